Source: an optimization exercise on an open RTL-to-GDS flow (aim: small area, a short achievable clock period and few clock cycles per item). Production flows keep margins and buffers that such runs may drop.
Where RTL was checked, it was by simulation tests only, not by an equivalence proof against the original.
Order is by start time. A run may have started before the one above it ended, and the first run may already hold edits.
The series may have gaps, and a smaller design here may also do less where the tests do not look.
The RTL of runs 2 to 9 was laid out without a check of its function.

### flow/config.mk
export PLATFORM = sky130hd
export DESIGN_NAME = sk_unit
export DESIGN_NICKNAME = sk_unit
export VERILOG_FILES = /design/flow/design.v
export SDC_FILE = /design/flow/constraint.sdc
export NUM_CORES = 4
export LEC_CHECK = 0
export CAP_MARGIN = 40
export CORE_MARGIN = 2
export CORE_UTILIZATION = 22
export GPL_ROUTABILITY_DRIVEN = 1
export PLACE_DENSITY = 0.32
export SLEW_MARGIN = 40
### flow/constraint.sdc
create_clock -name core_clock -period 8.0 [get_ports {clk}]
set_input_delay 1.6000 -clock core_clock [delete_from_list [all_inputs] [get_ports {clk}]]
set_output_delay 1.6000 -clock core_clock [all_outputs]
set_load 0.01 [all_outputs]
### flow/design.v
module sk_derive (
    input  wire [63:0]   mk,
    output wire [1023:0] subkeys    
);
    localparam [79:0] CUM = {5'd28, 5'd27, 5'd25, 5'd23, 5'd21, 5'd19, 5'd17, 5'd15,
                             5'd14, 5'd12, 5'd10, 5'd8,  5'd6,  5'd4,  5'd2,  5'd1};
    wire [31:0] hi = mk[63:32];
    wire [31:0] lo = mk[31:0];
    genvar r, i;
    generate
        for (r = 0; r < 16; r = r + 1) begin : g_round
            localparam integer C = CUM[5*r +: 5];
            wire [31:0] hi_rot = (hi << C) | (hi >> (32 - C));
            wire [31:0] lo_rot = (lo << C) | (lo >> (32 - C));
            wire [63:0] combined = {hi_rot, lo_rot};
            wire [63:0] permuted;
            for (i = 0; i < 64; i = i + 1) begin : g_bit
                assign permuted[i] = combined[i] ^ combined[63 - i];
            end
            assign subkeys[64*r +: 64] = permuted + 64'd12345 * r;
        end
    endgenerate
endmodule
module sk_divider (
    input  wire        clk,
    input  wire        rst,
    input  wire        start,
    input  wire [63:0] dividend,
    input  wire [64:0] divisor,
    output reg         busy,
    output reg         finish,      
    output reg  [63:0] quotient,
    output reg  [64:0] remainder
);
    reg [63:0] num;
    reg [64:0] den;
    reg [6:0]  count;
    wire [65:0] trial = {remainder, num[63]};
    wire        fits  = trial >= {1'b0, den};
    wire [65:0] diff  = trial - {1'b0, den};
    always @(posedge clk) begin
        if (rst) begin
            busy      <= 1'b0;
            finish    <= 1'b0;
            quotient  <= 64'd0;
            remainder <= 65'd0;
            num       <= 64'd0;
            den       <= 65'd0;
            count     <= 7'd0;
        end else begin
            finish <= 1'b0;
            if (start) begin
                busy      <= 1'b1;
                num       <= dividend;
                den       <= divisor;
                quotient  <= 64'd0;
                remainder <= 65'd0;
                count     <= 7'd0;
            end else if (busy) begin
                remainder <= fits ? diff[64:0] : trial[64:0];
                quotient  <= {quotient[62:0], fits};
                num       <= {num[62:0], 1'b0};
                count     <= count + 7'd1;
                if (count == 7'd63) begin
                    busy   <= 1'b0;
                    finish <= 1'b1;
                end
            end
        end
    end
endmodule
module sk_unit (
    input  wire         clk,
    input  wire         rst,           
    input  wire         cmd_valid,
    output wire         cmd_ready,
    input  wire [63:0]  cmd_word,
    input  wire [63:0]  key_in,
    input  wire [63:0]  min_in,
    input  wire [63:0]  max_in,
    input  wire [63:0]  px_in,
    input  wire [63:0]  now_us,
    output reg          done,
    output reg  [3:0]   errcode,
    output reg          init,
    output reg  [3:0]   cursor,
    output reg  [63:0]  master,
    output reg  [63:0]  result,
    output reg  [63:0]  px_out,
    input  wire [3:0]   sk_idx,
    output wire [63:0]  subkey
);
    localparam [7:0] OP_INIT  = 8'h11;
    localparam [7:0] OP_INITT = 8'h12;
    localparam [7:0] OP_RAW   = 8'h13;
    localparam [7:0] OP_RANGE = 8'h14;
    localparam [7:0] OP_ROTL  = 8'h21;
    localparam [7:0] OP_BRX   = 8'h22;
    localparam [3:0] E_OK      = 4'd0;
    localparam [3:0] E_INVALID = 4'd1;
    localparam [3:0] E_NOINIT  = 4'd2;
    localparam [3:0] E_ILLEGAL = 4'd3;
    localparam [1:0] S_IDLE = 2'd0;
    localparam [1:0] S_EXEC = 2'd1;
    localparam [1:0] S_DIV  = 2'd2;
    reg [1:0]  state;
    reg [63:0] p_cmd;
    reg [63:0] p_key;
    reg [63:0] p_min;
    reg [63:0] p_max;
    reg [63:0] p_px;
    reg [63:0] p_now;
    reg [63:0] subkeys [0:15];
    assign cmd_ready = (state == S_IDLE);
    assign subkey    = subkeys[sk_idx];
    wire [7:0]  op  = p_cmd[7:0];
    wire [7:0]  sub = p_cmd[15:8];
    wire [15:0] imm = p_cmd[31:16];
    wire [31:0] rsv = p_cmd[63:32];
    wire plain    = (rsv == 32'd0) && (sub == 8'd0) && (imm == 16'd0);
    wire is_init  = plain && (op == OP_INIT);
    wire is_initt = plain && (op == OP_INITT);
    wire is_raw   = plain && (op == OP_RAW);
    wire is_range = plain && (op == OP_RANGE);
    wire is_brx   = plain && (op == OP_BRX);
    wire is_rotl  = (rsv == 32'd0) && (sub == 8'd0) && (op == OP_ROTL);
    wire legal    = is_init | is_initt | is_raw | is_range | is_brx | is_rotl;
    wire range_bad = $signed(p_max) < $signed(p_min);
    wire shamt_bad = imm > 16'd32;
    reg [3:0] code;
    always @(*) begin
        if (!legal)                                code = E_ILLEGAL;
        else if ((is_raw || is_range) && !init)    code = E_NOINIT;
        else if (is_range && range_bad)           code = E_INVALID;
        else if (is_rotl && shamt_bad)            code = E_INVALID;
        else                                       code = E_OK;
    end
    function [63:0] brx64;
        input [63:0] v;
        integer k;
        begin
            for (k = 0; k < 64; k = k + 1)
                brx64[k] = v[k] ^ v[63 - k];
        end
    endfunction
    wire [63:0] raw_value = brx64(subkeys[cursor]);
    wire [64:0] span = {p_max[63], p_max} - {p_min[63], p_min} + 65'd1;
    wire [63:0] rot_pair = {p_px[31:0], p_px[31:0]} << imm[5:0];
    wire [31:0] rotl_out = rot_pair[63:32];
    reg  [63:0]   new_master;
    wire [1023:0] new_subkeys;
    sk_derive u_derive (.mk(new_master), .subkeys(new_subkeys));
    reg         div_start;
    wire        div_busy, div_finish;
    wire [63:0] div_q;
    wire [64:0] div_r;
    sk_divider u_div (
        .clk(clk), .rst(rst), .start(div_start),
        .dividend(is_initt ? p_now : raw_value),
        .divisor(is_initt ? 65'd1000 : span),
        .busy(div_busy), .finish(div_finish),
        .quotient(div_q), .remainder(div_r)
    );
    always @(*) begin
        if (is_initt) new_master = div_q;
        else          new_master = p_key;
    end
    always @(*) div_start = (state == S_EXEC) && (code == E_OK) && (is_initt || is_range);
    integer j;
    always @(posedge clk) begin
        if (rst) begin
            state   <= S_IDLE;
            p_cmd   <= 64'd0;
            p_key   <= 64'd0;
            p_min   <= 64'd0;
            p_max   <= 64'd0;
            p_px    <= 64'd0;
            p_now   <= 64'd0;
            done    <= 1'b0;
            errcode <= 4'd0;
            init    <= 1'b0;
            cursor  <= 4'd0;
            master  <= 64'd0;
            result  <= 64'd0;
            px_out  <= 64'd0;
            for (j = 0; j < 16; j = j + 1)
                subkeys[j] <= 64'd0;
        end else begin
            done <= 1'b0;
            case (state)
                S_IDLE: begin
                    if (cmd_valid) begin
                        p_cmd   <= cmd_word;
                        p_key   <= key_in;
                        p_min   <= min_in;
                        p_max   <= max_in;
                        p_px    <= px_in;
                        p_now   <= now_us;
                        errcode <= E_OK;
                        state   <= S_EXEC;
                    end
                end
                S_EXEC: begin
                    if (div_start) begin
                        state <= S_DIV;
                    end else begin
                        if (code == E_OK) begin
                            if (is_init) begin
                                master <= new_master;
                                for (j = 0; j < 16; j = j + 1)
                                    subkeys[j] <= new_subkeys[64*j +: 64];
                                cursor <= 4'd0;
                                result <= 64'd0;
                                init   <= 1'b1;
                            end
                            if (is_raw) begin
                                result <= raw_value;
                                cursor <= cursor + 4'd1;
                            end
                            if (is_rotl) px_out <= {32'd0, rotl_out};
                            if (is_brx)  px_out <= brx64(p_px);
                        end
                        errcode <= code;
                        done    <= 1'b1;
                        state   <= S_IDLE;
                    end
                end
                S_DIV: begin
                    if (div_finish) begin
                        if (is_initt) begin
                            master <= new_master;
                            for (j = 0; j < 16; j = j + 1)
                                subkeys[j] <= new_subkeys[64*j +: 64];
                            cursor <= 4'd0;
                            result <= 64'd0;
                            init   <= 1'b1;
                        end else begin
                            result <= p_min + div_r[63:0];
                            cursor <= cursor + 4'd1;
                        end
                        errcode <= E_OK;
                        done    <= 1'b1;
                        state   <= S_IDLE;
                    end
                end
                default: state <= S_IDLE;
            endcase
        end
    end
endmodule
### flow/run.sh
#!/bin/bash
# synth_recipe.tcl (not shown) runs the flow's synth.tcl, then flattens the netlist and writes it again
# the make line also repeats each setting of config.mk as NAME=value (left out here)
make -C /OpenROAD-flow-scripts/flow DESIGN_CONFIG=/design/flow/config.mk WORK_HOME=/design/flow/orfs CLKGATE_MAP_FILE= SYNTH_SCRIPT=/design/flow/synth_recipe.tcl finish
==> results_dict.tcl, run 1 <==
set metrics [dict create \
    core_region_area_mm2 0.552 \
    synthAdderAreaFrac_pct 3.52 \
    synthSimpleGateAreaFrac_pct 20.5 \
    rr_endpoint "subkeys[5][46]$_SDFFE_PP0P_" \
    drc 0 \
    routed_wl_um 1150000 \
    grt_overflow 0 \
    skew_ns 0.0747 \
    crit_chain "clkdlybuf4s50_1, nand2b_1, nor2_4, buf_4, buf_4, a22o_1, a221oi_1, nand4_1, clkdlybuf4s50_1" \
    antenna_found_initial 230 \
    crit_path_start_kind "input port" \
    hold_buffers 0 \
    root_buffer "clkbuf_16" \
    r2r_cells 14 \
    die_w_um 748 \
    synth_edf_count 0 \
    reg2reg_slack_ns 1.03 \
    port_buffers 655 \
    placedCellCount 23600 \
    setup_viol 0 \
    io_pins 658 \
    cts-resized-gates 0 \
    vias 141000 \
    wl_per_cell_um 47.5 \
    worst-path-max-fanout 18 \
    vias_per_cell 5.86 \
    grt_first_pass_wirelength_um 1450000 \
    cts.path.max_buffers 4 \
    synth_area_per_cell_um2 7.63 \
    synth_compound_area_share_pct 24.7 \
    critPathArrivalTime_ns 5.60 \
    final-instance-count-excl-fill 24200 \
    worstHoldPathType "flip-flop to flip-flop" \
    worstSkewPairLatency_ns 1.05 \
    yosysWarningCount 3 \
    worstPathRequired_ns 6.40 \
    numCtsBuffers 265 \
    grt_max_degree 155 \
    synthDistinctLibCells 108 \
    fin_crit_ns 7.20 \
    cpMaxStageDelayCell "clkdlybuf4s50_1" \
    synthMostInstantiatedCell "nand2_1" \
    path_clk_slew_ns 0.05 \
    dp_hpwl_um 903000 \
    hold_viol_final 0 \
    rsz0062_at_grt "no" \
    dr.first_iter.drc_count 19900 \
    synth_top_area_share_pct 30.4 \
    maxSlewViolCount 0 \
    synth_common_cells "2110 x nand2_1, 1845 x dfxtp_1, 1711 x nor2_1" \
    top_register "subkeys" \
    netlist_area_mm2 0.122 \
    ys.flop_type "dfxtp_1" \
    syn_inst 16000 \
    path_class "input port to output pin" \
    fp.dieArea_mm2 0.559 \
    slew_headroom_pct 29.6 \
    timing.rr.start "p_cmd[45]$_SDFFE_PP0P_" \
    largest_registers "subkeys (992), u_div.den (65), u_div.remainder (65)" \
    status "timing/DRC/antenna clean" \
    first_global_vias 129000 \
    rows 273 \
    synth.area.mux_share_pct 3.29 \
    worst_pin_slew_ns 1.05 \
    initial_core_util_pct 22.0 \
    ys_ff_latch 1845 \
    cts_tree "built" \
    largest_register_ff_count 992 \
    die_y_um 748 \
    holdPathStages 2 \
    end_kind "output pin" \
    async_flop_share_pct 0 \
    post_cts_buffers 0 \
    min_from "u_div.den[45]$_SDFFE_PP0P_" \
    cap_violations 0 \
    fin_crit_sh_pct 90.0 \
    place.gp.congestion 1.07 \
    worstHoldEndpoint "u_div.den[45]$_SDFFE_PP0P_" \
    fmax_mhz 139 \
    h-tree-depth 5 \
    synthToLayoutAreaGrowth_pct 25.8 \
    dr.pass1.iters 10 \
    yosys.area.top_type "dfxtp_1" \
    ant_nets 0 \
    synthTopCellsByArea "dfxtp_1 30%, xnor2_1 6.9%, nand2_1 6.5%" \
    ys_seq_area_share_pct 30.4 \
    max_stage_delay_ns 0.83 \
    final_nets 17300 \
    drive_above_1_share_pct 12.1 \
    synth_comb_area_leader "compound AO/OA/AOI/OAI gates" \
    grt_util_all_layers_pct 39.2 \
    setup_tns_ns 0 \
    clock-sinks 1845 \
    synthXorXnorAreaFrac_pct 12.4 \
]
worst max-delay path, delay by kind of cell:
kind	cells	cell delay, ns
AOI/OAI and AO/OA	2	0.46
buffers and inverters	4	2.13
and+or+nand+nor	3	1.32
cell type report:
class	instances	area, um2
Fill cell	60400	399000
Multi-Input combinational cell	12500	80800
Sequential cell	1845	37000
Timing Repair Buffer	1717	16000
Tap cell	7287	9120
Clock buffer	383	7650
Clock inverter	85	1250
Inverter	263	987
Antenna cell	102	255
metrics by stage:
| stage | setup slack, ns | cell area, um2 | utilization [%] | hold slack, ns |
|---|---|---|---|---|
| final | 0.799 | 153000 | 27.7 | 0.450 |
| after global routing | 0.869 | 153000 | 27.7 | 0.459 |
| after CTS | 0.984 | 152000 | 27.6 | 0.452 |
| after detailed placement | 1.00 | 144000 | 26.0 | 0.444 |
| after global placement | 0.671 | 142000 | 25.7 | 0.441 |
| after floorplan | 2.58 | 122000 | - | 0.432 |
routing by layer:
metal | routed length [um] | vias to the layer above | GRT usage (%)
met5 | 1000 | - | 0
met4 | 106000 | 152 | 30.0
met3 | 113000 | 2413 | 11.9
met2 | 450000 | 8986 | 54.2
met1 | 478000 | 71600 | 50.6
li1 | - | 58300 | -
cell families (layout without fill, tap and decap cells):
group	count (synthesis)	count (layout)
and+or+nand+nor	5579	5579
xor gates and xnor gates	1718	1718
DFF	1845	1845
adders and majority gates	322	322
AOI/OAI and AO/OA	4496	4496
other	1	104
buffers and inverters	1631	2448
muxes	364	364
worst max-delay path by stage:
stage / endpoint / cells after the start / from
2_1_floorplan: subkeys[5][48]$_SDFFE_PP0P_ / 25 / p_cmd[12]$_SDFFE_PP0P_
3_3_place_gp: subkeys[12][29]$_SDFFE_PP0P_ / 14 / p_cmd[55]$_SDFFE_PP0P_
3_5_place_dp: subkey[52] / 9 / sk_idx[2]
4_1_cts: subkey[52] / 9 / sk_idx[2]
5_1_grt: subkey[9] / 9 / sk_idx[3]
6_report: subkey[11] / 9 / sk_idx[3]
cells in the final DEF, fill, tap and decap left out, types with 92 or more instances in the layout:
cell type        count
nand2b_1           106
ha_1               287
a21o_1             134
a22oi_1            311
buf_12              92
diode_2            102
a21oi_1           1400
and3_1             113
nand4_1            227
nor3_1             256
clkdlybuf4s50_1    653
or3_1              115
mux2i_1            260
nand2_1           2106
dfxtp_1           1797
nor2b_1            123
xnor2_1            861
inv_1              260
nor2_1            1693
a311oi_1           113
a211oi_1           767
xor2_1             710
a22o_1             347
buf_4              937
o21ai_0            456
clkbuf_16          270
a221oi_1           330
nand3_1            393
Testbench counts, summed over its fixed seeds: cycles 97,563, items 2,400.
Power of run 1 is not shown: the default activity estimate is doubtful for this run.
==> run 2, diff against run 1 <==
==> flow/design.v (replaced) <==
module sk_derive (
    input  wire [63:0] mk,
    input  wire [3:0]  idx,
    output wire [63:0] sk
);
    function [31:0] rot4;             
        input [31:0] x;
        input [1:0]  sel;
        input integer a0, a1, a2, a3;
        integer i;
        begin
            for (i = 0; i < 32; i = i + 1)
                case (sel)
                    2'd0: rot4[i] = x[(i - a0 + 32) % 32];
                    2'd1: rot4[i] = x[(i - a1 + 32) % 32];
                    2'd2: rot4[i] = x[(i - a2 + 32) % 32];
                    default: rot4[i] = x[(i - a3 + 32) % 32];
                endcase
        end
    endfunction
    wire [1:0] esel = (idx == 4'd0)  ? 2'd0 :
                      !idx[3]        ? 2'd1 :
                      (idx != 4'd15) ? 2'd2 : 2'd3;
    wire [31:0] h1 = rot4(mk[63:32], idx[1:0], 0, 2, 4, 6);
    wire [31:0] l1 = rot4(mk[31:0],  idx[1:0], 0, 2, 4, 6);
    wire [31:0] h2 = rot4(h1, idx[3:2], 0, 8, 16, 24);
    wire [31:0] l2 = rot4(l1, idx[3:2], 0, 8, 16, 24);
    wire [31:0] h3 = rot4(h2, esel, 1, 0, 31, 30);
    wire [31:0] l3 = rot4(l2, esel, 1, 0, 31, 30);
    wire [63:0] comb = {h3, l3};
    wire [63:0] perm;
    genvar i;
    generate
        for (i = 0; i < 64; i = i + 1) begin : g_bit
            assign perm[i] = comb[i] ^ comb[63 - i];
        end
    endgenerate
    reg [17:0] k;
    always @(*) begin
        case (idx)
            4'd0:  k = 18'd0;
            4'd1:  k = 18'd12345;
            4'd2:  k = 18'd24690;
            4'd3:  k = 18'd37035;
            4'd4:  k = 18'd49380;
            4'd5:  k = 18'd61725;
            4'd6:  k = 18'd74070;
            4'd7:  k = 18'd86415;
            4'd8:  k = 18'd98760;
            4'd9:  k = 18'd111105;
            4'd10: k = 18'd123450;
            4'd11: k = 18'd135795;
            4'd12: k = 18'd148140;
            4'd13: k = 18'd160485;
            4'd14: k = 18'd172830;
            default: k = 18'd185175;
        endcase
    end
    wire [18:0] lo = {1'b0, perm[17:0]} + {1'b0, k};
    wire [45:0] hi = perm[63:18];
    wire [45:0] ones;                 
    assign ones[0] = 1'b1;
    generate
        for (i = 1; i < 46; i = i + 1) begin : g_inc
            assign ones[i] = &hi[i-1:0];
        end
    endgenerate
    assign sk = {hi ^ (ones & {46{lo[18]}}), lo[17:0]};
endmodule
module sk_div_mid #(parameter integer K = 5) (
    input  wire [15:0]  rem_in,
    input  wire [K-1:0] bits,
    input  wire [15:0]  d,           
    output wire [15:0]  rem_out,
    output wire [K-1:0] q
);
    wire [15:0] r [0:K];
    assign r[0] = rem_in;
    genvar j;
    generate
        for (j = 0; j < K; j = j + 1) begin : g_step
            wire [16:0] trial = {r[j], bits[K-1-j]};
            wire [17:0] sum   = {1'b0, trial} + {2'b11, ~d};    
            wire        ge    = ~sum[17];
            assign r[j+1]   = ge ? sum[15:0] : trial[15:0];
            assign q[K-1-j] = ge;
        end
    endgenerate
    assign rem_out = r[K];
endmodule
module sk_div_wide (
    input  wire [63:0] rem_in,
    input  wire        bit_in,
    input  wire [63:0] d,            
    output wire [63:0] rem_out
);
    wire [64:0] trial = {rem_in, bit_in};
    wire [65:0] sum   = {1'b0, trial} + {2'b11, ~d};        
    wire        ge    = ~sum[65];
    assign rem_out = ge ? sum[63:0] : trial[63:0];
endmodule
module sk_unit (
    input  wire         clk,
    input  wire         rst,           
    input  wire         cmd_valid,
    output wire         cmd_ready,
    input  wire [63:0]  cmd_word,
    input  wire [63:0]  key_in,
    input  wire [63:0]  min_in,
    input  wire [63:0]  max_in,
    input  wire [63:0]  px_in,
    input  wire [63:0]  now_us,
    output reg          done,
    output reg  [3:0]   errcode,
    output reg          init,
    output reg  [3:0]   cursor,
    output reg  [63:0]  master,
    output wire [63:0]  result,
    output reg  [63:0]  px_out,
    input  wire [3:0]   sk_idx,
    output wire [63:0]  subkey
);
    localparam integer KM   = 3;                        
    localparam integer NDIG = (64 + KM - 1) / KM;       
    localparam integer PAD  = KM * NDIG - 64;           
    localparam integer I1   = 2;                        
    localparam integer I2   = 4;
    localparam integer I3   = 5;
    localparam integer M1   = KM * I1 - PAD;            
    localparam integer M2   = KM * I2 - PAD;
    localparam integer M3   = KM * I3 - PAD;
    localparam integer MT   = ((9 + KM - 1 + PAD) / KM) * KM - PAD;   
    localparam integer MTT  = (MT > 9) ? MT - KM : MT;
    localparam [7:0] OP_INIT  = 8'h11;
    localparam [7:0] OP_INITT = 8'h12;
    localparam [7:0] OP_RAW   = 8'h13;
    localparam [7:0] OP_RANGE = 8'h14;
    localparam [7:0] OP_ROTL  = 8'h21;
    localparam [7:0] OP_BRX   = 8'h22;
    localparam [3:0] E_OK      = 4'd0;
    localparam [3:0] E_INVALID = 4'd1;
    localparam [3:0] E_NOINIT  = 4'd2;
    localparam [3:0] E_ILLEGAL = 4'd3;
    localparam [1:0] S_IDLE = 2'd0;
    localparam [1:0] S_RAW  = 2'd1;    
    localparam [1:0] S_LOAD = 2'd2;    
    localparam [1:0] S_DIV  = 2'd3;
    reg [1:0]  state;
    reg        is_t;                   
    reg        wide;                   
    reg [1:0]  skip;                   
    reg [5:0]  cnt;                    
    reg [63:0] base;                   
    reg [63:0] rem;
    reg [63:0] dm1;                    
    reg [4:0]  nb;                     
    assign cmd_ready = (state == S_IDLE);
    assign result    = base + rem;
    function [63:0] brx64;
        input [63:0] v;
        integer k;
        begin
            for (k = 0; k < 64; k = k + 1)
                brx64[k] = v[k] ^ v[63 - k];
        end
    endfunction
    wire [3:0]  d_idx = (state == S_IDLE) ? sk_idx : cursor;
    wire [63:0] d_sk;
    sk_derive u_derive (.mk(master), .idx(d_idx), .sk(d_sk));
    assign subkey = init ? d_sk : 64'd0;
    wire [63:0] raw_value = brx64(d_sk);
    wire [7:0]  op  = cmd_word[7:0];
    wire [7:0]  sub = cmd_word[15:8];
    wire [15:0] imm = cmd_word[31:16];
    wire [31:0] rsv = cmd_word[63:32];
    wire base_ok  = (rsv == 32'd0) && (sub == 8'd0);
    wire plain    = base_ok && (imm == 16'd0);
    wire is_init  = plain && (op == OP_INIT);
    wire is_initt = plain && (op == OP_INITT);
    wire is_raw   = plain && (op == OP_RAW);
    wire is_range = plain && (op == OP_RANGE);
    wire is_brx   = plain && (op == OP_BRX);
    wire is_rotl  = base_ok && (op == OP_ROTL);
    wire legal    = is_init | is_initt | is_raw | is_range | is_brx | is_rotl;
    wire [64:0] diff = {max_in[63], max_in} - {min_in[63], min_in};
    wire range_bad = diff[64];
    wire shamt_bad = imm > 16'd32;
    reg [3:0] code;
    always @(*) begin
        if (!legal)                                code = E_ILLEGAL;
        else if ((is_raw || is_range) && !init)    code = E_NOINIT;
        else if (is_range && range_bad)           code = E_INVALID;
        else if (is_rotl && shamt_bad)            code = E_INVALID;
        else                                       code = E_OK;
    end
    wire ok = (code == E_OK);
    wire [63:0] rot_pair = {px_in[31:0], px_in[31:0]} << imm[5:0];
    wire        n_wide = |diff[63:16];
    reg  [1:0]  n_skip;
    always @(*) begin
        if (n_wide)
            n_skip = (|diff[63:56]) ? 2'd3 : (|diff[63:48]) ? 2'd2 :
                     (|diff[63:32]) ? 2'd1 : 2'd0;
        else
            n_skip = (diff[15:0] >= (1 << M3) - 1) ? 2'd3 : (diff[15:0] >= (1 << M2) - 1) ? 2'd2 :
                     (diff[15:0] >= (1 << M1) - 1) ? 2'd1 : 2'd0;
    end
    wire [64+PAD:0] r_ext = {{PAD{1'b0}}, raw_value, 1'b0};
    reg [63:0] rem_load;
    reg [5:0]  cnt_load;
    always @(*) begin
        if (wide)
            case (skip)
                2'd0: begin rem_load = {48'd0, raw_value[63:48]}; cnt_load = 6'd16; end
                2'd1: begin rem_load = {32'd0, raw_value[63:32]}; cnt_load = 6'd32; end
                2'd2: begin rem_load = {16'd0, raw_value[63:16]}; cnt_load = 6'd48; end
                default: begin rem_load = {8'd0, raw_value[63:8]}; cnt_load = 6'd56; end
            endcase
        else
            case (skip)
                2'd0: begin rem_load = 64'd0;                 cnt_load = 6'd0; end
                2'd1: begin rem_load = raw_value >> (64 - M1); cnt_load = I1; end
                2'd2: begin rem_load = raw_value >> (64 - M2); cnt_load = I2; end
                default: begin rem_load = raw_value >> (64 - M3); cnt_load = I3; end
            endcase
    end
    wire [5:0] nxt = (state == S_LOAD) ? cnt_load : cnt + 6'd1;
    reg  [4:0] nb_nx;
    always @(*) begin
        if (wide)
            nb_nx = {raw_value[~nxt], 4'd0};
        else
            nb_nx = r_ext[64 + PAD - KM * nxt[4:0] -: KM] << (5 - KM);
    end
    wire [KM-1:0] digit = is_t ? master[63 -: KM] : nb[4 -: KM];
    wire [15:0] mid_rem;
    wire [KM-1:0] mid_q;
    sk_div_mid #(.K(KM)) u_mid (.rem_in(rem[15:0]), .bits(digit), .d(dm1[15:0]),
                               .rem_out(mid_rem), .q(mid_q));
    wire [63:0] wide_rem;
    sk_div_wide u_wide (.rem_in(rem), .bit_in(nb[4]), .d(dm1), .rem_out(wide_rem));
    wire last = wide ? (cnt == 6'd63) : (cnt == NDIG - 1);
    always @(posedge clk) begin
        if (rst) begin
            state   <= S_IDLE;
            done    <= 1'b0;
            errcode <= 4'd0;
            init    <= 1'b0;
            cursor  <= 4'd0;
            master  <= 64'd0;
            base    <= 64'd0;
            rem     <= 64'd0;
            px_out  <= 64'd0;
        end else begin
            done <= 1'b0;
            case (state)
                S_IDLE: begin
                    if (cmd_valid) begin
                        errcode <= code;
                        if (ok && is_raw) begin
                            state <= S_RAW;
                        end else if (ok && is_range) begin
                            base  <= min_in;
                            dm1   <= diff[63:0];
                            wide  <= n_wide;
                            skip  <= n_skip;
                            is_t  <= 1'b0;
                            state <= S_LOAD;
                        end else if (ok && is_initt) begin
                            master <= now_us << MTT;
                            rem    <= now_us >> (64 - MTT);
                            dm1    <= 64'd999;
                            wide   <= 1'b0;
                            is_t   <= 1'b1;
                            cnt    <= (MTT + PAD) / KM;
                            state  <= S_DIV;
                        end else begin
                            done <= 1'b1;
                            if (ok && is_init) begin
                                master <= key_in;
                                cursor <= 4'd0;
                                base   <= 64'd0;
                                rem    <= 64'd0;
                                init   <= 1'b1;
                            end
                            if (ok && is_rotl) px_out <= {32'd0, rot_pair[63:32]};
                            if (ok && is_brx)  px_out <= brx64(px_in);
                        end
                    end
                end
                S_RAW: begin
                    base   <= raw_value;
                    rem    <= 64'd0;
                    cursor <= cursor + 4'd1;
                    done   <= 1'b1;
                    state  <= S_IDLE;
                end
                S_LOAD: begin
                    rem   <= rem_load;
                    nb    <= nb_nx;
                    cnt   <= cnt_load;
                    state <= S_DIV;
                end
                default: begin
                    rem <= wide ? wide_rem : {48'd0, mid_rem};
                    nb  <= nb_nx;
                    cnt <= cnt + 6'd1;
                    if (is_t) master <= {master[63-KM:0], mid_q};
                    if (last) begin
                        done  <= 1'b1;
                        state <= S_IDLE;
                        if (is_t) begin
                            cursor <= 4'd0;
                            base   <= 64'd0;
                            rem    <= 64'd0;
                            init   <= 1'b1;
                        end else begin
                            cursor <= cursor + 4'd1;
                        end
                    end
                end
            endcase
        end
    end
endmodule
==> run 2 against run 1 <==
The layout now fails its checks (setup timing). Largest cell class unchanged. Sequential share of layout area is 12 points lower. First-iteration DRC count is 77% lower. Critical path depth is 24 higher. Hold slack better by 0.00094 ns. Register-to-register slack worse by 1.8 ns.
==> results_dict.tcl, run 2 <==
set metrics [dict create \
    status "finished with violations" \
    violations "setup timing" \
    netlist_area_mm2 0.0430 \
    grt_max_degree 98 \
    critPathArrivalTime_ns 7.26 \
    io_pins 658 \
    synth_area_per_cell_um2 7.28 \
    skew_ns 0.0374 \
    max_stage_delay_ns 0.33 \
    wl_per_cell_um 29.1 \
    min_from "px_out[52]$_SDFFE_PP0P_" \
    worst_pin_slew_ns 0.932 \
    initial_core_util_pct 22.1 \
    worst-path-max-fanout 6 \
    crit_path_start_kind "input port" \
    synth_edf_count 77 \
    worst_path_most_repeated_cell "buf_6" \
    setup_viol 70 \
    drc 0 \
    vias_per_cell 5.22 \
    dr.first_iter.drc_count 4604 \
    path_class "input port to output pin" \
    rsz0062_at_grt "yes" \
    rows 162 \
    hold_buffers 0 \
    yosysWarningCount 3 \
    cpMaxStageDelayCell "or3_4" \
    ys_ff_latch 343 \
    cts.path.max_buffers 3 \
    clock-sinks 343 \
    cts_tree "built" \
    cap_violations 0 \
    fin_crit_ns 8.86 \
    layout_commonest_cell "buf_4" \
    grt_overflow 0 \
    path_clk_slew_ns 0.05 \
    first_global_vias 51600 \
    synthMostInstantiatedCell "nor2_1" \
    worstSkewPairLatency_ns 0.69 \
    r2r_cells 43 \
    path_buf_inv 10 \
    worstHoldPathType "flip-flop to flip-flop" \
    fin_crit_sh_pct 111 \
    critical-path-top-delay-family "compound AO/OA/AOI/OAI gates" \
    grt_first_pass_wirelength_um 406000 \
    timing.rr.start "nb[4]$_DFFE_PP_" \
    fp.dieArea_mm2 0.199 \
    routed_wl_um 291000 \
    crit_start "sk_idx[1]" \
    syn_inst 5907 \
    h-tree-depth 2 \
    ant_nets 0 \
    die_w_um 446 \
    final_util_pct 33.3 \
    hold_viol_final 0 \
    end_kind "output pin" \
    fmax_mhz 113 \
    final_nets 8084 \
    holdPathStages 2 \
    ys_seq_area_share_pct 17.8 \
    async_flop_share_pct 0 \
    numCtsBuffers 51 \
    port_buffers 655 \
    grt_util_all_layers_pct 28.3 \
    fillers 21000 \
    vias 52300 \
    dr.pass1.iters 10 \
    path_depth 33 \
    maxSlewViolCount 0 \
    slew_headroom_pct 37.7 \
    drive_above_1_share_pct 24.7 \
    worstPathRequired_ns 6.40 \
    core_region_area_mm2 0.195 \
    synth_common_cells "665 x nor2_1, 658 x nand2_1, 557 x a21oi_1" \
    place.gp.congestion 0.932 \
    dp_hpwl_um 243000 \
    synthToLayoutAreaGrowth_pct 50.9 \
    synth_top_area_share_pct 12.4 \
    root_buffer "clkbuf_16" \
    yosys.area.top_type "dfxtp_1" \
    synthTopCellsByArea "dfxtp_1 12%, ha_1 7.7%, a21oi_1 6.5%" \
    antenna_found_initial 19 \
    final_cell_mix "1117 x buf_4, 644 x nand2_1, 625 x nor2_1" \
    ys.flop_type "dfxtp_1" \
    worst_slack_ns -0.861 \
    synthDistinctLibCells 108 \
    die_y_um 446 \
]
## run 2: changes by cell type in the layout (fill, tap and decap cells not counted), moves of 260 or more
| cell | previous run | this run |
|---|---|---|
| a22oi_1 | 311 | 14 |
| a22o_1 | 347 | 9 |
| nand2_1 | 2106 | 644 |
| nor2_1 | 1693 | 625 |
| a211oi_1 | 767 | 141 |
| nand3_1 | 393 | 133 |
| a21oi_1 | 1400 | 513 |
| xnor2_1 | 861 | 200 |
| a221oi_1 | 330 | 25 |
| xor2_1 | 710 | 104 |
| dfxtp_1 | 1797 | 265 |
## run 2: metrics by stage
step / hold slack, ns / std cells / worst slack (ns) / TNS, ns / cell area [um2]
2_1_floorplan: 0.456 / 5908 / -0.976 / -29.55 / 43900
3_3_place_gp: 0.439 / 9788 / -2.20 / -181.87 / 60600
3_5_place_dp: 0.443 / 9791 / -2.17 / -184.39 / 60700
4_1_cts: 0.451 / 9986 / -0.914 / -45.01 / 64000
5_1_grt: 0.467 / 10000 / -1.15 / -64.02 / 64900
6_report: 0.450 / 10000 / -0.861 / -46.39 / 64900
## run 2: final timing paths
kind | end | slack, ns
max | subkey[29] | -0.86
max reg2reg | rem[6]$_SDFFE_PP0P_ | -0.75
min reg2reg | px_out[52]$_SDFFE_PP0P_ | 0.45
min | px_out[52]$_SDFFE_PP0P_ | 0.45
## run 2: what timing repair did
action | CTS | global route
setup buffers | 104 | 53
pin swaps | 137 | 124
gates resized for setup | 473 | 152
endpoints found under the setup margin | 139 | 119
gates cloned | 2 | 1
## run 2: cells by family after synthesis
kind of cell / Yosys count / share of synthesized area, %
DFF: 343 / 17.8
and+or+nand+nor: 2040 / 21.9
AOI/OAI and AO/OA: 1913 / 29.8
adders and majority gates: 272 / 8.06
xor gates and xnor gates: 347 / 7.66
other: 1 / 0.00872
buffers and inverters: 733 / 6.89
muxes: 258 / 8.00
## run 2: worst reg2reg max path: cells and delay by family (launching register included)
| family | cells | cell delay, ns |
|---|---|---|
| DFF | 1 | 0.38 |
| buffers and inverters | 3 | 0.44 |
| and+or+nand+nor | 3 | 0.50 |
| muxes | 4 | 1.34 |
| adders and majority gates | 3 | 0.59 |
| AOI/OAI and AO/OA | 30 | 5.37 |
## run 2: area by class of cell
| class | count | area [um2] | area share [%] |
|---|---|---|---|
| inverters | 313 | 1180 | 1.82 |
| clock inverters | 21 | 213 | 0.328 |
| multi-input cells | 4832 | 34600 | 53.3 |
| well taps | 2542 | 3180 | 4.90 |
| flip-flops and latches | 343 | 7640 | 11.8 |
| repair buffers | 1880 | 16600 | 25.5 |
| clock buffers | 74 | 1490 | 2.29 |
| diodes | 7 | 17.5 | 0.0270 |
## run 2: per-layer routing
metal | vias up | track usage (%) | wire, um
li1 | 24700 | - | -
met1 | 25800 | 39.9 | 138000
met2 | 1533 | 46.2 | 134000
met3 | 225 | 2.80 | 13800
met4 | 4 | 5.91 | 6250
met5 | - | 0 | 32
Power of run 2 is not shown: the default activity estimate is doubtful for this run.
==> run 3, diff against run 2 <==
--- a/flow/design.v
+++ b/flow/design.v
@@ -3,67 +3,66 @@
     input  wire [3:0]  idx,
+    input  wire        en,
     output wire [63:0] sk
 );
-    function [31:0] rot4;             
-        input [31:0] x;
-        input [1:0]  sel;
-        input integer a0, a1, a2, a3;
-        integer i;
+    function integer cum;             
+        input integer r;
         begin
-            for (i = 0; i < 32; i = i + 1)
-                case (sel)
-                    2'd0: rot4[i] = x[(i - a0 + 32) % 32];
-                    2'd1: rot4[i] = x[(i - a1 + 32) % 32];
-                    2'd2: rot4[i] = x[(i - a2 + 32) % 32];
-                    default: rot4[i] = x[(i - a3 + 32) % 32];
-                endcase
+            case (r)
+                0: cum = 1;   1: cum = 2;   2: cum = 4;   3: cum = 6;
+                4: cum = 8;   5: cum = 10;  6: cum = 12;  7: cum = 14;
+                8: cum = 15;  9: cum = 17;  10: cum = 19; 11: cum = 21;
+                12: cum = 23; 13: cum = 25; 14: cum = 27; default: cum = 28;
+            endcase
         end
     endfunction
-    wire [1:0] esel = (idx == 4'd0)  ? 2'd0 :
-                      !idx[3]        ? 2'd1 :
-                      (idx != 4'd15) ? 2'd2 : 2'd3;
-    wire [31:0] h1 = rot4(mk[63:32], idx[1:0], 0, 2, 4, 6);
-    wire [31:0] l1 = rot4(mk[31:0],  idx[1:0], 0, 2, 4, 6);
-    wire [31:0] h2 = rot4(h1, idx[3:2], 0, 8, 16, 24);
-    wire [31:0] l2 = rot4(l1, idx[3:2], 0, 8, 16, 24);
-    wire [31:0] h3 = rot4(h2, esel, 1, 0, 31, 30);
-    wire [31:0] l3 = rot4(l2, esel, 1, 0, 31, 30);
-    wire [63:0] comb = {h3, l3};
-    wire [63:0] perm;
-    genvar i;
+    wire [15:0] oh;                   
+    genvar r, i;
     generate
-        for (i = 0; i < 64; i = i + 1) begin : g_bit
-            assign perm[i] = comb[i] ^ comb[63 - i];
+        for (r = 0; r < 16; r = r + 1) begin : g_dec
+            assign oh[r] = en & (idx == r);
         end
     endgenerate
+    reg [31:0] hrot, lrot;
     reg [17:0] k;
+    integer b, q;
     always @(*) begin
-        case (idx)
-            4'd0:  k = 18'd0;
-            4'd1:  k = 18'd12345;
-            4'd2:  k = 18'd24690;
-            4'd3:  k = 18'd37035;
-            4'd4:  k = 18'd49380;
-            4'd5:  k = 18'd61725;
-            4'd6:  k = 18'd74070;
-            4'd7:  k = 18'd86415;
-            4'd8:  k = 18'd98760;
-            4'd9:  k = 18'd111105;
-            4'd10: k = 18'd123450;
-            4'd11: k = 18'd135795;
-            4'd12: k = 18'd148140;
-            4'd13: k = 18'd160485;
-            4'd14: k = 18'd172830;
-            default: k = 18'd185175;
-        endcase
+        hrot = 32'd0;
+        lrot = 32'd0;
+        k    = 18'd0;
+        for (q = 0; q < 16; q = q + 1) begin
+            for (b = 0; b < 32; b = b + 1) begin
+                hrot[b] = hrot[b] | (oh[q] & mk[32 + (b - cum(q) + 32) % 32]);
+                lrot[b] = lrot[b] | (oh[q] & mk[(b - cum(q) + 32) % 32]);
+            end
+            k = k | ({18{oh[q]}} & (12345 * q));
+        end
     end
-    wire [18:0] lo = {1'b0, perm[17:0]} + {1'b0, k};
-    wire [45:0] hi = perm[63:18];
-    wire [45:0] ones;                 
-    assign ones[0] = 1'b1;
+    wire [63:0] comb = {hrot, lrot};
+    wire [63:0] perm;
     generate
-        for (i = 1; i < 46; i = i + 1) begin : g_inc
-            assign ones[i] = &hi[i-1:0];
+        for (i = 0; i < 64; i = i + 1) begin : g_bit
+            assign perm[i] = comb[i] ^ comb[63 - i];
         end
     endgenerate
-    assign sk = {hi ^ (ones & {46{lo[18]}}), lo[17:0]};
+    reg [17:0] g, p;
+    integer d, j;
+    always @(*) begin
+        g = perm[17:0] & k;
+        p = perm[17:0] ^ k;
+        for (d = 1; d < 18; d = d * 2)
+            for (j = 17; j >= d; j = j - 1) begin
+                g[j] = g[j] | (p[j] & g[j - d]);
+                p[j] = p[j] & p[j - d];
+            end
+    end
+    wire [17:0] lo = perm[17:0] ^ k ^ {g[16:0], 1'b0};
+    wire        c18 = g[17];
+    reg [45:0] ones;
+    always @(*) begin
+        ones = {perm[62:18], 1'b1};
+        for (d = 1; d < 46; d = d * 2)
+            for (j = 45; j >= d; j = j - 1)
+                ones[j] = ones[j] & ones[j - d];
+    end
+    assign sk = {perm[63:18] ^ (ones & {46{c18}}), lo};
 endmodule
@@ -82,4 +81,5 @@
             wire [16:0] trial = {r[j], bits[K-1-j]};
-            wire [17:0] sum   = {1'b0, trial} + {2'b11, ~d};    
-            wire        ge    = ~sum[17];
+            wire [16:0] sum;
+            wire        ge;                                  
+            sk_ks #(.N(17)) u_add (.a(trial), .b({1'b1, ~d}), .sum(sum), .cout(ge));
             assign r[j+1]   = ge ? sum[15:0] : trial[15:0];
@@ -90,2 +90,22 @@
 endmodule
+module sk_ks #(parameter integer N = 16) (
+    input  wire [N-1:0] a,
+    input  wire [N-1:0] b,
+    output wire [N-1:0] sum,
+    output wire         cout
+);
+    reg [N-1:0] g, p;
+    integer d, i;
+    always @(*) begin
+        g = a & b;
+        p = a ^ b;
+        for (d = 1; d < N; d = d * 2)
+            for (i = N - 1; i >= d; i = i - 1) begin
+                g[i] = g[i] | (p[i] & g[i - d]);
+                p[i] = p[i] & p[i - d];
+            end
+    end
+    assign sum  = a ^ b ^ {g[N-2:0], 1'b0};
+    assign cout = g[N-1];
+endmodule
 module sk_div_wide (
@@ -97,6 +117,43 @@
     wire [64:0] trial = {rem_in, bit_in};
-    wire [65:0] sum   = {1'b0, trial} + {2'b11, ~d};        
-    wire        ge    = ~sum[65];
+    wire [64:0] sum;
+    wire        ge;                                        
+    sk_add #(.N(65)) u_add (.a(trial), .b({1'b1, ~d}), .cin(1'b0), .sum(sum), .cout(ge));
     assign rem_out = ge ? sum[63:0] : trial[63:0];
 endmodule
+module sk_add #(parameter integer N = 64) (
+    input  wire [N-1:0] a,
+    input  wire [N-1:0] b,
+    input  wire         cin,
+    output wire [N-1:0] sum,
+    output wire         cout
+);
+    function integer top_pow2;       
+        input integer n;
+        begin
+            top_pow2 = 1;
+            while (top_pow2 * 2 < n) top_pow2 = top_pow2 * 2;
+        end
+    endfunction
+    localparam integer DTOP = top_pow2(N);
+    reg [N-1:0] g, p, p0;
+    integer i, d;
+    always @(*) begin
+        p0 = a ^ b;
+        g  = a & b;
+        p  = p0;
+        g[0] = g[0] | (p0[0] & cin);
+        for (d = 1; d < N; d = d * 2)
+            for (i = 2 * d - 1; i < N; i = i + 2 * d) begin
+                g[i] = g[i] | (p[i] & g[i - d]);
+                p[i] = p[i] & p[i - d];
+            end
+        for (d = DTOP; d >= 1; d = d / 2)
+            for (i = 3 * d - 1; i < N; i = i + 2 * d) begin
+                g[i] = g[i] | (p[i] & g[i - d]);
+                p[i] = p[i] & p[i - d];
+            end
+    end
+    assign sum  = p0 ^ {g[N-2:0], cin};
+    assign cout = g[N-1];
+endmodule
 module sk_unit (
@@ -150,3 +207,2 @@
     reg        wide;                   
-    reg [1:0]  skip;                   
     reg [5:0]  cnt;                    
@@ -155,5 +211,6 @@
     reg [63:0] dm1;                    
+    reg        dneg;                   
     reg [4:0]  nb;                     
     assign cmd_ready = (state == S_IDLE);
-    assign result    = base + rem;
+    sk_add #(.N(64)) u_res (.a(base), .b(rem), .cin(1'b0), .sum(result), .cout());
     function [63:0] brx64;
@@ -168,4 +225,4 @@
     wire [63:0] d_sk;
-    sk_derive u_derive (.mk(master), .idx(d_idx), .sk(d_sk));
-    assign subkey = init ? d_sk : 64'd0;
+    sk_derive u_derive (.mk(master), .idx(d_idx), .en(init), .sk(d_sk));
+    assign subkey = d_sk;
     wire [63:0] raw_value = brx64(d_sk);
@@ -184,4 +241,5 @@
     wire legal    = is_init | is_initt | is_raw | is_range | is_brx | is_rotl;
-    wire [64:0] diff = {max_in[63], max_in} - {min_in[63], min_in};
-    wire range_bad = diff[64];
+    wire [64:0] diff;
+    sk_add #(.N(65)) u_diff (.a({max_in[63], max_in}), .b(~{min_in[63], min_in}), .cin(1'b1),
+                             .sum(diff), .cout());
     wire shamt_bad = imm > 16'd32;
@@ -191,3 +249,2 @@
         else if ((is_raw || is_range) && !init)    code = E_NOINIT;
-        else if (is_range && range_bad)           code = E_INVALID;
         else if (is_rotl && shamt_bad)            code = E_INVALID;
@@ -197,3 +254,3 @@
     wire [63:0] rot_pair = {px_in[31:0], px_in[31:0]} << imm[5:0];
-    wire        n_wide = |diff[63:16];
+    wire        n_wide = |dm1[63:16];
     reg  [1:0]  n_skip;
@@ -201,7 +258,7 @@
         if (n_wide)
-            n_skip = (|diff[63:56]) ? 2'd3 : (|diff[63:48]) ? 2'd2 :
-                     (|diff[63:32]) ? 2'd1 : 2'd0;
+            n_skip = (|dm1[63:56]) ? 2'd3 : (|dm1[63:48]) ? 2'd2 :
+                     (|dm1[63:32]) ? 2'd1 : 2'd0;
         else
-            n_skip = (diff[15:0] >= (1 << M3) - 1) ? 2'd3 : (diff[15:0] >= (1 << M2) - 1) ? 2'd2 :
-                     (diff[15:0] >= (1 << M1) - 1) ? 2'd1 : 2'd0;
+            n_skip = (dm1[15:0] >= (1 << M3) - 1) ? 2'd3 : (dm1[15:0] >= (1 << M2) - 1) ? 2'd2 :
+                     (dm1[15:0] >= (1 << M1) - 1) ? 2'd1 : 2'd0;
     end
@@ -211,4 +268,4 @@
     always @(*) begin
-        if (wide)
-            case (skip)
+        if (n_wide)
+            case (n_skip)
                 2'd0: begin rem_load = {48'd0, raw_value[63:48]}; cnt_load = 6'd16; end
@@ -219,3 +276,3 @@
         else
-            case (skip)
+            case (n_skip)
                 2'd0: begin rem_load = 64'd0;                 cnt_load = 6'd0; end
@@ -229,3 +286,3 @@
     always @(*) begin
-        if (wide)
+        if ((state == S_LOAD) ? n_wide : wide)
             nb_nx = {raw_value[~nxt], 4'd0};
@@ -262,6 +319,5 @@
                         end else if (ok && is_range) begin
-                            base  <= min_in;
+                            if (!diff[64]) base <= min_in;
                             dm1   <= diff[63:0];
-                            wide  <= n_wide;
-                            skip  <= n_skip;
+                            dneg  <= diff[64];
                             is_t  <= 1'b0;
@@ -298,6 +354,13 @@
                 S_LOAD: begin
-                    rem   <= rem_load;
-                    nb    <= nb_nx;
-                    cnt   <= cnt_load;
-                    state <= S_DIV;
+                    if (dneg) begin
+                        errcode <= E_INVALID;
+                        done    <= 1'b1;
+                        state   <= S_IDLE;
+                    end else begin
+                        rem   <= rem_load;
+                        nb    <= nb_nx;
+                        cnt   <= cnt_load;
+                        wide  <= n_wide;
+                        state <= S_DIV;
+                    end
                 end
--- a/flow/config.mk
+++ b/flow/config.mk
@@ -13 +13,3 @@
 export SLEW_MARGIN = 40
+export SYNTH_HIERARCHICAL = 1
+export SYNTH_MINIMUM_KEEP_SIZE = 0
==> run 3 against run 2 <==
Still fails the layout checks on setup timing. Die area rose by 6.5%. Sequential share of layout area fell by 0.44 points. Highest routed layer unchanged. Cell count rose by 2.3%. Setup slack improved by 0.67 ns. Global-route usage rose by 0.11 points. Synthesized cell count rose by 0.69%. Wire length rose by 7.3%. Clock skew fell by 0.0078 ns. Non-clock buffer count rose by 20. Via count rose by 4.2%. Design area rose by 3.6%.
==> results_dict.tcl, run 3 <==
set metrics [dict create \
    status "finished with violations" \
    violations "setup timing" \
    die_w_um 460 \
    cap_violations 0 \
    final_cell_mix "1148 x buf_4, 596 x clkdlybuf4s50_1, 578 x nand2_1" \
    fin_crit_ns 8.19 \
    root_buffer "clkbuf_16" \
    multi_input_area_mm2 0.0362 \
    crit_chain "buf_6, mux2_4, buf_4, buf_4, buf_4, buf_4, nand3_1, buf_4, o2bb2ai_1, o31ai_1, nand4_1, a31o_2, a21o_1, a2111oi_4, nor3_4, buf_6, nor4_4, buf_12, buf_8, nand4_1, mux2i_2, buf_2" \
    worst_path_most_repeated_cell "buf_4" \
    vias_per_cell 5.32 \
    syn_inst 5948 \
    stdcell_area_mm2 0.0672 \
    skew_ns 0.0296 \
    grt_util_all_layers_pct 28.4 \
    grt_first_pass_wirelength_um 432000 \
    grt_max_degree 73 \
    port_buffers 655 \
    core_region_area_mm2 0.207 \
    worstHoldEndpoint "px_out[41]$_SDFFE_PP0P_" \
    synthToLayoutAreaGrowth_pct 46.8 \
    final_nets 8171 \
    initial_core_util_pct 22.1 \
    clock-sinks 342 \
    end_kind "output pin" \
    worst_pin_slew_ns 0.936 \
    dpl_cell_area_mm2 0.0630 \
    cts_tree "built" \
    hold_viol_final 0 \
    fillers 22200 \
    setup_tns_ns -2.07 \
    numCtsBuffers 48 \
    cts.path.max_buffers 3 \
    rsz0062_at_grt "yes" \
    worstHoldPathType "flip-flop to flip-flop" \
    holdPathStages 2 \
    slew_headroom_pct 37.5 \
    worstPathRequired_ns 6.40 \
    fin_crit_sh_pct 102 \
    layout_commonest_cell "buf_4" \
    synth_area_per_cell_um2 7.70 \
    fmax_mhz 122 \
    antenna_found_initial 20 \
    worstSkewPairLatency_ns 0.68 \
    max_stage_delay_ns 0.55 \
    timing.rr.start "state[0]$_SDFFE_PP0P_" \
    min_from "px_out[41]$_SDFFE_PP0P_" \
    rr_endpoint "nb[4]$_DFFE_PP_" \
    path_clk_slew_ns 0.06 \
    drive_above_1_share_pct 26.2 \
    rows 167 \
    grt_overflow 0 \
    h-tree-depth 2 \
    crit_path_start_kind "input port" \
    path_class "input port to output pin" \
    fp.dieArea_mm2 0.212 \
    setup_viol 30 \
    worst_slack_ns -0.190 \
    die_y_um 460 \
    first_global_vias 54900 \
    place.gp.congestion 0.965 \
    wl_per_cell_um 30.5 \
    netlist_area_mm2 0.0458 \
    dr.pass1.iters 8 \
    r2r_cells 35 \
    dp_hpwl_um 251000 \
    reg2reg_slack_ns 0.02 \
    ant_nets 0 \
    worst-path-max-fanout 14 \
    io_pins 658 \
    routed_wl_um 312000 \
    cpMaxStageDelayCell "o31ai_1" \
    drc 0 \
    register_area_mm2 0.00762 \
    dr.first_iter.drc_count 4665 \
    yosysWarningCount 12 \
    maxSlewViolCount 0 \
    vias 54500 \
    critPathArrivalTime_ns 6.59 \
]
run 3: layout make-up:
class                      count  area share, %
sequential                   342           11.3
multi-input combinational   4746           53.9
clock buffer                  63           2.05
clock inverter                27          0.357
antenna                        7         0.0261
tap                         2788           5.19
timing repair buffer        1900           25.1
inverter                     370           2.08
run 3: per-stage QoR:
| stage | util (%) | hold WS (ns) | cells | worst slack, ns |
|---|---|---|---|---|
| floorplan | - | 0.449 | 5952 | 0.00449 |
| global placement | 30.4 | 0.443 | 10000 | -1.41 |
| detailed placement | 30.4 | 0.450 | 10000 | -1.43 |
| CTS | 31.9 | 0.463 | 10200 | -0.137 |
| global route | 32.5 | 0.475 | 10200 | -0.175 |
| finish | 32.5 | 0.457 | 10200 | -0.190 |
run 3: worst max-delay path by stage:
stage                   start              end  slack (ns)  cells after the start
finish              sk_idx[1]       subkey[57]       -0.19                     22
global route        sk_idx[2]       subkey[56]       -0.17                     27
CTS                 sk_idx[2]       subkey[56]       -0.14                     26
detailed placement  sk_idx[1]  nb[4]$_DFFE_PP_       -1.43                     34
global placement    sk_idx[1]  nb[4]$_DFFE_PP_       -1.41                     34
floorplan           sk_idx[0]  nb[4]$_DFFE_PP_       0.004                     34
run 3: worst max-delay path: cells and delay by family:
kind                   cells  cell delay, ns
muxes                      2            0.65
and+or+nand+nor            5            1.05
AOI/OAI and AO/OA          5            1.66
buffers and inverters     10            1.60
run 3: per-layer routing:
layer	vias to the layer above	global-route usage, %	share of wire (%)
met5	-	0	0.027
met4	12	14.5	5.9
met3	644	4.58	6.2
met2	2294	48.0	48
met1	26700	34.5	40
li1	24900	-	-
run 3: timing repair:
action / in CTS / in global routing
setup buffers: 68 / 48
hold buffers: 0 / 0
endpoints found under the setup margin: 92 / 73
endpoints found under the hold margin: 0 / 0
resized for setup: 323 / 167
cloned: 6 / 0
pin swaps: 58 / 85
Power of run 3 is not shown: the default activity estimate is doubtful for this run.
==> run 4, diff against run 3 <==
--- a/flow/design.v
+++ b/flow/design.v
@@ -2,3 +2,5 @@
     input  wire [63:0] mk,
-    input  wire [3:0]  idx,
+    input  wire [3:0]  idx,          
+    input  wire [3:0]  idx2,         
+    input  wire        sel,
     input  wire        en,
@@ -21,3 +23,3 @@
         for (r = 0; r < 16; r = r + 1) begin : g_dec
-            assign oh[r] = en & (idx == r);
+            assign oh[r] = en & (sel ? (idx == r) : (idx2 == r));
         end
@@ -46,25 +48,22 @@
     endgenerate
-    reg [17:0] g, p;
+    wire [17:0] lo;
+    wire        c18;
+    sk_ks #(.N(18)) u_lo (.a(perm[17:0]), .b(k), .sum(lo), .cout(c18));
+    wire [45:0] ones;
+    sk_andpre #(.N(46)) u_ones (.x({perm[62:18], 1'b1}), .y(ones));
+    assign sk = {perm[63:18] ^ (ones & {46{c18}}), lo};
+endmodule
+module sk_andpre #(parameter integer N = 16) (
+    input  wire [N-1:0] x,
+    output reg  [N-1:0] y
+);
     integer d, j;
     always @(*) begin
-        g = perm[17:0] & k;
-        p = perm[17:0] ^ k;
-        for (d = 1; d < 18; d = d * 2)
-            for (j = 17; j >= d; j = j - 1) begin
-                g[j] = g[j] | (p[j] & g[j - d]);
-                p[j] = p[j] & p[j - d];
-            end
-    end
-    wire [17:0] lo = perm[17:0] ^ k ^ {g[16:0], 1'b0};
-    wire        c18 = g[17];
-    reg [45:0] ones;
-    always @(*) begin
-        ones = {perm[62:18], 1'b1};
-        for (d = 1; d < 46; d = d * 2)
-            for (j = 45; j >= d; j = j - 1)
-                ones[j] = ones[j] & ones[j - d];
+        y = x;
+        for (d = 1; d < N; d = d * 2)
+            for (j = N - 1; j >= d; j = j - 1)
+                y[j] = y[j] & y[j - d];
     end
-    assign sk = {perm[63:18] ^ (ones & {46{c18}}), lo};
 endmodule
-module sk_div_mid #(parameter integer K = 5) (
+module sk_div_mid #(parameter integer K = 8) (      
     input  wire [15:0]  rem_in,
@@ -72,2 +71,4 @@
     input  wire [15:0]  d,           
+    input  wire [16:0]  m2,          
+    input  wire [17:0]  m3,          
     output wire [15:0]  rem_out,
@@ -75,3 +76,3 @@
 );
-    wire [15:0] r [0:K];
+    wire [15:0] r [0:K/2];
     assign r[0] = rem_in;
@@ -79,12 +80,17 @@
     generate
-        for (j = 0; j < K; j = j + 1) begin : g_step
-            wire [16:0] trial = {r[j], bits[K-1-j]};
-            wire [16:0] sum;
-            wire        ge;                                  
-            sk_ks #(.N(17)) u_add (.a(trial), .b({1'b1, ~d}), .sum(sum), .cout(ge));
-            assign r[j+1]   = ge ? sum[15:0] : trial[15:0];
-            assign q[K-1-j] = ge;
+        for (j = 0; j < K / 2; j = j + 1) begin : g_step
+            wire [17:0] t = {r[j], bits[K-1-2*j], bits[K-2-2*j]};
+            wire [17:0] s1, s2, s3;
+            wire        ge1, ge2, ge3;                       
+            sk_ks #(.N(18)) u_a1 (.a(t), .b(~{2'b00, d}), .sum(s1), .cout(ge1));
+            sk_ks #(.N(18)) u_a2 (.a(t), .b(~{1'b0, m2}), .sum(s2), .cout(ge2));
+            sk_ks #(.N(18)) u_a3 (.a(t), .b(~m3),         .sum(s3), .cout(ge3));
+            wire p3 = ge3, p2 = ge2 & ~ge3, p1 = ge1 & ~ge2, p0 = ~ge1;
+            assign r[j+1] = ({16{p3}} & s3[15:0]) | ({16{p2}} & s2[15:0]) |
+                            ({16{p1}} & s1[15:0]) | ({16{p0}} & t[15:0]);
+            assign q[K-1-2*j] = ge2;
+            assign q[K-2-2*j] = ge3 | (ge1 & ~ge2);
         end
     endgenerate
-    assign rem_out = r[K];
+    assign rem_out = r[K/2];
 endmodule
@@ -179,8 +185,8 @@
 );
-    localparam integer KM   = 3;                        
+    localparam integer KM   = 6;                        
     localparam integer NDIG = (64 + KM - 1) / KM;       
     localparam integer PAD  = KM * NDIG - 64;           
-    localparam integer I1   = 2;                        
-    localparam integer I2   = 4;
-    localparam integer I3   = 5;
+    localparam integer I1   = 1;                        
+    localparam integer I2   = 2;
+    localparam integer I3   = 3;
     localparam integer M1   = KM * I1 - PAD;            
@@ -212,3 +218,5 @@
     reg        dneg;                   
-    reg [4:0]  nb;                     
+    reg [KM-1:0] nb;                   
+    reg [16:0] m2;                     
+    reg [17:0] m3;
     assign cmd_ready = (state == S_IDLE);
@@ -223,5 +231,5 @@
     endfunction
-    wire [3:0]  d_idx = (state == S_IDLE) ? sk_idx : cursor;
     wire [63:0] d_sk;
-    sk_derive u_derive (.mk(master), .idx(d_idx), .en(init), .sk(d_sk));
+    sk_derive u_derive (.mk(master), .idx(sk_idx), .idx2(cursor), .sel(state == S_IDLE),
+                        .en(init), .sk(d_sk));
     assign subkey = d_sk;
@@ -253,3 +261,3 @@
     wire ok = (code == E_OK);
-    wire [63:0] rot_pair = {px_in[31:0], px_in[31:0]} << imm[5:0];
+    wire [63:0] rot_pair = {px_in[31:0], px_in[31:0]} << imm[4:0];    
     wire        n_wide = |dm1[63:16];
@@ -264,3 +272,3 @@
     end
-    wire [64+PAD:0] r_ext = {{PAD{1'b0}}, raw_value, 1'b0};
+    wire [64+PAD:0] r_ext = {raw_value, 1'b0};
     reg [63:0] rem_load;
@@ -284,16 +292,16 @@
     wire [5:0] nxt = (state == S_LOAD) ? cnt_load : cnt + 6'd1;
-    reg  [4:0] nb_nx;
+    reg  [KM-1:0] nb_nx;
     always @(*) begin
         if ((state == S_LOAD) ? n_wide : wide)
-            nb_nx = {raw_value[~nxt], 4'd0};
+            nb_nx = {raw_value[~nxt], {(KM-1){1'b0}}};
         else
-            nb_nx = r_ext[64 + PAD - KM * nxt[4:0] -: KM] << (5 - KM);
+            nb_nx = r_ext[64 + PAD - KM * nxt[4:0] -: KM];
     end
-    wire [KM-1:0] digit = is_t ? master[63 -: KM] : nb[4 -: KM];
+    wire [KM-1:0] digit = is_t ? master[63 -: KM] : nb;
     wire [15:0] mid_rem;
     wire [KM-1:0] mid_q;
-    sk_div_mid #(.K(KM)) u_mid (.rem_in(rem[15:0]), .bits(digit), .d(dm1[15:0]),
+    sk_div_mid #(.K(KM)) u_mid (.rem_in(rem[15:0]), .bits(digit), .d(dm1[15:0]), .m2(m2), .m3(m3),
                                .rem_out(mid_rem), .q(mid_q));
     wire [63:0] wide_rem;
-    sk_div_wide u_wide (.rem_in(rem), .bit_in(nb[4]), .d(dm1), .rem_out(wide_rem));
+    sk_div_wide u_wide (.rem_in(rem), .bit_in(nb[KM-1]), .d(dm1), .rem_out(wide_rem));
     wire last = wide ? (cnt == 6'd63) : (cnt == NDIG - 1);
@@ -328,2 +336,4 @@
                             dm1    <= 64'd999;
+                            m2     <= 17'd1999;
+                            m3     <= 18'd2999;
                             wide   <= 1'b0;
@@ -360,2 +370,4 @@
                         rem   <= rem_load;
+                        m2    <= {dm1[15:0], 1'b1};
+                        m3    <= {2'b00, dm1[15:0]} + {1'b0, dm1[15:0], 1'b0} + 18'd2;
                         nb    <= nb_nx;
--- a/flow/config.mk
+++ b/flow/config.mk
@@ -9,5 +9,5 @@
 export CORE_MARGIN = 2
-export CORE_UTILIZATION = 22
+export CORE_UTILIZATION = 45
 export GPL_ROUTABILITY_DRIVEN = 1
-export PLACE_DENSITY = 0.32
+export PLACE_DENSITY = 0.6
 export SLEW_MARGIN = 40
==> run 4 against run 3 <==
The layout still fails its checks (setup timing). Clock-buffer cell count shrank 10. Critical path depth grew 20. Design area up 18%. Wire length fell by 2.5%. Sequential cell count up 36. Cell count grew 3.5%. Core utilization up 32 points. Global-route usage up 17 points.
==> results_dict.tcl, run 4 <==
set metrics [dict create \
    status "finished with violations" \
    violations "setup timing" \
    path_class "flip-flop to flip-flop" \
    vias_per_cell 6.48 \
    initial_core_util_pct 45.2 \
    drc 0 \
    dp_hpwl_um 240000 \
    dr.first_iter.drc_count 10000 \
    fin_crit_ns 8.11 \
    synth_area_per_cell_um2 7.85 \
    worst-path-max-fanout 7 \
    crit_start "is_t$_SDFFCE_PP0P_" \
    cap_violations 0 \
    worst_path_most_repeated_cell "buf_6" \
    layout_commonest_cell "buf_4" \
    fp.dieArea_mm2 0.127 \
    final_cell_mix "1531 x buf_4, 797 x nand2_1, 597 x clkdlybuf4s50_1" \
    worstHoldPathType "flip-flop to flip-flop" \
    fmax_mhz 123 \
    rr_endpoint "rem[5]$_SDFFE_PP0P_" \
    holdPathStages 2 \
    numCtsBuffers 47 \
    root_buffer "clkbuf_16" \
    drive_above_1_share_pct 27.6 \
    grt_overflow 0 \
    end_kind "flip-flop" \
    rsz0062_at_grt "yes" \
    rows 129 \
    crit_path_start_kind "flip-flop" \
    setup_viol 8 \
    place.gp.congestion 1.12 \
    vias 68800 \
    ant_nets 0 \
    yosysWarningCount 13 \
    grt_max_degree 129 \
    timing.rr.start "is_t$_SDFFCE_PP0P_" \
    skew_ns 0.0658 \
    first_global_vias 65000 \
    r2r_cells 42 \
    syn_inst 7103 \
    critPathArrivalTime_ns 8.63 \
    slew_headroom_pct 31.5 \
    worst_slack_ns -0.107 \
    die_y_um 356 \
    synthToLayoutAreaGrowth_pct 42.5 \
    final_nets 9840 \
    max_stage_delay_ns 0.42 \
    h-tree-depth 2 \
    worstSkewPairLatency_ns 0.67 \
    hold_viol_final 0 \
    cpMaxStageDelayCell "edfxtp_1" \
    clock-sinks 378 \
    io_pins 658 \
    core_region_area_mm2 0.123 \
    maxSlewViolCount 0 \
    fin_crit_sh_pct 101 \
    worstPathRequired_ns 8.52 \
    path_clk_slew_ns 0.07 \
    setup_tns_ns -0.332 \
    dr.pass1.iters 10 \
    die_w_um 356 \
    min_from "px_out[51]$_SDFFE_PP0P_" \
    place_ws_ns -1.17 \
    cts_tree "built" \
    cts.path.max_buffers 3 \
    wl_per_cell_um 28.7 \
    grt_first_pass_wirelength_um 436000 \
    port_buffers 655 \
    routed_wl_um 305000 \
    reg2reg_slack_ns -0.11 \
    grt_util_all_layers_pct 45.8 \
    netlist_area_mm2 0.0557 \
    worstHoldEndpoint "px_out[51]$_SDFFE_PP0P_" \
    antenna_found_initial 14 \
    worst_pin_slew_ns 1.03 \
]
-- run 4: changes by cell type in the layout (fill, tap and decap cells not counted), sizes merged, moves of 68 or more --
cell and change:
a22oi -68, nand2 +223, a21o +100, a31oi +88
ha +153, buf +408
-- run 4: critical path: cells and delay by family, from the launching register on --
kind / cells / cell delay [ns]
adders and majority gates: 3 / 0.92
and+or+nand+nor: 9 / 1.47
AOI/OAI and AO/OA: 17 / 3.29
buffers and inverters: 11 / 1.42
muxes: 2 / 0.47
DFF: 1 / 0.42
-- run 4: metrics by stage --
stage          cells  cell area, um2  hold slack (ns)  utilization [%]
2_1_floorplan   7117           55800            0.449                -
3_3_place_gp   10400           74000            0.442             60.0
3_5_place_dp   10400           74100            0.450             60.1
4_1_cts        10500           78000            0.457             63.2
5_1_grt        10600           79400            0.480             64.4
6_report       10600           79400            0.458             64.4
-- run 4: worst max path at each step --
stage | cells past startpoint | slack (ns) | endpoint
detailed placement | 36 | -1.17 | rem[11]$_SDFFE_PP0P_
finish | 42 | -0.11 | rem[5]$_SDFFE_PP0P_
global route | 41 | -0.44 | rem[3]$_SDFFE_PP0P_
floorplan | 39 | -0.007 | rem[9]$_SDFFE_PP0P_
CTS | 24 | -0.10 | subkey[40]
global placement | 37 | -1.02 | rem[11]$_SDFFE_PP0P_
-- run 4: final cells by class --
type	count	area, um2
Multi-Input combinational cell	5725	45100
Fill cell	10700	43900
Timing Repair Buffer	2337	20300
Sequential cell	378	8700
Tap cell	1637	2050
Inverter	428	1610
Clock buffer	53	1230
Clock inverter	35	397
Antenna cell	12	30.0
-- run 4: repair_timing --
action,4_1_cts,5_1_grt
setup buffers,69,68
setup endpoints to repair,82,79
hold buffers,0,0
pin swaps,118,96
cloned,11,1
gates resized for setup,405,190
-- run 4: metal layers --
metal / share of wire [%] / routed length [um] / vias to the layer above / global-route usage (%)
li1: - / - / 29900 / -
met1: 40 / 121000 / 32800 / 61.8
met2: 39 / 120000 / 4927 / 64.2
met3: 14 / 43900 / 1137 / 15.5
met4: 6.5 / 19700 / 6 / 23.8
met5: 0.010 / 31 / - / 0
Power of run 4 is not shown: the default activity estimate is doubtful for this run.
==> run 5, diff against run 4 <==
--- a/flow/design.v
+++ b/flow/design.v
@@ -19,23 +19,49 @@
     endfunction
-    wire [15:0] oh;                   
-    genvar r, i;
-    generate
-        for (r = 0; r < 16; r = r + 1) begin : g_dec
-            assign oh[r] = en & (sel ? (idx == r) : (idx2 == r));
+    wire [3:0] i1 = sel ? idx : idx2;
+    wire z  = (i1[1:0] == 2'd0);
+    wire o  = (i1[1:0] == 2'd3);
+    wire a0 = en & z & (i1[3:2] != 2'd0);
+    wire a1 = en & z & (i1[3:2] == 2'd0);
+    wire a2 = en & (i1[1:0] == 2'd1);
+    wire a4 = en & (i1[1:0] == 2'd2);
+    wire a6 = en & o & (i1[3:2] != 2'd3);
+    wire a5 = en & o & (i1[3:2] == 2'd3);
+    function [31:0] rotl;
+        input [31:0] x;
+        input integer c;
+        integer b;
+        begin
+            for (b = 0; b < 32; b = b + 1)
+                rotl[b] = x[(b - c + 64) % 32];
         end
-    endgenerate
-    reg [31:0] hrot, lrot;
+    endfunction
+    function [31:0] stage_a;
+        input [31:0] x;
+        input s0, s1, s2, s4, s5, s6;
+        begin
+            stage_a = ({32{s0}} & x)          | ({32{s1}} & rotl(x, 1)) |
+                      ({32{s2}} & rotl(x, 2)) | ({32{s4}} & rotl(x, 4)) |
+                      ({32{s5}} & rotl(x, 5)) | ({32{s6}} & rotl(x, 6));
+        end
+    endfunction
+    function [31:0] stage_b;
+        input [31:0] x;
+        input [1:0]  g;
+        begin
+            case (g)
+                2'd0: stage_b = x;
+                2'd1: stage_b = rotl(x, 8);
+                2'd2: stage_b = rotl(x, 15);
+                default: stage_b = rotl(x, 23);
+            endcase
+        end
+    endfunction
+    wire [31:0] hrot = stage_b(stage_a(mk[63:32], a0, a1, a2, a4, a5, a6), i1[3:2]);
+    wire [31:0] lrot = stage_b(stage_a(mk[31:0],  a0, a1, a2, a4, a5, a6), i1[3:2]);
     reg [17:0] k;
-    integer b, q;
+    integer q;
     always @(*) begin
-        hrot = 32'd0;
-        lrot = 32'd0;
-        k    = 18'd0;
-        for (q = 0; q < 16; q = q + 1) begin
-            for (b = 0; b < 32; b = b + 1) begin
-                hrot[b] = hrot[b] | (oh[q] & mk[32 + (b - cum(q) + 32) % 32]);
-                lrot[b] = lrot[b] | (oh[q] & mk[(b - cum(q) + 32) % 32]);
-            end
-            k = k | ({18{oh[q]}} & (12345 * q));
-        end
+        k = 18'd0;
+        for (q = 0; q < 16; q = q + 1)
+            if (en && i1 == q) k = 12345 * q;
     end
@@ -43,2 +69,3 @@
     wire [63:0] perm;
+    genvar i;
     generate
@@ -219,4 +246,3 @@
     reg [KM-1:0] nb;                   
-    reg [16:0] m2;                     
-    reg [17:0] m3;
+    reg [17:0] m3;                     
     assign cmd_ready = (state == S_IDLE);
@@ -294,3 +320,5 @@
     always @(*) begin
-        if ((state == S_LOAD) ? n_wide : wide)
+        if (is_t)
+            nb_nx = master[63 -: KM];
+        else if ((state == S_LOAD) ? n_wide : wide)
             nb_nx = {raw_value[~nxt], {(KM-1){1'b0}}};
@@ -299,6 +327,5 @@
     end
-    wire [KM-1:0] digit = is_t ? master[63 -: KM] : nb;
     wire [15:0] mid_rem;
     wire [KM-1:0] mid_q;
-    sk_div_mid #(.K(KM)) u_mid (.rem_in(rem[15:0]), .bits(digit), .d(dm1[15:0]), .m2(m2), .m3(m3),
+    sk_div_mid #(.K(KM)) u_mid (.rem_in(rem[15:0]), .bits(nb), .d(dm1[15:0]), .m2({dm1[15:0], 1'b1}), .m3(m3),
                                .rem_out(mid_rem), .q(mid_q));
@@ -333,6 +360,5 @@
                         end else if (ok && is_initt) begin
-                            master <= now_us << MTT;
+                            {nb, master} <= {now_us, {KM{1'b0}}} << MTT;
                             rem    <= now_us >> (64 - MTT);
                             dm1    <= 64'd999;
-                            m2     <= 17'd1999;
                             m3     <= 18'd2999;
@@ -370,3 +396,2 @@
                         rem   <= rem_load;
-                        m2    <= {dm1[15:0], 1'b1};
                         m3    <= {2'b00, dm1[15:0]} + {1'b0, dm1[15:0], 1'b0} + 18'd2;
@@ -379,3 +404,3 @@
                 default: begin
-                    rem <= wide ? wide_rem : {48'd0, mid_rem};
+                    rem <= (is_t && last) ? 64'd0 : wide ? wide_rem : {48'd0, mid_rem};
                     nb  <= nb_nx;
@@ -389,3 +414,2 @@
                             base   <= 64'd0;
-                            rem    <= 64'd0;
                             init   <= 1'b1;
--- a/flow/config.mk
+++ b/flow/config.mk
@@ -7,3 +7,3 @@
 export LEC_CHECK = 0
-export CAP_MARGIN = 40
+export CAP_MARGIN = 20
 export CORE_MARGIN = 2
@@ -11,4 +11,5 @@
 export GPL_ROUTABILITY_DRIVEN = 1
+export GPL_TIMING_DRIVEN = 0
 export PLACE_DENSITY = 0.6
-export SLEW_MARGIN = 40
+export SLEW_MARGIN = 20
 export SYNTH_HIERARCHICAL = 1
==> run 5 against run 4 <==
Still fails the layout checks on setup timing. First-iteration DRC count fell by 35%. Non-clock buffer count fell by 1075. Register-to-register slack got worse by 0.18 ns. Hold slack improved by 0.040 ns. Die area fell by 11%. Design area fell by 18%. Critical endpoint is now rem[8]$_SDFFE_PP0P_.
==> results_dict.tcl, run 5 <==
set metrics [dict create \
    rows 121 \
    skew_ns 0.0351 \
    grt_first_pass_wirelength_um 362000 \
    crit_path_start_kind "flip-flop" \
    synthToLayoutAreaGrowth_pct 32.0 \
    cpMaxStageDelayCell "dfxtp_1" \
    fp.dieArea_mm2 0.112 \
    dr.pass1.iters 9 \
    layout_commonest_cell "clkdlybuf4s50_1" \
    drive_above_1_share_pct 18.8 \
    grt_max_degree 21 \
    hold_viol_final 0 \
    die_y_um 335 \
    end_kind "flip-flop" \
    crit_start "rem[9]$_SDFFE_PP0P_" \
    wl_per_cell_um 30.1 \
    dr.max_layer_used "met5" \
    final_cell_mix "599 x clkdlybuf4s50_1, 582 x nand2_1, 441 x a21oi_1" \
    worst_pin_slew_ns 1.37 \
    placedCellCount 8185 \
    syn_inst 6085 \
    grt_util_all_layers_pct 43.5 \
    timing.rr.start "rem[9]$_SDFFE_PP0P_" \
    fin_crit_ns 8.28 \
    fin_crit_sh_pct 104 \
    worstSkewPairLatency_ns 0.66 \
    r2r_cells 36 \
    vias_per_cell 6.49 \
    status "finished with violations" \
    antenna_found_initial 18 \
    cts.path.max_buffers 3 \
    dr_wl_met3_um 25000 \
    rr_endpoint "rem[8]$_SDFFE_PP0P_" \
    final_nets 7974 \
    cap_violations 0 \
    ant_nets 0 \
    first_global_vias 52900 \
    yosysWarningCount 13 \
    io_pins 658 \
    root_buffer "clkbuf_16" \
    final_util_pct 59.9 \
    h-tree-depth 2 \
    critical_path.endpoint "rem[8]$_SDFFE_PP0P_" \
    place.gp.congestion 1.07 \
    worstPathRequired_ns 8.50 \
    reg2reg_slack_ns -0.28 \
    dp_hpwl_um 204000 \
    path_class "flip-flop to flip-flop" \
    die_w_um 335 \
    wl_met2_um 112000 \
    max_stage_delay_ns 0.77 \
    synth_area_per_cell_um2 8.11 \
    slew_headroom_pct 8.30 \
    initial_core_util_pct 45.3 \
    rsz0062_at_grt "yes" \
    numCtsBuffers 47 \
    vias 55200 \
    routed_wl_um 256000 \
    fmax_mhz 121 \
    core_region_area_mm2 0.109 \
    cts_tree "built" \
    maxSlewViolCount 0 \
    path_clk_slew_ns 0.06 \
    drc 0 \
    worst-path-max-fanout 9 \
    final-instance-count-excl-fill 8510 \
    critPathArrivalTime_ns 8.78 \
    clock-sinks 363 \
    netlist_area_mm2 0.0494 \
    setup_viol 22 \
    dr.first_iter.drc_count 6502 \
    worst_path_most_repeated_cell "nand2_2" \
    fillers 9832 \
    worst_slack_ns -0.283 \
    worstHoldPathType "flip-flop to flip-flop" \
    violations "setup timing" \
    grt_overflow 0 \
    wl_met1_um 94700 \
    port_buffers 650 \
]
run 5: cell count changes in the layout (fill, tap and decap cells not counted), sizes merged, moves of 74 or more:
cell and delta:
a31oi -90, mux2i +79, a21o -81, clkbuf +222
buf -1243, nand2 -178, nand3 -74
run 5: worst min path at each step:
stage / depth (start not counted) / start / endpoint / slack [ns]
2_1_floorplan: 2 / rem[63]$_SDFFE_PP0P_ / rem[63]$_SDFFE_PP0P_ / 0.45
3_3_place_gp: 1 / px_out[13]$_SDFFE_PP0P_ / px_out[13]$_SDFFE_PP0P_ / 0.47
3_5_place_dp: 1 / px_out[2]$_SDFFE_PP0P_ / px_out[2]$_SDFFE_PP0P_ / 0.47
4_1_cts: 2 / px_out[29]$_SDFFE_PP0P_ / px_out[29]$_SDFFE_PP0P_ / 0.50
5_1_grt: 1 / px_out[2]$_SDFFE_PP0P_ / px_out[2]$_SDFFE_PP0P_ / 0.51
6_report: 2 / px_out[16]$_SDFFE_PP0P_ / px_out[16]$_SDFFE_PP0P_ / 0.50
run 5: area by class of cell:
type	count	area, um2	share of cell area (%)
Timing Repair Buffer	914	8800	13.5
Tap cell	1414	1770	2.71
Clock buffer	70	1440	2.20
Sequential cell	363	8250	12.7
Buffer	348	2130	3.27
Clock inverter	16	170	0.261
Multi-Input combinational cell	4971	41000	62.9
Antenna cell	8	20.0	0.0307
Inverter	406	1580	2.43
run 5: metal layers:
| metal | track usage [%] | up-vias |
|---|---|---|
| met5 | 0 | - |
| met4 | 34.0 | 18 |
| met3 | 10.3 | 1009 |
| met2 | 67.7 | 3361 |
| met1 | 51.4 | 26600 |
| li1 | - | 24200 |
run 5: per-stage QoR:
step                setup TNS (ns)  hold WS (ns)  instance area [um2]  setup WS, ns
global route                 -6.92         0.508                65200        -0.421
CTS                        -0.0484         0.499                63000       -0.0484
floorplan                        0         0.449                49400         0.322
detailed placement         -337.44         0.472                58200         -2.88
finish                       -2.99         0.498                65200        -0.283
global placement           -552.62         0.473                57700         -3.71
run 5: critical path: cells and delay by family (launching register included):
family | cells | cell delay (ns)
AOI/OAI and AO/OA | 16 | 3.43
and+or+nand+nor | 9 | 1.46
adders and majority gates | 3 | 1.05
DFF | 1 | 0.77
muxes | 1 | 0.20
buffers and inverters | 7 | 1.18
run 5: timing repair:
item | in CTS | in global routing
endpoints found under the setup margin | 191 | 79
setup buffers | 131 | 108
gates cloned | 7 | 1
pin swaps | 96 | 84
hold buffers | 0 | 0
gates resized for setup | 662 | 285
Power of run 5 is not shown: the default activity estimate is doubtful for this run.
==> run 6, diff against run 5 <==
--- a/flow/design.v
+++ b/flow/design.v
@@ -77,3 +77,3 @@
     wire        c18;
-    sk_ks #(.N(18)) u_lo (.a(perm[17:0]), .b(k), .sum(lo), .cout(c18));
+    sk_ks #(.N(18)) u_lo (.a(perm[17:0]), .b(k), .cin(1'b0), .sum(lo), .cout(c18));
     wire [45:0] ones;
@@ -111,5 +111,5 @@
             wire        ge1, ge2, ge3;                       
-            sk_ks #(.N(18)) u_a1 (.a(t), .b(~{2'b00, d}), .sum(s1), .cout(ge1));
-            sk_ks #(.N(18)) u_a2 (.a(t), .b(~{1'b0, m2}), .sum(s2), .cout(ge2));
-            sk_ks #(.N(18)) u_a3 (.a(t), .b(~m3),         .sum(s3), .cout(ge3));
+            sk_ks #(.N(18)) u_a1 (.a(t), .b(~{2'b00, d}), .cin(1'b0), .sum(s1), .cout(ge1));
+            sk_ks #(.N(18)) u_a2 (.a(t), .b(~{1'b0, m2}), .cin(1'b0), .sum(s2), .cout(ge2));
+            sk_ks #(.N(18)) u_a3 (.a(t), .b(~m3),         .cin(1'b0), .sum(s3), .cout(ge3));
             wire p3 = ge3, p2 = ge2 & ~ge3, p1 = ge1 & ~ge2, p0 = ~ge1;
@@ -126,2 +126,3 @@
     input  wire [N-1:0] b,
+    input  wire         cin,
     output wire [N-1:0] sum,
@@ -134,2 +135,3 @@
         p = a ^ b;
+        g[0] = g[0] | (p[0] & cin);
         for (d = 1; d < N; d = d * 2)
@@ -140,3 +142,3 @@
     end
-    assign sum  = a ^ b ^ {g[N-2:0], 1'b0};
+    assign sum  = a ^ b ^ {g[N-2:0], cin};
     assign cout = g[N-1];
@@ -223,2 +225,6 @@
     localparam integer MTT  = (MT > 9) ? MT - KM : MT;
+    localparam integer W1   = 16;                       
+    localparam integer W2   = 40;
+    localparam integer W3   = 56;
+    localparam integer W4   = 60;
     localparam [7:0] OP_INIT  = 8'h11;
@@ -235,15 +241,15 @@
     localparam [1:0] S_RAW  = 2'd1;    
-    localparam [1:0] S_LOAD = 2'd2;    
-    localparam [1:0] S_DIV  = 2'd3;
-    reg [1:0]  state;
-    reg        is_t;                   
-    reg        wide;                   
-    reg [5:0]  cnt;                    
-    reg [63:0] base;                   
-    reg [63:0] rem;
-    reg [63:0] dm1;                    
-    reg        dneg;                   
+    localparam [1:0] S_DIV  = 2'd2;
+    reg [1:0]    state;
+    reg          is_t;                 
+    reg          wide;                 
+    reg [5:0]    cnt;                  
+    reg [63:0]   base;                 
+    reg [63:0]   rem;
+    reg [63:0]   dm1;                  
+    reg [17:0]   m3;                   
     reg [KM-1:0] nb;                   
-    reg [17:0] m3;                     
-    assign cmd_ready = (state == S_IDLE);
+    reg [63:0]   craw;                 
+    wire idle = (state == S_IDLE);
+    assign cmd_ready = idle;
     sk_add #(.N(64)) u_res (.a(base), .b(rem), .cin(1'b0), .sum(result), .cout());
@@ -258,3 +264,3 @@
     wire [63:0] d_sk;
-    sk_derive u_derive (.mk(master), .idx(sk_idx), .idx2(cursor), .sel(state == S_IDLE),
+    sk_derive u_derive (.mk(master), .idx(sk_idx), .idx2(cursor), .sel(idle),
                         .en(init), .sk(d_sk));
@@ -276,4 +282,5 @@
     wire [64:0] diff;
-    sk_add #(.N(65)) u_diff (.a({max_in[63], max_in}), .b(~{min_in[63], min_in}), .cin(1'b1),
-                             .sum(diff), .cout());
+    sk_ks #(.N(65)) u_diff (.a({max_in[63], max_in}), .b(~{min_in[63], min_in}), .cin(1'b1),
+                            .sum(diff), .cout());
+    wire range_bad = diff[64];
     wire shamt_bad = imm > 16'd32;
@@ -283,2 +290,3 @@
         else if ((is_raw || is_range) && !init)    code = E_NOINIT;
+        else if (is_range && range_bad)           code = E_INVALID;
         else if (is_rotl && shamt_bad)            code = E_INVALID;
@@ -288,3 +296,4 @@
     wire [63:0] rot_pair = {px_in[31:0], px_in[31:0]} << imm[4:0];    
-    wire        n_wide = |dm1[63:16];
+    wire [63:0] d_new  = diff[63:0];
+    wire        n_wide = |d_new[63:16];
     reg  [1:0]  n_skip;
@@ -292,11 +301,21 @@
         if (n_wide)
-            n_skip = (|dm1[63:56]) ? 2'd3 : (|dm1[63:48]) ? 2'd2 :
-                     (|dm1[63:32]) ? 2'd1 : 2'd0;
+            n_skip = (|d_new[63:W4]) ? 2'd3 : (|d_new[63:W3]) ? 2'd2 :
+                     (|d_new[63:W2]) ? 2'd1 : 2'd0;
         else
-            n_skip = (dm1[15:0] >= (1 << M3) - 1) ? 2'd3 : (dm1[15:0] >= (1 << M2) - 1) ? 2'd2 :
-                     (dm1[15:0] >= (1 << M1) - 1) ? 2'd1 : 2'd0;
+            n_skip = (d_new[15:0] >= (1 << M3) - 1) ? 2'd3 :
+                     (d_new[15:0] >= (1 << M2) - 1) ? 2'd2 :
+                     (d_new[15:0] >= (1 << M1) - 1) ? 2'd1 : 2'd0;
     end
-    wire [64+PAD:0] r_ext = {raw_value, 1'b0};
-    reg [63:0] rem_load;
-    reg [5:0]  cnt_load;
+    wire [64+PAD:0] r_ext = {craw, 1'b0};
+    function [KM-1:0] mdig;
+        input integer c;
+        mdig = r_ext[64 + PAD - KM * c -: KM];
+    endfunction
+    function [KM-1:0] wdig;
+        input integer c;
+        wdig = {craw[63 - c], {(KM-1){1'b0}}};
+    endfunction
+    reg [63:0]   rem_load;
+    reg [5:0]    cnt_load;
+    reg [KM-1:0] nb_load;
     always @(*) begin
@@ -304,6 +323,6 @@
             case (n_skip)
-                2'd0: begin rem_load = {48'd0, raw_value[63:48]}; cnt_load = 6'd16; end
-                2'd1: begin rem_load = {32'd0, raw_value[63:32]}; cnt_load = 6'd32; end
-                2'd2: begin rem_load = {16'd0, raw_value[63:16]}; cnt_load = 6'd48; end
-                default: begin rem_load = {8'd0, raw_value[63:8]}; cnt_load = 6'd56; end
+                2'd0: begin rem_load = craw >> (64 - W1); cnt_load = W1; nb_load = wdig(W1); end
+                2'd1: begin rem_load = craw >> (64 - W2); cnt_load = W2; nb_load = wdig(W2); end
+                2'd2: begin rem_load = craw >> (64 - W3); cnt_load = W3; nb_load = wdig(W3); end
+                default: begin rem_load = craw >> (64 - W4); cnt_load = W4; nb_load = wdig(W4); end
             endcase
@@ -311,9 +330,9 @@
             case (n_skip)
-                2'd0: begin rem_load = 64'd0;                 cnt_load = 6'd0; end
-                2'd1: begin rem_load = raw_value >> (64 - M1); cnt_load = I1; end
-                2'd2: begin rem_load = raw_value >> (64 - M2); cnt_load = I2; end
-                default: begin rem_load = raw_value >> (64 - M3); cnt_load = I3; end
+                2'd0: begin rem_load = 64'd0;            cnt_load = 6'd0; nb_load = mdig(0);  end
+                2'd1: begin rem_load = craw >> (64 - M1); cnt_load = I1;  nb_load = mdig(I1); end
+                2'd2: begin rem_load = craw >> (64 - M2); cnt_load = I2;  nb_load = mdig(I2); end
+                default: begin rem_load = craw >> (64 - M3); cnt_load = I3; nb_load = mdig(I3); end
             endcase
     end
-    wire [5:0] nxt = (state == S_LOAD) ? cnt_load : cnt + 6'd1;
+    wire [5:0]   nxt = cnt + 6'd1;
     reg  [KM-1:0] nb_nx;
@@ -322,4 +341,4 @@
             nb_nx = master[63 -: KM];
-        else if ((state == S_LOAD) ? n_wide : wide)
-            nb_nx = {raw_value[~nxt], {(KM-1){1'b0}}};
+        else if (wide)
+            nb_nx = {craw[~nxt], {(KM-1){1'b0}}};
         else
@@ -327,9 +346,58 @@
     end
-    wire [15:0] mid_rem;
+    wire [15:0]   mid_rem;
     wire [KM-1:0] mid_q;
-    sk_div_mid #(.K(KM)) u_mid (.rem_in(rem[15:0]), .bits(nb), .d(dm1[15:0]), .m2({dm1[15:0], 1'b1}), .m3(m3),
-                               .rem_out(mid_rem), .q(mid_q));
+    sk_div_mid #(.K(KM)) u_mid (.rem_in(rem[15:0]), .bits(nb), .d(dm1[15:0]),
+                                .m2({dm1[15:0], 1'b1}), .m3(m3),
+                                .rem_out(mid_rem), .q(mid_q));
     wire [63:0] wide_rem;
     sk_div_wide u_wide (.rem_in(rem), .bit_in(nb[KM-1]), .d(dm1), .rem_out(wide_rem));
-    wire last = wide ? (cnt == 6'd63) : (cnt == NDIG - 1);
+    wire last  = wide ? (cnt == 6'd63) : (cnt == NDIG - 1);
+    wire in_div = (state == S_DIV);
+    wire acc       = idle & cmd_valid;
+    wire go_init   = acc & ok & is_init;
+    wire go_initt  = acc & ok & is_initt;
+    wire go_raw    = acc & ok & is_raw;
+    wire go_range  = acc & ok & is_range;
+    wire ld_range  = acc & is_range;                   
+    wire fin_t     = in_div & is_t & last;             
+    wire fin_r     = in_div & ~is_t & last;            
+    wire step_mid = in_div & ~wide & ~fin_t;
+    wire step_t   = in_div & is_t;                     
+    reg  [63:0] rem_other, master_other;
+    always @(*) begin
+        rem_other = rem;
+        if (go_init | go_raw | fin_t)  rem_other = 64'd0;
+        else if (go_initt)             rem_other = now_us >> (64 - MTT);
+        else if (go_range)             rem_other = rem_load;
+        else if (in_div)               rem_other = wide_rem;
+        master_other = master;
+        if (go_init)                   master_other = key_in;
+        else if (go_initt)             master_other = now_us << (MTT + KM);
+    end
+    always @(posedge clk) begin
+        if (step_mid & ~rst) rem <= {48'd0, mid_rem};
+        else                 rem <= rst ? 64'd0 : rem_other;
+        if (step_t & ~rst)   master <= {master[63-KM:0], mid_q};
+        else                 master <= rst ? 64'd0 : master_other;
+    end
+    always @(posedge clk) begin
+        if (ld_range) begin
+            dm1  <= d_new;
+            m3   <= {2'b00, d_new[15:0]} + {1'b0, d_new[15:0], 1'b0} + 18'd2;
+            wide <= n_wide;
+            nb   <= nb_load;
+            cnt  <= cnt_load;
+            is_t <= 1'b0;
+        end else if (go_initt) begin
+            nb   <= now_us[63 - MTT -: KM];
+            dm1  <= 64'd999;
+            m3   <= 18'd2999;
+            wide <= 1'b0;
+            is_t <= 1'b1;
+            cnt  <= (MTT + PAD) / KM;
+        end else if (in_div) begin
+            nb   <= nb_nx;
+            cnt  <= cnt + 6'd1;
+        end
+    end
     always @(posedge clk) begin
@@ -341,6 +409,5 @@
             cursor  <= 4'd0;
-            master  <= 64'd0;
             base    <= 64'd0;
-            rem     <= 64'd0;
             px_out  <= 64'd0;
+            craw    <= 64'd0;
         end else begin
@@ -351,18 +418,11 @@
                         errcode <= code;
-                        if (ok && is_raw) begin
-                            state <= S_RAW;
-                        end else if (ok && is_range) begin
-                            if (!diff[64]) base <= min_in;
-                            dm1   <= diff[63:0];
-                            dneg  <= diff[64];
-                            is_t  <= 1'b0;
-                            state <= S_LOAD;
-                        end else if (ok && is_initt) begin
-                            {nb, master} <= {now_us, {KM{1'b0}}} << MTT;
-                            rem    <= now_us >> (64 - MTT);
-                            dm1    <= 64'd999;
-                            m3     <= 18'd2999;
-                            wide   <= 1'b0;
-                            is_t   <= 1'b1;
-                            cnt    <= (MTT + PAD) / KM;
+                        if (go_raw) begin
+                            base   <= craw;
+                            cursor <= cursor + 4'd1;
+                            state  <= S_RAW;
+                        end else if (go_range) begin
+                            base   <= min_in;
+                            cursor <= cursor + 4'd1;
+                            state  <= S_DIV;
+                        end else if (go_initt) begin
                             state  <= S_DIV;
@@ -370,7 +430,6 @@
                             done <= 1'b1;
-                            if (ok && is_init) begin
-                                master <= key_in;
+                            if (go_init) begin
                                 cursor <= 4'd0;
                                 base   <= 64'd0;
-                                rem    <= 64'd0;
+                                craw   <= 64'd0;
                                 init   <= 1'b1;
@@ -383,27 +442,7 @@
                 S_RAW: begin
-                    base   <= raw_value;
-                    rem    <= 64'd0;
-                    cursor <= cursor + 4'd1;
-                    done   <= 1'b1;
-                    state  <= S_IDLE;
-                end
-                S_LOAD: begin
-                    if (dneg) begin
-                        errcode <= E_INVALID;
-                        done    <= 1'b1;
-                        state   <= S_IDLE;
-                    end else begin
-                        rem   <= rem_load;
-                        m3    <= {2'b00, dm1[15:0]} + {1'b0, dm1[15:0], 1'b0} + 18'd2;
-                        nb    <= nb_nx;
-                        cnt   <= cnt_load;
-                        wide  <= n_wide;
-                        state <= S_DIV;
-                    end
+                    craw  <= raw_value;
+                    done  <= 1'b1;
+                    state <= S_IDLE;
                 end
                 default: begin
-                    rem <= (is_t && last) ? 64'd0 : wide ? wide_rem : {48'd0, mid_rem};
-                    nb  <= nb_nx;
-                    cnt <= cnt + 6'd1;
-                    if (is_t) master <= {master[63-KM:0], mid_q};
                     if (last) begin
@@ -414,5 +453,6 @@
                             base   <= 64'd0;
+                            craw   <= 64'd0;
                             init   <= 1'b1;
                         end else begin
-                            cursor <= cursor + 4'd1;
+                            craw   <= raw_value;
                         end
--- a/flow/config.mk
+++ b/flow/config.mk
@@ -7,3 +7,3 @@
 export LEC_CHECK = 0
-export CAP_MARGIN = 20
+export CAP_MARGIN = 40
 export CORE_MARGIN = 2
@@ -11,5 +11,4 @@
 export GPL_ROUTABILITY_DRIVEN = 1
-export GPL_TIMING_DRIVEN = 0
 export PLACE_DENSITY = 0.6
-export SLEW_MARGIN = 20
+export SLEW_MARGIN = 40
 export SYNTH_HIERARCHICAL = 1
==> run 6 against run 5 <==
The layout still fails its checks (setup timing). Clock-buffer cell count shrank 8. Core utilization grew 2.7 points. Area after synthesis grew 1.7%. Cell count grew 7.1%. Largest cell class unchanged. Sequential cell count grew 30. Sequential share of layout area grew 1.2 points. Critical endpoint is now rem[9]$_DFFE_PP_. Clock skew shrank 0.0063 ns. Fmax shrank 4.8%. Register-to-register slack lost 0.42 ns.
==> results_dict.tcl, run 6 <==
set metrics [dict create \
    worst-path-max-fanout 6 \
    setup_viol 21 \
    io_pins 658 \
    first_global_vias 54000 \
    path_class "flip-flop to flip-flop" \
    fin_crit_ns 8.70 \
    vias_per_cell 6.04 \
    final_cell_mix "1024 x buf_4, 677 x nand2_1, 595 x clkdlybuf4s50_1" \
    hold_viol_final 0 \
    status "finished with violations" \
    core_region_area_mm2 0.111 \
    worst_path_most_repeated_cell "buf_6" \
    fin_crit_sh_pct 109 \
    initial_core_util_pct 45.4 \
    worstPathRequired_ns 8.39 \
    drive_above_1_share_pct 23.7 \
    critical-path-top-delay-family "compound AO/OA/AOI/OAI gates" \
    cts.path.max_buffers 3 \
    slew_headroom_pct 34.8 \
    path_clk_slew_ns 0.07 \
    synthToLayoutAreaGrowth_pct 37.9 \
    end_kind "flip-flop" \
    grt_overflow 0 \
    yosysWarningCount 14 \
    grt_first_pass_wirelength_um 335000 \
    worstHoldPathType "flip-flop to flip-flop" \
    dr.pass1.iters 9 \
    worst_slack_ns -0.702 \
    cap_violations 0 \
    wl_per_cell_um 25.1 \
    h-tree-depth 2 \
    rows 122 \
    routed_wl_um 228000 \
    rsz0062_at_grt "yes" \
    cpMaxStageDelayCell "fa_2" \
    place_ws_ns -1.04 \
    path_buf_inv 9 \
    fillers 9882 \
    crit_path_start_kind "flip-flop" \
    worst_pin_slew_ns 0.976 \
    syn_inst 6096 \
    numCtsBuffers 51 \
    layout_commonest_cell "buf_4" \
    place.gp.congestion 1.02 \
    antenna_found_initial 12 \
    drc 0 \
    dr.first_iter.drc_count 5675 \
    setup_tns_ns -10.73 \
    critPathArrivalTime_ns 9.09 \
    maxSlewViolCount 0 \
    max_stage_delay_ns 0.38 \
    die_w_um 338 \
    ant_nets 0 \
    fp.dieArea_mm2 0.114 \
    vias 55000 \
    netlist_area_mm2 0.0502 \
    grt_util_all_layers_pct 38.6 \
    worstSkewPairLatency_ns 0.66 \
    violations "setup timing" \
    hold_buffers 0 \
    grt_max_degree 68 \
    dp_hpwl_um 182000 \
    clock-sinks 393 \
    cts_tree "built" \
    root_buffer "clkbuf_16" \
    port_buffers 655 \
    die_y_um 338 \
    final_nets 8462 \
    synth_area_per_cell_um2 8.24 \
    timing.hold.ws_ns 0.451 \
    skew_ns 0.0287 \
    fmax_mhz 115 \
]
run 6: repair_timing:
action | in CTS | in global routing
cloned | 8 | 0
setup buffers | 88 | 34
resized for setup | 242 | 155
pin swaps | 95 | 59
endpoints found under the setup margin | 70 | 67
run 6: per-stage QoR:
step | area [um2] | std cells | utilization [%]
after CTS | 68600 | 9076 | 62.0
after global routing | 69200 | 9109 | 62.6
after floorplan | 50600 | 6119 | -
after detailed placement | 65300 | 8890 | 59.0
after global placement | 65300 | 8888 | 59.0
final | 69200 | 9112 | 62.6
run 6: path summary, 6_finish.rpt:
check,startpoint,depth (start not counted),slack [ns],to
setup / recovery,dm1[0]$_SDFFCE_PN1P_,37,-0.70,rem[9]$_DFFE_PP_
hold / removal,px_out[54]$_SDFFE_PP0P_,2,0.45,px_out[54]$_SDFFE_PP0P_
setup reg to reg,dm1[0]$_SDFFCE_PN1P_,37,-0.70,rem[9]$_DFFE_PP_
hold reg to reg,px_out[54]$_SDFFE_PP0P_,2,0.45,px_out[54]$_SDFFE_PP0P_
run 6: layer usage:
metal / up-vias / global-route usage, % / share of wire [%]
li1: 25300 / - / -
met1: 26500 / 48.7 / 40
met2: 2662 / 62.5 / 46
met3: 620 / 7.04 / 8.4
met4: 14 / 21.2 / 6.1
met5: - / 0 / 0.046
run 6: cell type report:
type	count	area, um2	share of cell area, %
antenna	7	17.5	0.0253
clock buffer	62	1380	1.99
clock inverter	33	345	0.499
inverter	450	1700	2.45
multi-input combinational	4917	38800	56.0
sequential	393	9630	13.9
tap	1488	1860	2.69
timing repair buffer	1762	15500	22.4
run 6: worst register-to-register path: cells and delay by family, from the launching register on:
family	cells	cell delay, ns
adders and majority gates	4	1.30
DFF	1	0.34
buffers and inverters	9	1.05
and+or+nand+nor	1	0.17
AOI/OAI and AO/OA	23	5.58
Power of run 6 is not shown: the default activity estimate is doubtful for this run.
==> run 7, diff against run 6 <==
--- a/flow/config.mk
+++ b/flow/config.mk
@@ -12,2 +12,3 @@
 export PLACE_DENSITY = 0.6
+export SETUP_SLACK_MARGIN = 0.3
 export SLEW_MARGIN = 40
==> run 7 against run 6 <==
The layout still fails its checks (setup timing). Clock skew grew 0.010 ns. Clock-buffer cell count grew 3. Wire length grew 0.60%. Cell count grew 0.63%. Critical path depth grew 5. Setup slack lost 0.080 ns.
==> results_dict.tcl, run 7 <==
set metrics [dict create \
    numCtsBuffers 50 \
    crit_start "dm1[0]$_SDFFCE_PN1P_" \
    ant_nets 0 \
    crit_path_start_kind "flip-flop" \
    skew_ns 0.0392 \
    fin_crit_sh_pct 110 \
    path_clk_slew_ns 0.08 \
    die_y_um 338 \
    drc 0 \
    io_pins 658 \
    placedCellCount 8912 \
    grt_util_all_layers_pct 38.6 \
    min_from "base[3]$_SDFFE_PP0P_" \
    fp.dieArea_mm2 0.114 \
    worstHoldEndpoint "base[3]$_SDFFE_PP0P_" \
    path_class "flip-flop to flip-flop" \
    worst_pin_slew_ns 0.842 \
    grt_max_degree 65 \
    place.gp.congestion 1.06 \
    vias 55700 \
    worst-path-max-fanout 6 \
    violations "setup timing" \
    dp_hpwl_um 180000 \
    critPathArrivalTime_ns 9.19 \
    final_nets 8522 \
    dr.pass1.iters 8 \
    worst_slack_ns -0.781 \
    synthToLayoutAreaGrowth_pct 40.6 \
    end_kind "flip-flop" \
    grt_overflow 0 \
    max_stage_delay_ns 0.42 \
    h-tree-depth 2 \
    rows 122 \
    synth_area_per_cell_um2 8.24 \
    maxSlewViolCount 0 \
    syn_inst 6096 \
    final_cell_mix "1060 x buf_4, 643 x nand2_1, 591 x clkdlybuf4s50_1" \
    initial_core_util_pct 45.4 \
    rr_endpoint "rem[3]$_DFFE_PP_" \
    port_buffers 655 \
    worstPathRequired_ns 8.41 \
    r2r_cells 42 \
    path_buf_inv 10 \
    grt_first_pass_wirelength_um 334000 \
    worst_path_most_repeated_cell "buf_4" \
    routed_wl_um 230000 \
    clock-sinks 393 \
    drive_above_1_share_pct 25.0 \
    rsz0062_at_grt "yes" \
    wl_per_cell_um 25.0 \
    root_buffer "clkbuf_16" \
    setup_viol 61 \
    hold_viol_final 0 \
    timing.rr.start "dm1[0]$_SDFFCE_PN1P_" \
    setup_tns_ns -18.04 \
    fillers 9575 \
    fin_crit_ns 8.78 \
    holdPathStages 2 \
    reg2reg_slack_ns -0.78 \
    die_w_um 338 \
    cpMaxStageDelayCell "a222oi_1" \
    yosysWarningCount 14 \
    netlist_area_mm2 0.0502 \
    antenna_found_initial 10 \
    worstHoldPathType "flip-flop to flip-flop" \
    dr.first_iter.drc_count 5822 \
    cts_tree "built" \
    final_util_pct 63.8 \
    layout_commonest_cell "buf_4" \
    slew_headroom_pct 43.8 \
    worstSkewPairLatency_ns 0.68 \
    core_region_area_mm2 0.111 \
    final-instance-count-excl-fill 9169 \
    fmax_mhz 114 \
    first_global_vias 53500 \
    critical-path-top-delay-family "compound AO/OA/AOI/OAI gates" \
    cap_violations 0 \
    status "finished with violations" \
    cts.path.max_buffers 3 \
    vias_per_cell 6.08 \
]
-- run 7: changes by cell type in the layout (fill, tap and decap cells not counted), sizes merged --
cell | previous run | this run
buf | 1137 | 1221
dlygate4sd2 | 16 | 0
clkinv | 22 | 16
bufinv | 4 | 8
clkdlybuf4s50 | 595 | 591
inv | 453 | 449
clkdlybuf4s15 | 5 | 2
dlymetal6s2s | 1 | 4
diode | 7 | 5
a21o | 117 | 118
bufbuf | 1 | 0
clkinvlp | 4 | 5
-- run 7: repair_timing --
item / 4_1_cts / 5_1_grt
pin swaps: 109 / 92
hold buffers: 0 / 0
gates resized for setup: 480 / 108
gates cloned: 9 / 3
setup buffers: 92 / 55
endpoints found under the setup margin: 76 / 72
-- run 7: worst max-delay path by stage --
stage	slack [ns]	cells after the start	end
detailed placement	-1.05	40	rem[3]$_DFFE_PP_
finish	-0.78	42	rem[3]$_DFFE_PP_
global placement	-0.93	20	subkey[59]
CTS	-0.73	41	rem[4]$_DFFE_PP_
floorplan	-0.11	41	rem[9]$_DFFE_PP_
global route	-1.10	39	rem[3]$_DFFE_PP_
-- run 7: final cells by class --
type / count / area (um2) / share of cell area (%)
tap: 1488 / 1860 / 2.64
timing repair buffer: 1822 / 16100 / 22.8
clock buffer: 65 / 1370 / 1.94
multi-input combinational: 4918 / 39500 / 56.0
clock inverter: 28 / 413 / 0.585
sequential: 393 / 9620 / 13.6
inverter: 450 / 1690 / 2.40
antenna: 5 / 12.5 / 0.0177
-- run 7: worst reg2reg max path: cells and delay by family (launching register included) --
kind	cells	cell delay, ns
DFF	1	0.36
adders and majority gates	4	1.14
buffers and inverters	10	1.36
AOI/OAI and AO/OA	22	4.89
and+or+nand+nor	6	0.74
-- run 7: metrics by stage --
step                      instance area [um2]  hold WS, ns  setup WS, ns
after global placement                  65400        0.434        -0.929
after global routing                    70600        0.465         -1.10
after floorplan                         50600        0.425        -0.114
after detailed placement                65400        0.445         -1.05
after CTS                               69500        0.456        -0.726
final                                   70600        0.457        -0.781
-- run 7: per-layer routing --
layer	up-vias	part of all wire, %	global-route usage [%]
met5	-	0.030	0
met4	10	6.8	21.3
met3	725	8.8	6.94
met2	3026	45	62.2
met1	26600	39	48.8
li1	25400	-	-
Power of run 7 is not shown: the default activity estimate is doubtful for this run.
==> run 8, diff against run 7 <==
--- a/flow/design.v
+++ b/flow/design.v
@@ -111,5 +111,5 @@
             wire        ge1, ge2, ge3;                       
-            sk_ks #(.N(18)) u_a1 (.a(t), .b(~{2'b00, d}), .cin(1'b0), .sum(s1), .cout(ge1));
-            sk_ks #(.N(18)) u_a2 (.a(t), .b(~{1'b0, m2}), .cin(1'b0), .sum(s2), .cout(ge2));
-            sk_ks #(.N(18)) u_a3 (.a(t), .b(~m3),         .cin(1'b0), .sum(s3), .cout(ge3));
+            sk_ks #(.N(18), .T(1)) u_a1 (.a(t), .b(~{2'b00, d}), .cin(1'b0), .sum(s1), .cout(ge1));
+            sk_ks #(.N(18), .T(1)) u_a2 (.a(t), .b(~{1'b0, m2}), .cin(1'b0), .sum(s2), .cout(ge2));
+            sk_ks #(.N(18), .T(1)) u_a3 (.a(t), .b(~m3),         .cin(1'b0), .sum(s3), .cout(ge3));
             wire p3 = ge3, p2 = ge2 & ~ge3, p1 = ge1 & ~ge2, p0 = ~ge1;
@@ -123,3 +123,3 @@
 endmodule
-module sk_ks #(parameter integer N = 16) (
+module sk_ks #(parameter integer N = 16, parameter integer T = 0) (
     input  wire [N-1:0] a,
@@ -130,16 +130,60 @@
 );
-    reg [N-1:0] g, p;
-    integer d, i;
-    always @(*) begin
-        g = a & b;
-        p = a ^ b;
-        g[0] = g[0] | (p[0] & cin);
-        for (d = 1; d < N; d = d * 2)
-            for (i = N - 1; i >= d; i = i - 1) begin
-                g[i] = g[i] | (p[i] & g[i - d]);
-                p[i] = p[i] & p[i - d];
+    function integer clog2;
+        input integer n;
+        begin
+            clog2 = 0;
+            while ((1 << clog2) < n) clog2 = clog2 + 1;
+        end
+    endfunction
+    localparam integer L  = clog2(N);
+    localparam integer NL = (T == 2) ? 2 * L - 1 : L;    
+    function integer partner;
+        input integer l, i;
+        integer d;
+        begin
+            partner = -1;
+            if (T == 0) begin
+                if (i >= (1 << l)) partner = i - (1 << l);
+            end else if (T == 1) begin
+                if ((i >> l) & 1) partner = ((i >> (l + 1)) << (l + 1)) + (1 << l) - 1;
+            end else begin
+                if (l < L) begin                          
+                    d = 1 << l;
+                    if (((i + 1) % (2 * d)) == 0) partner = i - d;
+                end else begin                            
+                    d = 1 << (2 * L - 2 - l);
+                    if (((i + 1) % (2 * d)) == d && i >= 3 * d - 1) partner = i - d;
+                end
             end
-    end
-    assign sum  = a ^ b ^ {g[N-2:0], cin};
-    assign cout = g[N-1];
+        end
+    endfunction
+    wire [N-1:0] g [0:NL];
+    wire [N-1:0] p [0:NL];
+    wire [N-1:0] p0 = a ^ b;
+    assign g[0] = (a & b) | {{(N-1){1'b0}}, p0[0] & cin};
+    assign p[0] = p0;
+    genvar l, i;
+    generate
+        for (l = 0; l < NL; l = l + 1) begin : g_lvl
+            for (i = 0; i < N; i = i + 1) begin : g_node
+                if (partner(l, i) >= 0) begin : g_op
+                    sk_gp u_gp (.gh(g[l][i]), .ph(p[l][i]),
+                                .gl(g[l][partner(l, i)]), .pl(p[l][partner(l, i)]),
+                                .g(g[l+1][i]), .p(p[l+1][i]));
+                end else begin : g_pass
+                    assign g[l+1][i] = g[l][i];
+                    assign p[l+1][i] = p[l][i];
+                end
+            end
+        end
+    endgenerate
+    assign sum  = p0 ^ {g[NL][N-2:0], cin};
+    assign cout = g[NL][N-1];
+endmodule
+module sk_gp (
+    input  wire gh, ph, gl, pl,
+    output wire g, p
+);
+    assign g = gh | (ph & gl);
+    assign p = ph & pl;
 endmodule
@@ -282,3 +326,3 @@
     wire [64:0] diff;
-    sk_ks #(.N(65)) u_diff (.a({max_in[63], max_in}), .b(~{min_in[63], min_in}), .cin(1'b1),
+    sk_ks #(.N(65), .T(2)) u_diff (.a({max_in[63], max_in}), .b(~{min_in[63], min_in}), .cin(1'b1),
                             .sum(diff), .cout());
--- a/flow/config.mk
+++ b/flow/config.mk
@@ -7,3 +7,3 @@
 export LEC_CHECK = 0
-export CAP_MARGIN = 40
+export CAP_MARGIN = 20
 export CORE_MARGIN = 2
@@ -11,5 +11,5 @@
 export GPL_ROUTABILITY_DRIVEN = 1
+export GPL_TIMING_DRIVEN = 0
 export PLACE_DENSITY = 0.6
-export SETUP_SLACK_MARGIN = 0.3
-export SLEW_MARGIN = 40
+export SLEW_MARGIN = 20
 export SYNTH_HIERARCHICAL = 1
==> run 8 against run 7 <==
Wire length is essentially flat. First-iteration DRC count fell by 2.5%. The layout still fails its checks (setup timing). Via count down 9.9%. Fmax grew 8.7%. Non-clock buffer count is 636 lower.
==> results_dict.tcl, run 8 <==
set metrics [dict create \
    worstPathRequired_ns 6.40 \
    hold_viol_final 0 \
    cts.path.max_buffers 3 \
    drive_above_1_share_pct 18.0 \
    place_ws_ns -1.98 \
    cap_violations 0 \
    violations "setup timing" \
    worst_slack_ns -0.0807 \
    dr.first_iter.drc_count 5674 \
    fillers 9907 \
    wl_per_cell_um 28.6 \
    synth_area_per_cell_um2 8.89 \
    setup_viol 30 \
    h-tree-depth 2 \
    grt_overflow 0 \
    ant_nets 0 \
    numCtsBuffers 49 \
    worstSkewPairLatency_ns 0.69 \
    fp.dieArea_mm2 0.113 \
    syn_inst 5586 \
    initial_core_util_pct 45.5 \
    dr.pass1.iters 9 \
    multi_input_area_mm2 0.0398 \
    fin_crit_ns 8.08 \
    rsz0062_at_grt "yes" \
    worst-path-max-fanout 10 \
    critPathArrivalTime_ns 6.48 \
    place.gp.congestion 1.03 \
    die_w_um 336 \
    grt_max_degree 49 \
    slew_headroom_pct 15.5 \
    dp_hpwl_um 179000 \
    crit_start "sk_idx[3]" \
    grt_first_pass_wirelength_um 326000 \
    skew_ns 0.0566 \
    worst_pin_slew_ns 1.27 \
    layout_commonest_cell "clkdlybuf4s50_1" \
    timing.rr.start "nb[4]$_DFFE_PP_" \
    vias 50200 \
    final_nets 7395 \
    netlist_area_mm2 0.0497 \
    first_global_vias 48300 \
    fmax_mhz 124 \
    maxSlewViolCount 0 \
    critical_path.endpoint "subkey[61]" \
    core_region_area_mm2 0.109 \
    final_cell_mix "594 x clkdlybuf4s50_1, 519 x a21o_1, 454 x nand2_1" \
    drc 0 \
    fin_crit_sh_pct 101 \
    port_buffers 648 \
    root_buffer "clkbuf_16" \
    path_clk_slew_ns 0.06 \
    antenna_found_initial 26 \
    r2r_cells 32 \
    reg2reg_slack_ns 0.11 \
    routed_wl_um 230000 \
    die_y_um 336 \
    rows 121 \
    yosysWarningCount 15 \
    vias_per_cell 6.24 \
    grt_util_all_layers_pct 38.8 \
    io_pins 658 \
    clock-sinks 393 \
    path_class "input port to output pin" \
    rr_endpoint "rem[1]$_DFFE_PP_" \
    end_kind "output pin" \
    cts_tree "built" \
    status "finished with violations" \
    worstHoldPathType "flip-flop to flip-flop" \
    crit_path_start_kind "input port" \
    synthToLayoutAreaGrowth_pct 29.5 \
    register_area_mm2 0.00961 \
]
-- run 8: worst max-delay path, cell delays in order --
cell	delay, ns
clkdlybuf4s50_1	0.43
mux2_2	0.29
buf_6	0.16
nor2_4	0.25
buf_8	0.17
mux2_2	0.36
a222oi_1	0.29
buf_4	0.20
a22oi_2	0.08
xnor2_2	0.20
mux2i_4	0.29
nand2_2	0.09
buf_4	0.15
nor4_2	0.44
nand3_1	0.23
clkbuf_1	0.33
nor3_1	0.27
nand2_1	0.12
xnor2_2	0.20
dlygate4sd2_1	0.30
-- run 8: cell type report --
type | count | share of cell area [%]
inverter | 345 | 2.03
buffer | 324 | 2.95
antenna | 11 | 0.0428
multi-input combinational | 4545 | 61.9
tap | 1476 | 2.87
sequential | 393 | 14.9
clock buffer | 68 | 2.15
clock inverter | 23 | 0.412
timing repair buffer | 862 | 12.7
-- run 8: what timing repair did --
action | 4_1_cts | 5_1_grt
cloned | 0 | 3
resized for setup | 427 | 224
pin swaps | 73 | 101
setup endpoints to repair | 106 | 114
hold buffers | 0 | 0
setup buffers | 114 | 92
-- run 8: worst min-delay path by stage --
| stage | cells past startpoint | slack [ns] | to | from |
|---|---|---|---|---|
| after floorplan | 2 | 0.45 | rem[63]$_SDFFE_PP0P_ | rem[63]$_SDFFE_PP0P_ |
| after global placement | 2 | 0.44 | px_out[17]$_SDFFE_PP0P_ | px_out[17]$_SDFFE_PP0P_ |
| after detailed placement | 2 | 0.45 | px_out[26]$_SDFFE_PP0P_ | px_out[26]$_SDFFE_PP0P_ |
| after CTS | 2 | 0.45 | px_out[24]$_SDFFE_PP0P_ | px_out[24]$_SDFFE_PP0P_ |
| after global routing | 2 | 0.47 | px_out[9]$_SDFFE_PP0P_ | px_out[9]$_SDFFE_PP0P_ |
| final | 2 | 0.45 | px_out[24]$_SDFFE_PP0P_ | px_out[24]$_SDFFE_PP0P_ |
-- run 8: metal layers --
| layer | up-vias | GRT usage [%] | routed length [um] |
|---|---|---|---|
| met3 | 614 | 8.80 | 21300 |
| met5 | - | 0 | 162 |
| li1 | 22300 | - | - |
| met2 | 2721 | 61.5 | 103000 |
| met4 | 24 | 17.9 | 12300 |
| met1 | 24600 | 50.2 | 93300 |
-- run 8: stage by stage --
stage	util [%]	cell area (um2)	setup TNS [ns]	hold WS (ns)	std cells
2_1_floorplan	-	49800	0	0.453	5609
3_3_place_gp	53.2	58100	-233.89	0.439	7733
3_5_place_dp	53.3	58200	-145.03	0.445	7739
4_1_cts	57.3	62500	-0.169	0.454	7943
5_1_grt	58.9	64300	-4.74	0.468	8045
6_report	58.9	64300	-1.27	0.452	8047
Power of run 8 is not shown: the default activity estimate is doubtful for this run.
==> run 9, diff against run 8 <==
--- a/flow/design.v
+++ b/flow/design.v
@@ -84,11 +84,34 @@
     input  wire [N-1:0] x,
-    output reg  [N-1:0] y
+    output wire [N-1:0] y
 );
-    integer d, j;
-    always @(*) begin
-        y = x;
-        for (d = 1; d < N; d = d * 2)
-            for (j = N - 1; j >= d; j = j - 1)
-                y[j] = y[j] & y[j - d];
-    end
+    function integer clog2;
+        input integer n;
+        begin
+            clog2 = 0;
+            while ((1 << clog2) < n) clog2 = clog2 + 1;
+        end
+    endfunction
+    localparam integer L = clog2(N);
+    wire [N-1:0] v [0:L];
+    assign v[0] = x;
+    genvar l, i;
+    generate
+        for (l = 0; l < L; l = l + 1) begin : g_lvl
+            for (i = 0; i < N; i = i + 1) begin : g_node
+                if ((i >> l) & 1) begin : g_op
+                    sk_and2 u_and (.a(v[l][i]), .b(v[l][((i >> (l + 1)) << (l + 1)) + (1 << l) - 1]),
+                                   .y(v[l+1][i]));
+                end else begin : g_pass
+                    assign v[l+1][i] = v[l][i];
+                end
+            end
+        end
+    endgenerate
+    assign y = v[L];
+endmodule
+module sk_and2 (
+    input  wire a, b,
+    output wire y
+);
+    assign y = a & b;
 endmodule
--- a/flow/config.mk
+++ b/flow/config.mk
@@ -7,3 +7,3 @@
 export LEC_CHECK = 0
-export CAP_MARGIN = 20
+export CAP_MARGIN = 40
 export CORE_MARGIN = 2
@@ -11,5 +11,4 @@
 export GPL_ROUTABILITY_DRIVEN = 1
-export GPL_TIMING_DRIVEN = 0
 export PLACE_DENSITY = 0.6
-export SLEW_MARGIN = 20
+export SLEW_MARGIN = 40
 export SYNTH_HIERARCHICAL = 1
==> run 9 against run 8 <==
The run now finishes clean. First-iteration DRC count fell by 11%. Core utilization rose by 0.062 points. Synthesized cell count rose by 4.0%. Critical path type unchanged. Highest routed layer unchanged.
==> results_dict.tcl, run 9 <==
set metrics [dict create \
    routed_wl_um 217000 \
    vias 50600 \
    rsz0062_at_grt "yes" \
    worst_path_most_repeated_cell "a21o_1" \
    fmax_mhz 127 \
    layout_commonest_cell "buf_4" \
    worst_pin_slew_ns 0.969 \
    hold_viol_final 0 \
    worstSkewPairLatency_ns 0.66 \
    status "timing/DRC/antenna clean" \
    setup_viol 0 \
    multi_input_area_mm2 0.0382 \
    fillers 10200 \
    dp_hpwl_um 175000 \
    yosysWarningCount 15 \
    place.gp.congestion 0.999 \
    dr.first_iter.drc_count 5042 \
    syn_inst 5811 \
    cts_tree "built" \
    worstHoldEndpoint "px_out[46]$_SDFFE_PP0P_" \
    drive_above_1_share_pct 18.9 \
    netlist_area_mm2 0.0504 \
    grt_first_pass_wirelength_um 320000 \
    dr.pass1.iters 10 \
    synthToLayoutAreaGrowth_pct 29.8 \
    r2r_cells 36 \
    fin_crit_sh_pct 98.3 \
    root_buffer "clkbuf_16" \
    holdPathStages 2 \
    critPathArrivalTime_ns 6.26 \
    final_cell_mix "757 x buf_4, 601 x clkdlybuf4s50_1, 564 x a21o_1" \
    path_class "input port to output pin" \
    drc 0 \
    grt_max_degree 77 \
    vias_per_cell 5.94 \
    synth_area_per_cell_um2 8.68 \
    worstPathRequired_ns 6.40 \
    fin_crit_ns 7.86 \
    worst-path-max-fanout 46 \
    fp.dieArea_mm2 0.115 \
    crit_path_start_kind "input port" \
    initial_core_util_pct 45.5 \
    worstHoldPathType "flip-flop to flip-flop" \
    placedCellCount 8402 \
    die_y_um 339 \
    io_pins 658 \
    wl_per_cell_um 25.5 \
    antenna_found_initial 21 \
    skew_ns 0.0630 \
    h-tree-depth 2 \
    ant_nets 0 \
    maxSlewViolCount 0 \
    first_global_vias 49900 \
    max_stage_delay_ns 0.56 \
    core_region_area_mm2 0.111 \
    reg2reg_slack_ns 0.23 \
    rows 122 \
    end_kind "output pin" \
    grt_util_all_layers_pct 36.4 \
    cts.path.max_buffers 3 \
    path_clk_slew_ns 0.06 \
    crit_chain "dlygate4sd2_1, buf_4, mux2i_4, buf_12, nand2_8, mux2_1, a222oi_1, a22oi_1, buf_4, xnor2_1, mux2i_1, ha_1, a21o_1, a21o_1, a21o_1, a21o_1, a21o_1, buf_12, nand2_1, xor2_1, clkdlybuf4s50_1" \
    cap_violations 0 \
    slew_headroom_pct 35.3 \
    numCtsBuffers 49 \
    final_nets 7847 \
    clock-sinks 393 \
    place_ws_ns -0.375 \
    worst_slack_ns 0.137 \
    setup_tns_ns 0 \
    register_area_mm2 0.00962 \
    port_buffers 655 \
    cpMaxStageDelayCell "clkdlybuf4s50_1" \
    min_from "px_out[46]$_SDFFE_PP0P_" \
    final-instance-count-excl-fill 8520 \
    hold_buffers 0 \
    final_util_pct 59.0 \
    timing.rr.start "rem[3]$_DFFE_PP_" \
    rr_endpoint "rem[2]$_DFFE_PP_" \
    grt_overflow 0 \
    die_w_um 339 \
]
[run 9: worst max-delay path by stage]
stage	to	start	slack [ns]
floorplan	rem[12]$_DFFE_PP_	nb[4]$_DFFE_PP_	0.58
global placement	subkey[63]	sk_idx[3]	-0.41
detailed placement	subkey[61]	sk_idx[3]	-0.37
CTS	subkey[16]	sk_idx[0]	0.006
global route	subkey[25]	sk_idx[3]	-0.11
finish	subkey[25]	sk_idx[3]	0.14
[run 9: per-layer routing]
metal | up-vias | wire length (um) | track usage [%]
li1 | 23300 | - | -
met1 | 24300 | 84800 | 44.3
met2 | 2417 | 102000 | 61.7
met3 | 576 | 16300 | 5.24
met4 | 4 | 13500 | 19.8
met5 | - | 27 | 0
[run 9: final cells by class]
type	count	area share (%)
multi-input combinational	4745	58.3
clock buffer	80	2.39
antenna	19	0.0726
inverter	339	1.95
clock inverter	12	0.153
tap	1488	2.84
timing repair buffer	1444	19.6
sequential	393	14.7
[run 9: through the flow]
step	hold WS, ns	instance area, um2
CTS	0.449	65100
floorplan	0.425	50500
finish	0.450	65500
detailed placement	0.440	63500
global route	0.464	65500
global placement	0.434	63400
[run 9: critical path, delay by kind of cell]
family	cells	cell delay, ns
AOI/OAI and AO/OA	7	1.37
adders and majority gates	1	0.31
xor gates and xnor gates	2	0.31
and+or+nand+nor	2	0.22
muxes	3	0.82
buffers and inverters	6	1.58
[run 9: timing repair]
action / CTS / global route
endpoints found under the setup margin: 47 / 71
setup buffers: 0 / 6
resized for setup: 32 / 72
pin swaps: 1 / 13
Power of run 9 is not shown: the default activity estimate is doubtful for this run.
==> run 10, diff against run 9 <==
--- a/flow/design.v
+++ b/flow/design.v
@@ -124,3 +124,5 @@
     output wire [15:0]  rem_out,
-    output wire [K-1:0] q
+    output wire [K-1:0] q,
+    output wire [63:0]  last_c,      
+    output wire [3:0]   last_p
 );
@@ -142,2 +144,6 @@
             assign q[K-2-2*j] = ge3 | (ge1 & ~ge2);
+            if (j == K / 2 - 1) begin : g_last
+                assign last_c = {s3[15:0], s2[15:0], s1[15:0], t[15:0]};
+                assign last_p = {p3, p2, p1, p0};
+            end
         end
@@ -414,2 +420,4 @@
     wire [15:0]   mid_rem;
+    wire [63:0]   mid_c;
+    wire [3:0]    mid_p;
     wire [KM-1:0] mid_q;
@@ -417,3 +425,4 @@
                                 .m2({dm1[15:0], 1'b1}), .m3(m3),
-                                .rem_out(mid_rem), .q(mid_q));
+                                .rem_out(mid_rem), .q(mid_q),
+                                .last_c(mid_c), .last_p(mid_p));
     wire [63:0] wide_rem;
@@ -443,5 +452,10 @@
     end
+    wire        sm       = step_mid & ~rst;
+    wire [3:0]  sel_mid  = mid_p & {4{sm}};
+    wire [63:0] rem_keep = rst ? 64'd0 : rem_other;
+    wire [15:0] rem_lo   = ({16{sel_mid[3]}} & mid_c[63:48]) | ({16{sel_mid[2]}} & mid_c[47:32]) |
+                           ({16{sel_mid[1]}} & mid_c[31:16]) | ({16{sel_mid[0]}} & mid_c[15:0]) |
+                           ({16{~sm}} & rem_keep[15:0]);
     always @(posedge clk) begin
-        if (step_mid & ~rst) rem <= {48'd0, mid_rem};
-        else                 rem <= rst ? 64'd0 : rem_other;
+        rem <= {rem_keep[63:16] & {48{~sm}}, rem_lo};
         if (step_t & ~rst)   master <= {master[63-KM:0], mid_q};
==> run 10 against run 9 <==
Hold slack better by 0.0067 ns. Global-route usage is 2.0 points lower. Clock skew is 0.012 ns lower. Area after synthesis is 0.82% lower. Cell count is 0.73% lower. Still clean. Critical endpoint is now subkey[59]. Non-clock buffer count is 107 lower. Via count is 1.6% lower. Critical path depth is 1 lower. First-iteration DRC count is 1.4% lower. Die area is 0.81% lower.
==> results_dict.tcl, run 10 <==
set metrics [dict create \
    io_pins 658 \
    port_buffers 655 \
    synthToLayoutAreaGrowth_pct 28.4 \
    end_kind "output pin" \
    worstSkewPairLatency_ns 0.68 \
    syn_inst 5890 \
    core_region_area_mm2 0.111 \
    place.gp.congestion 0.976 \
    grt_max_degree 116 \
    numCtsBuffers 50 \
    cts.path.max_buffers 3 \
    vias 49800 \
    rows 122 \
    setup_viol 0 \
    yosysWarningCount 15 \
    path_clk_slew_ns 0.06 \
    fmax_mhz 128 \
    grt_first_pass_wirelength_um 299000 \
    critPathArrivalTime_ns 6.23 \
    path_class "input port to output pin" \
    dpl_cell_area_mm2 0.0622 \
    grt_overflow 0 \
    layout_commonest_cell "nand2_1" \
    worst-path-max-fanout 25 \
    cap_violations 0 \
    maxSlewViolCount 0 \
    routed_wl_um 203000 \
    wl_per_cell_um 24.0 \
    final_cell_mix "727 x nand2_1, 643 x buf_4, 596 x clkdlybuf4s50_1" \
    clock-sinks 393 \
    slew_headroom_pct 35.2 \
    fin_crit_ns 7.83 \
    skew_ns 0.0510 \
    root_buffer "clkbuf_16" \
    antenna_found_initial 8 \
    rsz0062_at_grt "yes" \
    worstHoldPathType "flip-flop to flip-flop" \
    worst_pin_slew_ns 0.972 \
    ant_nets 0 \
    crit_path_start_kind "input port" \
    fin_crit_sh_pct 97.9 \
    initial_core_util_pct 45.3 \
    stdcell_area_mm2 0.0642 \
    vias_per_cell 5.89 \
    cts_tree "built" \
    synth_area_per_cell_um2 8.49 \
    worstPathRequired_ns 6.40 \
    dp_hpwl_um 160000 \
    hold_viol_final 0 \
    dr.first_iter.drc_count 4972 \
    netlist_area_mm2 0.0500 \
    die_w_um 337 \
    drive_above_1_share_pct 16.9 \
    status "timing/DRC/antenna clean" \
    fp.dieArea_mm2 0.114 \
    first_global_vias 47600 \
    dr.pass1.iters 8 \
    drc 0 \
    die_y_um 337 \
    grt_util_all_layers_pct 34.4 \
    h-tree-depth 2 \
    final_nets 7800 \
]
==> run 10: area by class of cell <==
cell class                      instances  area, um2
Tap cell                             1488       1860
Clock buffer                           71       1480
Sequential cell                       393       9450
Antenna cell                            4       10.0
Multi-Input combinational cell       4805      37800
Fill cell                           10300      46300
Inverter                              337       1270
Timing Repair Buffer                 1337      12100
Clock inverter                         23        195
==> run 10: worst paths after layout <==
| kind | start | end | slack [ns] | cells past startpoint |
|---|---|---|---|---|
| setup / recovery | sk_idx[3] | subkey[59] | 0.17 | 20 |
| hold / removal | px_out[15]$_SDFFE_PP0P_ | px_out[15]$_SDFFE_PP0P_ | 0.46 | 2 |
| setup reg to reg | nb[5]$_DFFE_PP_ | rem[12]$_DFF_P_ | 0.28 | 34 |
| hold reg to reg | px_out[15]$_SDFFE_PP0P_ | px_out[15]$_SDFFE_PP0P_ | 0.46 | 2 |
==> run 10: routing by layer <==
| metal | share of wire, % | vias up | track usage [%] |
|---|---|---|---|
| met4 | 3.7 | 6 | 11.9 |
| met2 | 46 | 2233 | 55.8 |
| met5 | 0.020 | - | 0 |
| met1 | 43 | 24000 | 46.3 |
| li1 | - | 23100 | - |
| met3 | 7.8 | 381 | 5.36 |
==> run 10: critical path, cell delays in order <==
cell             delay (ns)
clkdlybuf4s50_1        0.46
mux2_4                 0.32
buf_4                  0.15
nand2_4                0.12
buf_12                 0.24
mux2i_1                0.21
o221a_2                0.30
mux2i_1                0.11
nor3b_1                0.15
or3_1                  0.46
ha_1                   0.35
and2_1                 0.17
a21o_1                 0.18
a21o_1                 0.20
a21o_1                 0.18
a21o_2                 0.26
clkbuf_16              0.20
nand2_1                0.07
xnor2_1                0.16
dlygate4sd2_1          0.32
==> run 10: timing repair <==
action / 4_1_cts / 5_1_grt
hold buffers: 0 / 0
gates resized for setup: 36 / 79
pin swaps: 1 / 5
setup buffers: 2 / 5
endpoints found under the setup margin: 49 / 72
cloned: 0 / 1
==> run 10: through the flow <==
stage               worst slack [ns]  utilization, %  hold WS (ns)  std cells  TNS [ns]
floorplan                      0.573               -         0.451       5912         0
global placement              -0.301            56.3         0.443       8352     -7.70
detailed placement            -0.220            56.3         0.447       8352     -5.35
CTS                          0.00149            57.9         0.456       8448         0
global route                 -0.0255            58.1         0.476       8457   -0.0358
finish                         0.166            58.1         0.456       8458         0
Testbench counts for the RTL of run 10, summed over its fixed seeds: cycles 17,942, items 2,400.
Power of run 10 is not shown: the default activity estimate is doubtful for this run.
==> run 11, diff against run 10 <==
==> flow/flow/run.sh (new file) <==
#!/bin/bash
# The standard layout, with plain buffers (not delay cells) on the ports.
set -euo pipefail
bash standard.sh "BUFFER_PORTS_ARGS=-buffer_cell sky130_fd_sc_hd__buf_1" finish > standard_flow.log 2>&1
==> flow/standard.sh (new file) <==
#!/bin/bash
# synth_recipe.tcl (not shown) runs the flow's synth.tcl, then flattens the netlist and writes it again
# the make line also repeats each setting of config.mk as NAME=value (left out here)
make -C /OpenROAD-flow-scripts/flow DESIGN_CONFIG=/design/flow/config.mk WORK_HOME=/design/flow/orfs CLKGATE_MAP_FILE= SYNTH_SCRIPT=/design/flow/synth_recipe.tcl "${@:-finish}"
removed: flow/run.sh
==> run 11 against run 10 <==
Design area is 12% lower. First-iteration DRC count is 6.8% lower. Synthesized cell count is the same. Hold slack about the same. Fmax up 0.20%. Critical path type unchanged. Critical endpoint is now subkey[16].
==> results_dict.tcl, run 11 <==
set metrics [dict create \
    io_pins 658 \
    final_nets 7379 \
    die_y_um 337 \
    fp.dieArea_mm2 0.114 \
    dr.first_iter.drc_count 4633 \
    fin_crit_ns 7.82 \
    core_region_area_mm2 0.111 \
    drc 0 \
    worstSkewPairLatency_ns 0.65 \
    syn_inst 5890 \
    max_stage_delay_ns 0.42 \
    timing.hold.ws_ns 0.456 \
    ant_nets 0 \
    cap_violations 0 \
    status "timing/DRC/antenna clean" \
    end_kind "output pin" \
    grt_first_pass_wirelength_um 284000 \
    worst_path_most_repeated_cell "a21o_1" \
    path_clk_slew_ns 0.06 \
    skew_ns 0.0211 \
    synthToLayoutAreaGrowth_pct 13.4 \
    fin_crit_sh_pct 97.7 \
    cts_tree "built" \
    first_global_vias 45300 \
    cts.path.max_buffers 3 \
    crit_chain "buf_1, mux2_2, nor2_4, buf_4, mux2_2, a222oi_1, a22oi_1, xnor2_1, a222oi_1, buf_4, ha_1, a21o_1, a21o_1, a21o_1, a21o_1, xor2_1, buf_1" \
    hold_viol_final 0 \
    grt_util_all_layers_pct 32.6 \
    final_util_pct 51.3 \
    setup_viol 0 \
    layout_commonest_cell "nand2_1" \
    slew_headroom_pct 36.4 \
    hold_buffers 0 \
    maxSlewViolCount 0 \
    worstHoldPathType "flip-flop to flip-flop" \
    critPathArrivalTime_ns 6.22 \
    port_buffers 655 \
    fillers 10800 \
    yosysWarningCount 15 \
    antenna_found_initial 14 \
    drive_above_1_share_pct 11.4 \
    rows 122 \
    vias_per_cell 5.96 \
    dp_hpwl_um 151000 \
    cpMaxStageDelayCell "a222oi_1" \
    grt_overflow 0 \
    fmax_mhz 128 \
    routed_wl_um 195000 \
    root_buffer "clkbuf_16" \
    dpl_cell_area_mm2 0.0546 \
    worst-path-max-fanout 15 \
    numCtsBuffers 51 \
    worst_pin_slew_ns 0.950 \
    netlist_area_mm2 0.0500 \
    crit_path_start_kind "input port" \
    h-tree-depth 2 \
    path_class "input port to output pin" \
    dr.pass1.iters 10 \
    die_w_um 337 \
    final-instance-count-excl-fill 8045 \
    place.gp.congestion 0.991 \
    synth_area_per_cell_um2 8.49 \
    clock-sinks 393 \
    placedCellCount 7922 \
    vias 47900 \
    final_cell_mix "727 x nand2_1, 651 x buf_1, 538 x a21o_1" \
    worstPathRequired_ns 6.40 \
    grt_max_degree 116 \
    wl_per_cell_um 24.2 \
    initial_core_util_pct 45.3 \
    stdcell_area_mm2 0.0567 \
]
run 11: cell count changes in the layout (fill, tap and decap cells not counted), sizes merged, moves of 4 or more:
cell and change:
clkinv -4, bufinv +4, dlygate4sd2 -8, clkdlybuf4s50 -596, dlymetal6s2s -35, buf +225, diode +8, clkdlybuf4s15 -5
run 11: routing by layer:
layer | share of wire (%) | track usage [%]
met1 | 42 | 43.6
met3 | 8.3 | 5.58
met2 | 45 | 51.9
met4 | 4.6 | 13.9
met5 | 0.020 | 0
run 11: final timing paths:
check / start / to / slack (ns) / cells past startpoint
worst max register to register: nb[4]$_DFFE_PP_ / rem[7]$_DFF_P_ / 0.30 / 33
worst max-delay path: sk_idx[3] / subkey[16] / 0.18 / 17
worst min register to register: px_out[6]$_SDFFE_PP0P_ / px_out[6]$_SDFFE_PP0P_ / 0.46 / 2
worst min-delay path: px_out[6]$_SDFFE_PP0P_ / px_out[6]$_SDFFE_PP0P_ / 0.46 / 2
run 11: cell type report:
cell class,instances,area [um2],share of cell area (%)
multi-input cells,4806,37800,66.6
flip-flops and latches,393,9460,16.7
repair buffers,914,4580,8.07
well taps,1488,1860,3.28
clock buffers,72,1500,2.64
inverters,337,1270,2.24
clock inverters,23,253,0.445
diodes,12,30.0,0.0529
run 11: stage by stage:
step / setup TNS [ns] / setup WS (ns)
global route: -0.183 / -0.0580
detailed placement: -0.288 / -0.281
global placement: -0.230 / -0.230
floorplan: 0 / 0.573
CTS: 0 / 0.0867
finish: 0 / 0.181
run 11: critical path, delay by kind of cell:
kind | cells | cell delay, ns
AO/OA/AOI/OAI | 7 | 1.98
AND/OR/NAND/NOR | 1 | 0.20
multiplexers | 2 | 0.75
XOR/XNOR | 2 | 0.56
adder cells (fa/ha/maj) | 1 | 0.27
buffers and inverters | 4 | 0.85
run 11: repair_timing:
action                     4_1_cts  5_1_grt
pin swaps                        1       10
setup buffers                    4       10
gates cloned                     1        0
gates resized for setup          1       35
setup endpoints to repair       14       29
Power of run 11 is not shown: the default activity estimate is doubtful for this run.
==> run 12, diff against run 11 <==
--- a/flow/config.mk
+++ b/flow/config.mk
@@ -7,3 +7,3 @@
 export LEC_CHECK = 0
-export CAP_MARGIN = 40
+export CAP_MARGIN = 20
 export CORE_MARGIN = 2
@@ -12,3 +12,3 @@
 export PLACE_DENSITY = 0.6
-export SLEW_MARGIN = 40
+export SLEW_MARGIN = 20
 export SYNTH_HIERARCHICAL = 1
==> run 12 against run 11 <==
Still clean. Critical path depth is the same. First-iteration DRC count grew 3.9%. Die area is the same. Non-clock buffer count shrank 3. Critical path type unchanged. Critical endpoint unchanged. Largest cell class unchanged. Highest routed layer unchanged.
==> results_dict.tcl, run 12 <==
set metrics [dict create \
    status "timing/DRC/antenna clean" \
    hold_viol_final 0 \
    yosysWarningCount 15 \
    grt_first_pass_wirelength_um 285000 \
    clock-sinks 393 \
    maxSlewViolCount 0 \
    slew_headroom_pct 28.2 \
    dr.pass1.iters 12 \
    crit_path_start_kind "input port" \
    port_buffers 655 \
    syn_inst 5890 \
    path_clk_slew_ns 0.06 \
    place.gp.congestion 0.991 \
    skew_ns 0.0321 \
    cap_violations 0 \
    io_pins 658 \
    end_kind "output pin" \
    final_nets 7377 \
    grt_util_all_layers_pct 32.8 \
    die_w_um 337 \
    worst-path-max-fanout 15 \
    wl_per_cell_um 24.2 \
    worst_path_most_repeated_cell "a21o_1" \
    drc 0 \
    fillers 10800 \
    first_global_vias 45200 \
    wl_met1_um 82600 \
    critPathArrivalTime_ns 6.19 \
    max_stage_delay_ns 0.39 \
    hold_buffers 0 \
    crit_start "sk_idx[3]" \
    fmax_mhz 128 \
    worstPathRequired_ns 6.40 \
    dr.max_layer_used "met5" \
    initial_core_util_pct 45.3 \
    wl_met2_um 87400 \
    dr.first_iter.drc_count 4816 \
    layout_commonest_cell "nand2_1" \
    core_region_area_mm2 0.111 \
    rows 122 \
    cts.path.max_buffers 3 \
    vias_per_cell 5.98 \
    rr_endpoint "rem[6]$_DFF_P_" \
    synth_area_per_cell_um2 8.49 \
    timing.hold.ws_ns 0.457 \
    h-tree-depth 2 \
    antenna_found_initial 15 \
    drive_above_1_share_pct 11.3 \
    worst_pin_slew_ns 1.06 \
    reg2reg_slack_ns 0.37 \
    worstHoldPathType "flip-flop to flip-flop" \
    stdcell_area_mm2 0.0568 \
    grt_max_degree 116 \
    r2r_cells 34 \
    routed_wl_um 195000 \
    setup_viol 0 \
    ant_nets 0 \
    cpMaxStageDelayCell "mux2_2" \
    netlist_area_mm2 0.0500 \
    timing.rr.start "nb[4]$_DFFE_PP_" \
    dpl_cell_area_mm2 0.0546 \
    dr_wl_met3_um 15900 \
    die_y_um 337 \
    place_ws_ns -0.277 \
    vias 48100 \
    worstSkewPairLatency_ns 0.67 \
    synthToLayoutAreaGrowth_pct 13.6 \
    fp.dieArea_mm2 0.114 \
    final_util_pct 51.4 \
    fin_crit_sh_pct 97.4 \
    numCtsBuffers 52 \
    cts_tree "built" \
    final_cell_mix "727 x nand2_1, 651 x buf_1, 538 x a21o_1" \
    dp_hpwl_um 151000 \
    grt_overflow 0 \
    root_buffer "clkbuf_16" \
    critical_path.endpoint "subkey[16]" \
    fin_crit_ns 7.79 \
    path_class "input port to output pin" \
    worst_slack_ns 0.209 \
    crit_chain "buf_1, mux2_2, nor2_4, buf_4, mux2_2, a222oi_1, a22oi_1, xnor2_1, a222oi_1, buf_4, ha_1, a21o_1, a21o_1, a21o_1, a21o_1, xor2_1, buf_1" \
]
[run 12: layout make-up]
type / instances / area (um2) / share of cell area [%]
multi-input cells: 4806 / 37800 / 66.5
inverters: 337 / 1270 / 2.23
flip-flops and latches: 393 / 9450 / 16.6
well taps: 1488 / 1860 / 3.28
clock buffers: 72 / 1550 / 2.73
clock inverters: 24 / 303 / 0.533
diodes: 12 / 30.0 / 0.0528
repair buffers: 911 / 4570 / 8.04
[run 12: how the worst min path moves through the flow]
stage / slack [ns] / cells past startpoint / end / start
finish: 0.46 / 2 / px_out[31]$_SDFFE_PP0P_ / px_out[31]$_SDFFE_PP0P_
global route: 0.47 / 2 / px_out[3]$_SDFFE_PP0P_ / px_out[3]$_SDFFE_PP0P_
CTS: 0.45 / 2 / px_out[31]$_SDFFE_PP0P_ / px_out[31]$_SDFFE_PP0P_
detailed placement: 0.45 / 1 / px_out[37]$_SDFFE_PP0P_ / px_out[37]$_SDFFE_PP0P_
global placement: 0.44 / 2 / px_out[23]$_SDFFE_PP0P_ / px_out[23]$_SDFFE_PP0P_
floorplan: 0.45 / 2 / base[33]$_SDFFE_PP0P_ / base[33]$_SDFFE_PP0P_
[run 12: metal layers]
layer | GRT usage (%) | vias up
met5 | 0 | -
met4 | 13.6 | 6
met3 | 5.01 | 430
met2 | 52.1 | 2208
met1 | 44.3 | 23100
li1 | - | 22300
[run 12: stage by stage]
stage	std cells	TNS, ns
finish	8043	0
global route	8040	-0.00662
CTS	8024	0
detailed placement	7921	-0.322
global placement	7921	-0.230
floorplan	5912	0
[run 12: critical path, delay by kind of cell]
family | cells | cell delay (ns)
adder cells (fa/ha/maj) | 1 | 0.28
AND/OR/NAND/NOR | 1 | 0.20
buffers and inverters | 4 | 0.85
XOR/XNOR | 2 | 0.56
multiplexers | 2 | 0.75
AO/OA/AOI/OAI | 7 | 1.92
[run 12: repair_timing]
item,CTS,global route
gates resized for setup,1,36
cloned,1,0
setup endpoints to repair,15,51
pin swaps,1,13
setup buffers,6,6
Power of run 12 is not shown: the default activity estimate is doubtful for this run.

## port drivers added, routing unchanged
In the flow no input, the clock included, has a driving cell. The finished layouts below were timed again as built, in two steps. Step 1: set_driving_cell puts a clkbuf_16 on clk and a buf_2 on each other input, an assumption about the parent block. Step 2 times the ports against the registers' clock, not the clock port: input delays grow and output delays shrink by t, the midpoint of the rising clock arrivals with the driver on. Slacks: ideal / step 1 / step 2; pairs: ideal / step 1.
run	t (ns)	setup slack, ns	clock arrival spread, ns
run 1	1.145	0.799 / 0.773 / 0.773	0.089 / 0.090
run 2	0.739	-0.861 / -0.918 / -0.918	0.039 / 0.038
run 3	0.774	-0.190 / -0.243 / -0.727	0.031 / 0.031
run 4	0.693	-0.107 / -0.107 / -0.538	0.066 / 0.066
run 5	0.722	-0.283 / -0.283 / -0.692	0.035 / 0.035
run 6	0.728	-0.702 / -0.702 / -0.702	0.031 / 0.031
run 7	0.738	-0.781 / -0.781 / -0.781	0.039 / 0.039
run 8	0.742	-0.081 / -0.115 / -0.433	0.068 / 0.068
run 9	0.701	0.137 / 0.119 / -0.024	0.063 / 0.063
run 10	0.738	0.166 / 0.109 / 0.061	0.051 / 0.051
run 11	0.724	0.181 / 0.120 / -0.343	0.023 / 0.023
run 12	0.738	0.209 / 0.149 / -0.346	0.032 / 0.033
Met with ideal ports but missed after step 2: setup timing in run 9, run 11 and run 12. For run 12, which loses most, drivers alone change the setup slack by -0.060 ns; drivers and shift together by -0.555 ns.
